Background: an optimization exercise with open tools, aiming at small area and a short achievable clock period. Do not read the settings as production practice.
Where RTL was checked, it was by simulation tests only, not by an equivalence proof against the original.
Runs are listed by start time; runs that overlapped did not see each other's results, and the first one shown may already differ from the original design.
The series may have gaps, and a smaller design here may also do less where the tests do not look.
No functional check of the RTL was part of run 2.

==> config.mk <==
export PLATFORM = sky130hd
export DESIGN_NAME = mbot_rx_engine
export DESIGN_NICKNAME = mbot_rx_engine
export VERILOG_FILES = /design/flow/design.v
export SDC_FILE = /design/flow/constraint.sdc
export NUM_CORES = 4
export LEC_CHECK = 0
export CAP_MARGIN = 20
export CORE_MARGIN = 2
export CORE_UTILIZATION = 30
export SLEW_MARGIN = 20
==> constraint.sdc <==
create_clock -name core_clock -period 6.5 [get_ports {clk}]
set_input_delay 1.3000 -clock core_clock [delete_from_list [all_inputs] [get_ports {clk}]]
set_output_delay 1.3000 -clock core_clock [all_outputs]
set_load 0.01 [all_outputs]
==> run.sh <==
#!/bin/bash
# synth_recipe.tcl (not shown) runs the flow's synth.tcl, then flattens the netlist and writes it again
# the make line also repeats each setting of config.mk as NAME=value (left out here)
make -C /OpenROAD-flow-scripts/flow DESIGN_CONFIG=/design/flow/config.mk WORK_HOME=/design/flow/orfs CLKGATE_MAP_FILE= SYNTH_SCRIPT=/design/flow/synth_recipe.tcl finish
==> design.v <==
module mbot_rx_engine (
    input  wire        clk,
    input  wire        rst,
    input  wire        rx_valid,
    input  wire [7:0]  rx_data,
    output wire        rx_ready,
    input  wire        alloc_valid,
    input  wire [7:0]  alloc_handle,
    output wire [7:0]  alloc_index,
    input  wire        discard_all,
    output reg         cb_valid,
    input  wire        cb_ready,
    output reg         cb_first,
    output reg  [7:0]  cb_handle,
    output reg  [1:0]  cb_kind,
    output reg  [31:0] cb_value,
    output reg  [7:0]  cb_len,
    output wire [7:0]  cb_byte
);
    localparam [2:0] S_PREFIX_A = 3'd0,
                     S_PREFIX_B = 3'd1,
                     S_INDEX    = 3'd2,
                     S_TYPE     = 3'd3,
                     S_PAYLOAD  = 3'd4,
                     S_SUFFIX_A = 3'd5,
                     S_SUFFIX_B = 3'd6;
    localparam [7:0] TAG_BYTE   = 8'h01,
                     TAG_FLOAT  = 8'h02,
                     TAG_SHORT  = 8'h03,
                     TAG_TEXT   = 8'h04,
                     TAG_DOUBLE = 8'h05,
                     TAG_LONG   = 8'h06;
    localparam [1:0] KIND_INT   = 2'd0,
                     KIND_FLOAT = 2'd1,
                     KIND_TEXT  = 2'd2;
    localparam [7:0] IDX_MIN = 8'd2,
                     IDX_MAX = 8'd254;
    reg [2:0] rxs;
    reg [7:0] rx_index;
    reg [7:0] rx_type;
    reg [7:0] rx_remaining;
    reg       rx_lenpending;
    reg [7:0] pbuf [0:255];
    reg [7:0] pbuf_len;
    reg [7:0] cursor;
    reg [255:0] tbl_valid;
    reg [7:0] tbl_handle [0:255];
    assign rx_ready    = !cb_valid;
    assign alloc_index = cursor;
    wire rx_fire = rx_valid && rx_ready;
    wire known_tag = (rx_data == TAG_BYTE)   || (rx_data == TAG_FLOAT) ||
                     (rx_data == TAG_SHORT)  || (rx_data == TAG_TEXT)  ||
                     (rx_data == TAG_DOUBLE) || (rx_data == TAG_LONG);
    reg [7:0] type_len;
    always @(*) begin
        case (rx_data)
            TAG_BYTE:  type_len = 8'd1;
            TAG_SHORT: type_len = 8'd2;
            TAG_TEXT:  type_len = 8'd1;    
            default:   type_len = 8'd4;    
        endcase
    end
    wire frame_done = rx_fire && (rxs == S_SUFFIX_B) && (rx_data == 8'h0A);
    wire frame_hit  = frame_done && tbl_valid[rx_index];
    always @(posedge clk) begin
        if (rst) begin
            rxs <= S_PREFIX_A;
        end else if (rx_fire) begin
            case (rxs)
                S_PREFIX_A: if (rx_data == 8'hFF) rxs <= S_PREFIX_B;
                S_PREFIX_B: rxs <= (rx_data == 8'h55) ? S_INDEX : S_PREFIX_A;
                S_INDEX: begin
                    rx_index <= rx_data;
                    rxs      <= S_TYPE;
                end
                S_TYPE: begin
                    if (known_tag) begin
                        rx_type       <= rx_data;
                        pbuf_len      <= 8'd0;
                        rx_remaining  <= type_len;
                        rx_lenpending <= (rx_data == TAG_TEXT);
                        rxs           <= S_PAYLOAD;
                    end else begin
                        rxs <= S_PREFIX_A;
                    end
                end
                S_PAYLOAD: begin
                    if (rx_lenpending) begin
                        rx_remaining  <= rx_data;
                        rx_lenpending <= 1'b0;
                        if (rx_data == 8'd0) rxs <= S_SUFFIX_A;
                    end else begin
                        pbuf[pbuf_len] <= rx_data;
                        pbuf_len       <= pbuf_len + 8'd1;
                        rx_remaining   <= rx_remaining - 8'd1;
                        if (rx_remaining == 8'd1) rxs <= S_SUFFIX_A;
                    end
                end
                S_SUFFIX_A: rxs <= (rx_data == 8'h0D) ? S_SUFFIX_B : S_PREFIX_A;
                S_SUFFIX_B: rxs <= S_PREFIX_A;
                default:    rxs <= S_PREFIX_A;
            endcase
        end
    end
    reg [1:0]  dec_kind;
    reg [31:0] dec_value;
    reg [7:0]  dec_len;
    always @(*) begin
        dec_kind  = KIND_INT;
        dec_value = 32'd0;
        dec_len   = 8'd0;
        case (rx_type)
            TAG_BYTE:  dec_value = {24'd0, pbuf[0]};
            TAG_SHORT: dec_value = {16'd0, pbuf[1], pbuf[0]};
            TAG_LONG:  dec_value = {pbuf[3], pbuf[2], pbuf[1], pbuf[0]};
            TAG_FLOAT, TAG_DOUBLE: begin
                dec_kind  = KIND_FLOAT;
                dec_value = {pbuf[3], pbuf[2], pbuf[1], pbuf[0]};
            end
            default: begin
                dec_kind = KIND_TEXT;
                dec_len  = pbuf_len;
            end
        endcase
    end
    reg [7:0] rd_ptr;    
    assign cb_byte = pbuf[rd_ptr];
    always @(posedge clk) begin
        if (rst) begin
            cb_valid <= 1'b0;
        end else if (frame_hit) begin
            cb_valid  <= 1'b1;
            cb_first  <= 1'b1;
            cb_handle <= tbl_handle[rx_index];
            cb_kind   <= dec_kind;
            cb_value  <= dec_value;
            cb_len    <= dec_len;
            rd_ptr    <= 8'd0;
        end else if (cb_valid && cb_ready) begin
            if (cb_first) begin
                cb_first <= 1'b0;
                if (cb_kind != KIND_TEXT || cb_len == 8'd0)
                    cb_valid <= 1'b0;
            end else begin
                rd_ptr <= rd_ptr + 8'd1;
                if (rd_ptr == cb_len - 8'd1)
                    cb_valid <= 1'b0;
            end
        end
    end
    always @(posedge clk) begin
        if (rst)
            cursor <= IDX_MIN;
        else if (alloc_valid)
            cursor <= (cursor == IDX_MAX) ? IDX_MIN : cursor + 8'd1;
    end
    always @(posedge clk)
        if (alloc_valid)
            tbl_handle[cursor] <= alloc_handle;
    integer i;
    always @(posedge clk) begin
        for (i = 0; i < 256; i = i + 1) begin
            if (rst)
                tbl_valid[i] <= 1'b0;
            else if (alloc_valid && cursor == i[7:0])
                tbl_valid[i] <= 1'b1;
            else if (discard_all || (frame_done && rx_index == i[7:0]))
                tbl_valid[i] <= 1'b0;
        end
    end
endmodule
==> qor.txt, run 1 <==
commonest cells in the netlist = edfxtp_1 (4,188), mux4_2 (1,382), nand2_1 (374), nor2_1 (343), clkbuf_1 (308)
Syn Nets = 8,369
Layout Cells excl Fill = 16.8k
main flop type after synthesis = edfxtp_1
core area = 581,000 um^2
fin nets = 8,726
CTS Sinks = 4,464
Die Width = 767 um
YS warnings = 1
startpoint types = flop
vias per inst = 5.16
status = timing/DRC/antenna clean
fill count = 53.4k
H-Tree Depth = 5
GP Congestion = 0.876
CTS tree = done
clock skew = 79.7 ps
CP required = 5200 ps
WS Path Type = flop to primary output
area of the multi-input gates = 40,300 um^2
Data arrival, critical path = 4990 ps
clk root buf = clkbuf_16
Crit Path Max Fanout = 52
largest net degree at the start of global routing = 210
post-synth cell types = 64
Syn-to-layout area delta = 14.5%
EDFF count, synth = 4,188
Avg Cell Area, Syn = 21.0 um^2
final hold violations = 0
most numerous cell in the Yosys netlist = edfxtp_1
Post-Synthesis Cells = 8,335
unrepaired setup endpoints after global routing = false
top cells by area, synth = edfxtp_1 (72%), mux4_2 (18%), dfxtp_1 (3.2%), o211ai_1 (1.1%), a21oi_1 (0.81%)
clk buf depth = 4
top cell type's share of synthesized area = 71.9%
initial DRC count = 10.9k
sequential cell area = 131,000 um^2
Total GRT Usage = 15.0%
fin. max-slew vios = 0
fin crit period = 6290 ps
# rows = 280
starting density of the core = 30.1%
routed via count = 86.7k
Mapped Area = 175,000 um^2
cts bufs inserted = 416
Final ANT Viol Nets = 0
routed len/inst = 27.2 um
antenna violations before repair = 21
fmax = 0.159 GHz
worst skew pair latency = 1030 ps
dpl hpwl = 288,000 um
Slew @ Worst Pin = 1300 ps
post-synth top area cell = edfxtp_1
global route overflow = 0
die area = 589,000 um^2
clk slew on worst S/H paths = 60 ps
register area share after synthesis = 75.1%
share of layout cells above drive strength 1 = 26.6%
Top Ports = 91
number of global-route vias before repair = 88.2k
CP Capture Type = primary output
drt pass-1 iters = 6
Max-slew headroom = 13.4%
DRC = 0
hold crit path type = flop to flop
Async SR Flop Fraction = 0%
port bufs = 90
R2R Setup Slk = 1510 ps
Die Y = 767 um
placed cell count = 16.0k
Yosys reg bits = 4,464
max-cap violation count = 0
final wirelength = 457,000 um
first-pass GRT wire length = 654,000 um
final-report setup violation count = 0
final setup TNS = 0 ps
Tcrit/Tclk final = 96.8%
-- worst paths after layout --
check	endpoint	depth (start not counted)	from
worst max-delay path	cb_byte[4]	8	flop
worst min-delay path	tbl_valid[91]	2	tbl_valid[91]
worst max register to register	rd_ptr[5]	9	rx_index[0]
worst min register to register	tbl_valid[91]	2	tbl_valid[91]
-- through the flow --
step                      util [%]  hold WS, ps  instance area (um^2)  worst slack [ps]
after detailed placement      32.1          491                187000               848
after global routing          34.5          515                200000              26.5
after floorplan                  -          468                175000              1070
after CTS                     34.5          465                200000               130
final                         34.5          504                200000               210
after global placement        32.1          486                187000               834
-- final cells by class --
| cell class | count | area share [%] |
|---|---|---|
| antenna | 5 | 0.00625 |
| clock buffer | 540 | 5.56 |
| clock inverter | 226 | 1.19 |
| inverter | 283 | 0.537 |
| multi-input combinational | 3058 | 20.1 |
| sequential | 4464 | 65.6 |
| tap | 7755 | 4.84 |
| timing repair buffer | 469 | 2.17 |
-- worst max-delay path, cell delays in order (launching register included) --
cell and delay [ps]:
dfxtp_4 660, buf_12 330, buf_12 320, mux4_2 350, mux4_2 570, mux4_2 590
a22oi_1 330, nand2_1 170, clkdlybuf4s50_1 540
-- layout by cell type, fill, tap and decap left out, types with 13 or more instances in the layout --
cell type and instances:
edfxtp_1 4188, mux4_2 1382, clkbuf_16 424, nand2_1 373, buf_4 337, nor2_1 336, inv_1 283, a21oi_1 283
dfxtp_1 270, o211ai_1 254, clkbuf_1 105, clkinv_1 79, clkdlybuf4s50_1 73, clkinv_2 60, and2_1 57, buf_12 42
nand3_1 41, nor2b_1 36, bufinv_16 35, a22oi_1 26, xnor2_1 25, clkinvlp_4 20, o21ai_0 19, nor3_1 18
clkbuf_8 17, a31oi_1 15, and3_1 14, mux2i_1 14, nand2b_1 13
-- cell families after synthesis --
family / count (synthesis) / synth area share (%)
compound gates: 650 / 2.38
xor+xnor: 33 / 0.165
fa+ha+maj: 12 / 0.0859
buf+inv: 813 / 1.94
flops: 4464 / 75.1
mux: 1407 / 18.0
simple gates: 956 / 2.37
-- registers in the layout (all words and copies together), names as in the netlist, 32 cells and up, named ones only --
signal and count:
pbuf 2048, tbl_handle 2048, tbl_valid 256, cb_value 32
-- layer usage --
layer	GRT usage, %	vias to the layer above	part of all wire [%]
met3	3.16	910	8.4
met5	0	-	0.026
li1	-	35200	-
met2	24.2	4101	47
met1	20.3	46500	40
met4	5.21	20	3.7
-- what timing repair did --
action | CTS | global route
setup endpoints to repair | 5 | 0
setup buffers | 3 | 0
hold buffers | 0 | 0
gates resized for setup | 3 | 0
Power of run 1 is not shown: the default activity estimate is doubtful for this run.
==> run 2: changes to the inputs <==
==> design.v (replaced) <==
module mbot_rx_engine (
    input  wire        clk,
    input  wire        rst,
    input  wire        rx_valid,
    input  wire [7:0]  rx_data,
    output wire        rx_ready,
    input  wire        alloc_valid,
    input  wire [7:0]  alloc_handle,
    output wire [7:0]  alloc_index,
    input  wire        discard_all,
    output reg         cb_valid,
    input  wire        cb_ready,
    output reg         cb_first,
    output reg  [7:0]  cb_handle,
    output reg  [1:0]  cb_kind,
    output reg  [31:0] cb_value,
    output reg  [7:0]  cb_len,
    output reg  [7:0]  cb_byte
);
    localparam [2:0] S_PREFIX_A = 3'd0,
                     S_PREFIX_B = 3'd1,
                     S_INDEX    = 3'd2,
                     S_TYPE     = 3'd3,
                     S_PAYLOAD  = 3'd4,
                     S_SUFFIX_A = 3'd5,
                     S_SUFFIX_B = 3'd6,
                     S_TEXTLEN  = 3'd7;
    localparam [1:0] KIND_INT   = 2'd0,
                     KIND_FLOAT = 2'd1,
                     KIND_TEXT  = 2'd2;
    localparam [7:0] IDX_MIN = 8'd2,
                     IDX_MAX = 8'd254;
    reg [2:0] rxs;
    reg [7:0] rx_index;
    reg [1:0] lcode;        
    reg [7:0] ptr;          
    reg       rdy;          
    reg       cb_last;      
    reg [7:0] cursor;
    assign rx_ready    = rdy;
    assign alloc_index = cursor;
    wire rx_fire = rx_valid && rdy;
    wire is_text = (cb_kind == KIND_TEXT);
    wire cb_take = cb_valid && cb_ready;
    function [255:0] dec8;
        input [7:0] a;
        reg [15:0] hi, lo;
        integer k;
        begin
            hi = 16'd1 << a[7:4];
            lo = 16'd1 << a[3:0];
            for (k = 0; k < 256; k = k + 1)
                dec8[k] = hi[k / 16] & lo[k % 16];
        end
    endfunction
    wire [255:0] ln_cur = dec8(cursor);
    wire [255:0] ln_idx = dec8(rx_index);
    reg [7:0] tb     [0:255];
    reg [7:0] handle [2:254];
    reg [254:2] pend;
    reg [7:0] hd_rd;      
    reg       pd_rd;      
    integer j;
    always @(*) begin
        hd_rd = 8'd0;
        pd_rd = 1'b0;
        for (j = 2; j < 255; j = j + 1) begin
            hd_rd = hd_rd | ({8{ln_idx[j]}} & handle[j]);
            pd_rd = pd_rd | (ln_idx[j] & pend[j]);
        end
    end
    wire known_tag = (rx_data >= 8'h01) && (rx_data <= 8'h06);
    wire [7:0] nlen = {5'd0, lcode == 2'd2, lcode == 2'd1, lcode == 2'd0};
    wire pay_last  = (ptr == (is_text ? cb_len : nlen));
    wire st_pay    = (rxs == S_PAYLOAD);
    wire pay_fire  = rx_fire && st_pay;
    wire type_fire = rx_fire && (rxs == S_TYPE) && known_tag;
    wire frame_done = rx_fire && (rxs == S_SUFFIX_B) && (rx_data == 8'h0A);
    reg [7:0] hd_q;
    reg       pd_q;
    wire      fwd = alloc_valid && (cursor == rx_index);
    always @(posedge clk) begin
        hd_q <= fwd ? alloc_handle : hd_rd;
        pd_q <= fwd ? 1'b1 : (discard_all || frame_done) ? 1'b0 : pd_rd;
    end
    wire frame_hit  = frame_done && pd_q;
    always @(posedge clk) begin
        if (rst) begin
            rxs <= S_PREFIX_A;
        end else if (rx_fire) begin
            case (rxs)
                S_PREFIX_A: if (rx_data == 8'hFF) rxs <= S_PREFIX_B;
                S_PREFIX_B: rxs <= (rx_data == 8'h55) ? S_INDEX : S_PREFIX_A;
                S_INDEX:    rxs <= S_TYPE;
                S_TYPE: begin
                    if (!known_tag)             rxs <= S_PREFIX_A;
                    else if (rx_data == 8'h04)  rxs <= S_TEXTLEN;
                    else                        rxs <= S_PAYLOAD;
                end
                S_TEXTLEN:  rxs <= (rx_data == 8'd0) ? S_SUFFIX_A : S_PAYLOAD;
                S_PAYLOAD:  if (pay_last) rxs <= S_SUFFIX_A;
                S_SUFFIX_A: rxs <= (rx_data == 8'h0D) ? S_SUFFIX_B : S_PREFIX_A;
                default:    rxs <= S_PREFIX_A;
            endcase
        end
    end
    always @(posedge clk) begin
        if (rx_fire && rxs == S_INDEX)
            rx_index <= rx_data;
    end
    always @(posedge clk) begin
        if (type_fire) begin
            case (rx_data[2:0])
                3'd1:    begin cb_kind <= KIND_INT;   lcode <= 2'd0; end
                3'd3:    begin cb_kind <= KIND_INT;   lcode <= 2'd1; end
                3'd6:    begin cb_kind <= KIND_INT;   lcode <= 2'd2; end
                3'd4:    begin cb_kind <= KIND_TEXT;  lcode <= 2'd2; end
                default: begin cb_kind <= KIND_FLOAT; lcode <= 2'd2; end
            endcase
        end
    end
    always @(posedge clk) begin
        if (type_fire)
            cb_len <= 8'd0;
        else if (rx_fire && rxs == S_TEXTLEN)
            cb_len <= rx_data;
    end
    genvar g;
    generate
        for (g = 0; g < 4; g = g + 1) begin : g_val
            always @(posedge clk) begin
                if (type_fire)
                    cb_value[8*g+7:8*g] <= 8'd0;
                else if (pay_fire && !is_text && ptr == g + 1)
                    cb_value[8*g+7:8*g] <= rx_data;
            end
        end
    endgenerate
    wire [7:0] lm1   = cb_len - 8'd1;           
    wire [15:0] ent  = st_pay ? (16'd1 << lm1[3:0]) : 16'd0;
    wire [7:0] tap   = tb[8'd240 - {lm1[7:4], 4'd0}];
    wire tb_shift    = pay_fire || frame_hit || (cb_take && !cb_first);
    generate
        for (g = 0; g < 256; g = g + 1) begin : g_tb
            always @(posedge clk)
                if (tb_shift) begin
                    if (g == 255)
                        tb[g] <= rx_data;
                    else if (g >= 240 && ent[g % 16])
                        tb[g] <= rx_data;
                    else
                        tb[g] <= tb[(g + 1) % 256];
                end
        end
    endgenerate
    wire hdr_end = !is_text || (cb_len == 8'd0);
    always @(posedge clk) begin
        if (type_fire)
            ptr <= 8'd1;
        else if (pay_fire || (cb_take && !cb_first))
            ptr <= ptr + 8'd1;
        else if (frame_hit)
            ptr <= 8'd2;
    end
    always @(posedge clk) begin
        if (rst) begin
            cb_valid <= 1'b0;
            rdy      <= 1'b1;
        end else if (frame_hit) begin
            cb_valid <= 1'b1;
            rdy      <= 1'b0;
        end else if (cb_take && (cb_first ? hdr_end : cb_last)) begin
            cb_valid <= 1'b0;
            rdy      <= 1'b1;
        end
    end
    always @(posedge clk) begin
        if (frame_hit) begin
            cb_first  <= 1'b1;
            cb_handle <= hd_q;
            cb_byte   <= tap;
            cb_last   <= (cb_len == 8'd1);
        end else if (cb_take) begin
            cb_first <= 1'b0;
            if (!cb_first) begin
                cb_byte <= tap;
                cb_last <= pay_last;
            end
        end
    end
    always @(posedge clk) begin
        if (rst)
            cursor <= IDX_MIN;
        else if (alloc_valid)
            cursor <= (cursor == IDX_MAX) ? IDX_MIN : cursor + 8'd1;
    end
    generate
        for (g = 2; g < 255; g = g + 1) begin : g_tbl
            always @(posedge clk)
                if (alloc_valid && ln_cur[g])
                    handle[g] <= alloc_handle;
            always @(posedge clk) begin
                if (rst)
                    pend[g] <= 1'b0;
                else if (alloc_valid && ln_cur[g])
                    pend[g] <= 1'b1;
                else if (discard_all || (frame_done && ln_idx[g]))
                    pend[g] <= 1'b0;
            end
        end
    endgenerate
endmodule
--- a/config.mk
+++ b/config.mk
@@ -7,5 +7,7 @@
 export LEC_CHECK = 0
 export CAP_MARGIN = 20
 export CORE_MARGIN = 2
-export CORE_UTILIZATION = 30
+export CORE_UTILIZATION = 55
+export PLACE_DENSITY = 0.68
+export SETUP_SLACK_MARGIN = 3.5
 export SLEW_MARGIN = 20
==> qor.txt, run 2 <==
status = aborted with a tool error (was timing/DRC/antenna clean)
Last stage = global routing
stop err = [ERROR GRT-0232] Routing congestion too high. Check the congestion heatmap in the GUI.
dpl hpwl = 559,000 um (was 288,000 um)
post-synth cell types = 72 (was 64)
commonest cells in the netlist = edfxtp_1 (4,101), nand3_1 (842), nand2_1 (535), a22oi_1 (441), dfxtp_1 (324) (was edfxtp_1 (4,188), mux4_2 (1,382), nand2_1 (374), nor2_1 (343), clkbuf_1 (308))
Total GRT Usage = 69.9%
clk root buf = clkbuf_16 (unchanged)
Die Y = 538 um (was 767 um)
global route overflow = 1
post-synth top area cell = edfxtp_1 (unchanged)
placed cell count = 13.0k (was 16.0k)
starting density of the core = 55.4% (was 30.1%)
Avg Cell Area, Syn = 17.3 um^2 (was 21.0 um^2)
Syn Nets = 9,090 (was 8,369)
Top Ports = 91 (unchanged)
most numerous cell in the Yosys netlist = edfxtp_1 (unchanged)
port bufs = 90 (unchanged)
Die Width = 538 um (was 767 um)
top cells by area, synth = edfxtp_1 (79%), dfxtp_1 (4.1%), nand3_1 (2.7%), a22oi_1 (2.1%), nand2_1 (1.3%) (was edfxtp_1 (72%), mux4_2 (18%), dfxtp_1 (3.2%), o211ai_1 (1.1%), a21oi_1 (0.81%))
EDFF count, synth = 4,101 (was 4,188)
Mapped Area = 157,000 um^2 (was 175,000 um^2)
Async SR Flop Fraction = 0% (unchanged)
# rows = 195 (was 280)
GP Congestion = 1.22 (was 0.876)
top cell type's share of synthesized area = 78.6% (was 71.9%)
CTS Sinks = 4,425 (was 4,464)
register area share after synthesis = 82.8% (was 75.1%)
clk buf depth = 4 (unchanged)
Post-Synthesis Cells = 9,058 (was 8,335)
YS warnings = 3 (was 1)
Yosys reg bits = 4,425 (was 4,464)
main flop type after synthesis = edfxtp_1 (unchanged)
H-Tree Depth = 5 (unchanged)
cts bufs inserted = 428 (was 416)
largest net degree at the start of global routing = 157
## run 2: cells by family after synthesis
family	share of synthesized area (%)
AO/OA/AOI/OAI	6.80
adder cells (fa/ha/maj)	0.0799
flip-flops	82.8
AND/OR/NAND/NOR	6.95
multiplexers	1.15
buffers and inverters	2.12
XOR/XNOR	0.123
## run 2: timing repair
item | CTS
pin swaps | 100
setup buffers | 298
gates cloned | 64
hold buffers | 0
hold endpoints to repair | 0
gates resized for setup | 784
setup endpoints to repair | 4304
## run 2: per-layer routing
metal  GRT usage [%]  overflow
met5            41.2         0
met4            67.1         0
met3            57.2         0
met2            81.9         1
met1            71.7         0
## run 2: through the flow
stage	worst slack (ps)	hold WS (ps)	utilization [%]	area [um^2]
global placement	742	393	58.7	166000
floorplan	-26830	386	-	157000
CTS	2590	401	66.5	188000
detailed placement	1200	402	58.9	167000
## run 2: worst max path at each step
| stage | start | end | slack (ps) | depth (start not counted) |
|---|---|---|---|---|
| after CTS | rx_index[0] | hd_q[4] | 2590 | 11 |
| after global placement | rx_index[4] | hd_q[5] | 740 | 10 |
| after floorplan | rx_data[5] | tb[0][0] | -26830 | 8 |
| after detailed placement | rx_index[1] | hd_q[5] | 1200 | 9 |
==> run 3: changes to the inputs <==
--- a/design.v
+++ b/design.v
@@ -31,7 +31,6 @@
     localparam [7:0] IDX_MIN = 8'd2,
                      IDX_MAX = 8'd254;
     reg [2:0] rxs;
-    reg [7:0] rx_index;
     reg [1:0] lcode;        
     reg [7:0] ptr;          
     reg       rdy;          
@@ -42,33 +41,34 @@
     wire rx_fire = rx_valid && rdy;
     wire is_text = (cb_kind == KIND_TEXT);
     wire cb_take = cb_valid && cb_ready;
-    function [255:0] dec8;
-        input [7:0] a;
-        reg [15:0] hi, lo;
-        integer k;
-        begin
-            hi = 16'd1 << a[7:4];
-            lo = 16'd1 << a[3:0];
-            for (k = 0; k < 256; k = k + 1)
-                dec8[k] = hi[k / 16] & lo[k % 16];
-        end
-    endfunction
-    wire [255:0] ln_cur = dec8(cursor);
-    wire [255:0] ln_idx = dec8(rx_index);
-    reg [7:0] tb     [0:255];
-    reg [7:0] handle [2:254];
-    reg [254:2] pend;
-    reg [7:0] hd_rd;      
-    reg       pd_rd;      
-    integer j;
+    reg [7:0] th [0:252];        
+    reg [252:0] tp;              
+    reg       al_r;
+    reg [7:0] ah_r;
+    reg [7:0] rel;
+    reg [15:0] rlo, rhi;         
+    reg       idx_ok;
+    reg [255:0] ln_rel;
+    integer k;
+    always @(*)
+        for (k = 0; k < 256; k = k + 1)
+            ln_rel[k] = rhi[k / 16] & rlo[k % 16];
+    reg [7:0] gh_rd [0:15];
+    reg       gp_rd [0:15];
+    integer j, h;
     always @(*) begin
-        hd_rd = 8'd0;
-        pd_rd = 1'b0;
-        for (j = 2; j < 255; j = j + 1) begin
-            hd_rd = hd_rd | ({8{ln_idx[j]}} & handle[j]);
-            pd_rd = pd_rd | (ln_idx[j] & pend[j]);
-        end
-    end
+        for (h = 0; h < 16; h = h + 1) begin
+            gh_rd[h] = 8'd0;
+            gp_rd[h] = 1'b0;
+            for (j = 0; j < 16; j = j + 1)
+                if (16 * h + j < 253) begin
+                    gh_rd[h] = gh_rd[h] | ({8{rlo[j]}} & th[16 * h + j]);
+                    gp_rd[h] = gp_rd[h] | (rlo[j] & tp[16 * h + j]);
+                end
+        end
+    end
+    wire trk_wait = al_r && (rel == 8'd252);                  
+    wire trk_cur  = al_r ? (rel == 8'd251) : (rel == 8'd252);  
     wire known_tag = (rx_data >= 8'h01) && (rx_data <= 8'h06);
     wire [7:0] nlen = {5'd0, lcode == 2'd2, lcode == 2'd1, lcode == 2'd0};
     wire pay_last  = (ptr == (is_text ? cb_len : nlen));
@@ -78,10 +78,34 @@
     wire frame_done = rx_fire && (rxs == S_SUFFIX_B) && (rx_data == 8'h0A);
     reg [7:0] hd_q;
     reg       pd_q;
-    wire      fwd = alloc_valid && (cursor == rx_index);
-    always @(posedge clk) begin
-        hd_q <= fwd ? alloc_handle : hd_rd;
-        pd_q <= fwd ? 1'b1 : (discard_all || frame_done) ? 1'b0 : pd_rd;
+    reg [7:0] ga_h [0:15];
+    reg [15:0] ga_p;
+    reg [15:0] ga_sel;
+    reg       ga_new, ga_wait, ga_clr;
+    reg [7:0] ga_nh, ga_wh;
+    wire      clr     = discard_all || frame_done;
+    wire      new_idx = alloc_valid && trk_cur;
+    reg [7:0] ga_hs;
+    always @(*) begin
+        ga_hs = 8'd0;
+        for (h = 0; h < 16; h = h + 1)
+            ga_hs = ga_hs | ({8{ga_sel[h]}} & ga_h[h]);
+    end
+    wire [7:0] v1_h = ga_new ? ga_nh : ga_wait ? ga_wh : ga_hs;
+    wire       v1_p = ga_new || (ga_wait ? !ga_clr : |(ga_p & ga_sel));
+    always @(posedge clk) begin
+        for (h = 0; h < 16; h = h + 1) begin
+            ga_h[h] <= gh_rd[h];
+            ga_p[h] <= gp_rd[h] && !clr;
+        end
+        ga_sel  <= rhi;
+        ga_new  <= new_idx;
+        ga_nh   <= alloc_handle;
+        ga_wait <= trk_wait;
+        ga_wh   <= ah_r;
+        ga_clr  <= clr;
+        hd_q <= new_idx ? alloc_handle : v1_h;
+        pd_q <= idx_ok && (new_idx || (!clr && v1_p));
     end
     wire frame_hit  = frame_done && pd_q;
     always @(posedge clk) begin
@@ -104,9 +128,19 @@
             endcase
         end
     end
-    always @(posedge clk) begin
-        if (rx_fire && rxs == S_INDEX)
-            rx_index <= rx_data;
+    wire       idx_byte = rx_fire && (rxs == S_INDEX);
+    reg  [7:0] cm1, cm4;
+    wire [8:0] d_na  = {1'b0, cm1} - {1'b0, rx_data};
+    wire [7:0] d_nb  = cm4 - rx_data;
+    wire [7:0] r_na  = d_na[8] ? d_nb : d_na[7:0];
+    wire [7:0] r_inc = (rel == 8'd252) ? 8'd0 : rel + 8'd1;
+    wire [7:0] rel_k = al_r ? r_inc : rel;
+    always @(posedge clk) begin
+        rel <= idx_byte ? r_na : rel_k;
+        rlo <= idx_byte ? (16'd1 << r_na[3:0]) : (16'd1 << rel_k[3:0]);
+        rhi <= idx_byte ? (16'd1 << r_na[7:4]) : (16'd1 << rel_k[7:4]);
+        if (idx_byte)
+            idx_ok <= (rx_data >= IDX_MIN) && (rx_data <= IDX_MAX);
     end
     always @(posedge clk) begin
         if (type_fire) begin
@@ -136,6 +170,7 @@
             end
         end
     endgenerate
+    reg [7:0] tb [0:255];
     wire [7:0] lm1   = cb_len - 8'd1;           
     wire [15:0] ent  = st_pay ? (16'd1 << lm1[3:0]) : 16'd0;
     wire [7:0] tap   = tb[8'd240 - {lm1[7:4], 4'd0}];
@@ -189,24 +224,34 @@
         end
     end
     always @(posedge clk) begin
+        if (rst) begin
+            cursor <= IDX_MIN;
+            cm1    <= IDX_MIN - 8'd1;
+            cm4    <= IDX_MIN - 8'd4;
+        end else if (alloc_valid) begin
+            cursor <= (cursor == IDX_MAX) ? IDX_MIN : cursor + 8'd1;
+            cm1    <= (cursor == IDX_MAX) ? IDX_MIN - 8'd1 : cursor;
+            cm4    <= (cursor == IDX_MAX) ? IDX_MIN - 8'd4 : cursor - 8'd3;
+        end
+    end
+    wire [252:0] tp_kept = tp & ~({253{discard_all}} |
+                                  ({253{frame_done && idx_ok}} & ln_rel[252:0]));
+    wire         tp_in   = !(discard_all || (frame_done && idx_ok && trk_wait));
+    always @(posedge clk) begin
+        al_r <= alloc_valid && !rst;
+        ah_r <= alloc_handle;
         if (rst)
-            cursor <= IDX_MIN;
-        else if (alloc_valid)
-            cursor <= (cursor == IDX_MAX) ? IDX_MIN : cursor + 8'd1;
+            tp <= 253'd0;
+        else if (al_r)
+            tp <= {tp_kept[251:0], tp_in};
+        else
+            tp <= tp_kept;
     end
     generate
-        for (g = 2; g < 255; g = g + 1) begin : g_tbl
+        for (g = 0; g < 253; g = g + 1) begin : g_th
             always @(posedge clk)
-                if (alloc_valid && ln_cur[g])
-                    handle[g] <= alloc_handle;
-            always @(posedge clk) begin
-                if (rst)
-                    pend[g] <= 1'b0;
-                else if (alloc_valid && ln_cur[g])
-                    pend[g] <= 1'b1;
-                else if (discard_all || (frame_done && ln_idx[g]))
-                    pend[g] <= 1'b0;
-            end
+                if (al_r)
+                    th[g] <= (g == 0) ? ah_r : th[(g + 252) % 253];
         end
     endgenerate
 endmodule
--- a/config.mk
+++ b/config.mk
@@ -7,7 +7,9 @@
 export LEC_CHECK = 0
 export CAP_MARGIN = 20
 export CORE_MARGIN = 2
-export CORE_UTILIZATION = 55
-export PLACE_DENSITY = 0.68
-export SETUP_SLACK_MARGIN = 3.5
+export CORE_UTILIZATION = 40
+export CTS_CLUSTER_DIAMETER = 100
+export CTS_CLUSTER_SIZE = 20
+export PLACE_DENSITY = 0.55
+export SETUP_SLACK_MARGIN = 3.7
 export SLEW_MARGIN = 20
==> qor.txt, run 3 <==
status = timing/DRC/antenna clean (was aborted with a tool error)
startpoint types = flop
hold crit path type = flop to flop
GP Congestion = 0.797 (was 1.22)
CP Buf/Inv Count = 1
r2r worst-path depth = 10
main flop type after synthesis = edfxtp_1 (unchanged)
most numerous cell in the Yosys netlist = edfxtp_1 (unchanged)
Async SR Flop Fraction = 0% (unchanged)
Top reg by flops = tb
Post-Synthesis Cells = 8,574 (was 9,058)
Yosys reg bits = 4,652 (was 4,425)
Data arrival, critical path = 1620 ps
Layout Cells excl Fill = 14.2k
first-pass GRT wire length = 539,000 um
initial DRC count = 9,558
Syn-to-layout area delta = 11.9%
Die Y = 637 um (was 538 um)
clock skew = 76.5 ps
Die Width = 637 um (was 538 um)
DRC = 0
drt pass-1 iters = 6
starting density of the core = 40.2% (was 55.4%)
number of global-route vias before repair = 78.8k
final core occ = 44.9%
reg-to-reg endpoint = cb_byte[4]
YS warnings = 6 (was 3)
Final ANT Viol Nets = 0
WS Path Type = flop to primary output
die area = 406,000 um^2
unrepaired setup endpoints after global routing = true
EDFF count, synth = 4,094 (was 4,101)
R2R Setup Slk = 3700 ps
worst skew pair latency = 920 ps
Max-slew headroom = 26.6%
share of layout cells above drive strength 1 = 11.5%
fin crit period = 2920 ps
top cells by area, synth = edfxtp_1 (77%), dfxtp_1 (7.0%), a221oi_1 (3.2%), a22o_1 (3.1%), mux2i_1 (1.8%) (was edfxtp_1 (79%), dfxtp_1 (4.1%), nand3_1 (2.7%), a22oi_1 (2.1%), nand2_1 (1.3%))
antenna violations before repair = 7
commonest cells in the netlist = edfxtp_1 (4,094), a221oi_1 (583), a22o_1 (568), dfxtp_1 (558), clkbuf_1 (395) (was edfxtp_1 (4,101), nand3_1 (842), nand2_1 (535), a22oi_1 (441), dfxtp_1 (324))
CP Capture Type = primary output
global route overflow = 0
post-synth top area cell = edfxtp_1 (unchanged)
CTS tree = done
final setup TNS = 0 ps
clk slew on worst S/H paths = 80 ps
Critical Path Slowest Stage Cell = edfxtp_1
Hold Slack = 359 ps
critical path's largest stage delay = 520 ps
clk root buf = clkbuf_16 (unchanged)
CP endpoint = cb_byte[6]
most frequent cells in the layout = edfxtp_1 (4,094), a221oi_1 (582), a22o_1 (568), dfxtp_1 (484), nor2_1 (370)
port bufs = 90 (unchanged)
CP startpoint = cb_byte[6]
H-Tree Depth = 5 (unchanged)
biggest regs = tb: 2048 flops, th: 2024 flops, tp: 253 flops
cts hold-fix bufs = 0 (unchanged)
max-cap violation count = 0
fmax = 0.342 GHz
CTS Sinks = 4,652 (was 4,425)
Slew @ Worst Pin = 1100 ps
CP required = 5200 ps
clk buf depth = 4 (unchanged)
Stages on worst setup path = 1
Avg Cell Area, Syn = 18.7 um^2 (was 17.3 um^2)
Syn Nets = 8,621 (was 9,090)
WHS Path Cells = 0
placed cell count = 13.6k (was 13.0k)
routed len/inst = 26.2 um
largest net degree at the start of global routing = 204
dpl hpwl = 187,000 um (was 559,000 um)
Top Ports = 91 (unchanged)
routed via count = 81.0k
Tcrit/Tclk final = 45.0%
FF-to-FF Start = cb_len[2]
register area share after synthesis = 83.6% (was 82.8%)
CP delay by family, top = flip-flops
final wirelength = 372,000 um
final-report setup violation count = 0
# rows = 232 (was 195)
vias per inst = 5.70
Crit Path Max Fanout = 1
Mapped Area = 160,000 um^2 (was 157,000 um^2)
most common cell after layout, fill and taps aside = edfxtp_1
core area = 399,000 um^2
fin. max-slew vios = 0
CP cell instances = buf_2
Largest register FFs = 2,048
fin nets = 8,839
Total GRT Usage = 17.5%
top cell type's share of synthesized area = 76.6% (was 78.6%)
cts bufs inserted = 272 (was 428)
post-synth cell types = 81 (was 72)
final hold violations = 0
-- run 3: layer usage --
metal	vias up	GRT usage [%]	routed length, um	part of all wire [%]
met3	565	2.53	22600	6.1
met5	-	0	36	0.0097
met1	42800	24.8	163000	44
li1	34800	-	-	-
met2	2923	28.2	176000	47
met4	6	4.66	10200	2.8
-- run 3: worst min-delay path by stage --
stage          slack (ps)       start          to
3_3_place_gp          360     ah_r[7]    ga_wh[7]
4_1_cts               360  tb[194][3]  tb[193][3]
5_1_grt               370  tb[143][6]  tb[142][6]
3_5_place_dp          360     ah_r[7]    ga_wh[7]
6_report              360  tb[194][3]  tb[193][3]
2_1_floorplan         330      rhi[0]   ga_sel[0]
-- run 3: cell type report --
cell class | instances | area [um^2]
tap | 5265 | 6590
clock buffer | 407 | 7540
clock inverter | 20 | 249
inverter | 28 | 130
timing repair buffer | 456 | 5810
multi-input combinational | 3382 | 24900
fill | 33800 | 220000
antenna | 3 | 7.51
sequential | 4652 | 134000
-- run 3: worst register-to-register path: stages, from the launching register on --
cell and delay (ps):
dfxtp_4 350, buf_4 170, or4_4 560, buf_12 180, mux2_4 340, buf_12 150, nand2_4 80, o21ai_4 70
a32oi_2 170, a31oi_1 100, a2111o_1 390
-- run 3: kinds of logic (layout without fill, tap and decap cells) --
logic type / after synthesis / count (layout) / synth area share (%)
flops: 4652 / 4652 / 83.6
compound gates: 1785 / 1785 / 8.61
simple gates: 1176 / 1178 / 3.69
buf+inv: 542 / 911 / 1.36
mux: 366 / 366 / 2.40
xor+xnor: 28 / 28 / 0.158
fa+ha+maj: 25 / 25 / 0.204
other cells: 0 / 3 / 0
-- run 3: what timing repair did --
action | CTS | global route
hold endpoints to repair | 0 | 0
setup buffers | 128 | 37
pin swaps | 37 | 34
gates cloned | 37 | 7
gates resized for setup | 604 | 75
setup endpoints to repair | 2960 | 1976
-- run 3: metrics by stage --
stage	setup slack (ps)	instance area, um^2
floorplan	-9890	161000
global placement	1030	168000
detailed placement	1360	168000
CTS	3470	179000
global route	3500	179000
finish	3580	179000
Power of run 3 is not shown: the default activity estimate is doubtful for this run.
==> run 4: changes to the inputs <==
--- a/design.v
+++ b/design.v
@@ -41,18 +41,22 @@
     wire rx_fire = rx_valid && rdy;
     wire is_text = (cb_kind == KIND_TEXT);
     wire cb_take = cb_valid && cb_ready;
-    reg [7:0] th [0:252];        
-    reg [252:0] tp;              
+    reg [7:0] th [2:254];        
+    reg [254:2] tp;              
     reg       al_r;
     reg [7:0] ah_r;
-    reg [7:0] rel;
-    reg [15:0] rlo, rhi;         
-    reg       idx_ok;
-    reg [255:0] ln_rel;
+    reg [7:0] cur_r;             
+    wire [15:0] wlo = 16'd1 << cur_r[3:0];
+    wire [15:0] whi = 16'd1 << cur_r[7:4];
+    reg [7:0] idx;
+    reg [15:0] ilo, ihi;
+    reg [254:2] wl, rl;          
     integer k;
     always @(*)
-        for (k = 0; k < 256; k = k + 1)
-            ln_rel[k] = rhi[k / 16] & rlo[k % 16];
+        for (k = 2; k < 255; k = k + 1) begin
+            wl[k] = al_r & whi[k / 16] & wlo[k % 16];
+            rl[k] = ihi[k / 16] & ilo[k % 16];
+        end
     reg [7:0] gh_rd [0:15];
     reg       gp_rd [0:15];
     integer j, h;
@@ -61,14 +65,14 @@
             gh_rd[h] = 8'd0;
             gp_rd[h] = 1'b0;
             for (j = 0; j < 16; j = j + 1)
-                if (16 * h + j < 253) begin
-                    gh_rd[h] = gh_rd[h] | ({8{rlo[j]}} & th[16 * h + j]);
-                    gp_rd[h] = gp_rd[h] | (rlo[j] & tp[16 * h + j]);
+                if (16 * h + j >= 2 && 16 * h + j < 255) begin
+                    gh_rd[h] = gh_rd[h] | ({8{ilo[j]}} & th[16 * h + j]);
+                    gp_rd[h] = gp_rd[h] | (ilo[j] & tp[16 * h + j]);
                 end
         end
     end
-    wire trk_wait = al_r && (rel == 8'd252);                  
-    wire trk_cur  = al_r ? (rel == 8'd251) : (rel == 8'd252);  
+    wire trk_wait = al_r && (cur_r == idx);      
+    wire trk_cur  = (cursor == idx);             
     wire known_tag = (rx_data >= 8'h01) && (rx_data <= 8'h06);
     wire [7:0] nlen = {5'd0, lcode == 2'd2, lcode == 2'd1, lcode == 2'd0};
     wire pay_last  = (ptr == (is_text ? cb_len : nlen));
@@ -98,14 +102,14 @@
             ga_h[h] <= gh_rd[h];
             ga_p[h] <= gp_rd[h] && !clr;
         end
-        ga_sel  <= rhi;
+        ga_sel  <= ihi;
         ga_new  <= new_idx;
         ga_nh   <= alloc_handle;
         ga_wait <= trk_wait;
         ga_wh   <= ah_r;
         ga_clr  <= clr;
         hd_q <= new_idx ? alloc_handle : v1_h;
-        pd_q <= idx_ok && (new_idx || (!clr && v1_p));
+        pd_q <= new_idx || (!clr && v1_p);
     end
     wire frame_hit  = frame_done && pd_q;
     always @(posedge clk) begin
@@ -128,19 +132,13 @@
             endcase
         end
     end
-    wire       idx_byte = rx_fire && (rxs == S_INDEX);
-    reg  [7:0] cm1, cm4;
-    wire [8:0] d_na  = {1'b0, cm1} - {1'b0, rx_data};
-    wire [7:0] d_nb  = cm4 - rx_data;
-    wire [7:0] r_na  = d_na[8] ? d_nb : d_na[7:0];
-    wire [7:0] r_inc = (rel == 8'd252) ? 8'd0 : rel + 8'd1;
-    wire [7:0] rel_k = al_r ? r_inc : rel;
-    always @(posedge clk) begin
-        rel <= idx_byte ? r_na : rel_k;
-        rlo <= idx_byte ? (16'd1 << r_na[3:0]) : (16'd1 << rel_k[3:0]);
-        rhi <= idx_byte ? (16'd1 << r_na[7:4]) : (16'd1 << rel_k[7:4]);
-        if (idx_byte)
-            idx_ok <= (rx_data >= IDX_MIN) && (rx_data <= IDX_MAX);
+    wire idx_byte = rx_fire && (rxs == S_INDEX);
+    always @(posedge clk) begin
+        if (idx_byte) begin
+            idx <= rx_data;
+            ilo <= 16'd1 << rx_data[3:0];
+            ihi <= 16'd1 << rx_data[7:4];
+        end
     end
     always @(posedge clk) begin
         if (type_fire) begin
@@ -224,34 +222,30 @@
         end
     end
     always @(posedge clk) begin
-        if (rst) begin
+        if (rst)
             cursor <= IDX_MIN;
-            cm1    <= IDX_MIN - 8'd1;
-            cm4    <= IDX_MIN - 8'd4;
-        end else if (alloc_valid) begin
+        else if (alloc_valid)
             cursor <= (cursor == IDX_MAX) ? IDX_MIN : cursor + 8'd1;
-            cm1    <= (cursor == IDX_MAX) ? IDX_MIN - 8'd1 : cursor;
-            cm4    <= (cursor == IDX_MAX) ? IDX_MIN - 8'd4 : cursor - 8'd3;
-        end
-    end
-    wire [252:0] tp_kept = tp & ~({253{discard_all}} |
-                                  ({253{frame_done && idx_ok}} & ln_rel[252:0]));
-    wire         tp_in   = !(discard_all || (frame_done && idx_ok && trk_wait));
-    always @(posedge clk) begin
-        al_r <= alloc_valid && !rst;
-        ah_r <= alloc_handle;
-        if (rst)
-            tp <= 253'd0;
-        else if (al_r)
-            tp <= {tp_kept[251:0], tp_in};
-        else
-            tp <= tp_kept;
+    end
+    wire tp_in = !(discard_all || (frame_done && trk_wait));
+    always @(posedge clk) begin
+        al_r  <= alloc_valid && !rst;
+        ah_r  <= alloc_handle;
+        cur_r <= cursor;
     end
     generate
-        for (g = 0; g < 253; g = g + 1) begin : g_th
+        for (g = 2; g < 255; g = g + 1) begin : g_tbl
             always @(posedge clk)
-                if (al_r)
-                    th[g] <= (g == 0) ? ah_r : th[(g + 252) % 253];
+                if (wl[g])
+                    th[g] <= ah_r;
+            always @(posedge clk) begin
+                if (rst)
+                    tp[g] <= 1'b0;
+                else if (wl[g])
+                    tp[g] <= tp_in;
+                else if (discard_all || (frame_done && rl[g]))
+                    tp[g] <= 1'b0;
+            end
         end
     endgenerate
 endmodule
==> qor.txt, run 4 <==
CTS Sinks = 4,645 (was 4,652)
vias per inst = 5.94 (was 5.70)
sequential cell area = 135,000 um^2 (was 134,000 um^2)
clk slew on worst S/H paths = 90 ps (was 80 ps)
FF-to-FF Start = ga_sel[6] (was cb_len[2])
hold_sp = tb[114][0] (was tb[194][3])
antenna violations before repair = 26 (was 7)
hold crit path type = flop to flop (unchanged)
# rows = 232 (unchanged)
Top reg by flops = tb (unchanged)
worst skew pair latency = 960 ps (was 920 ps)
drt pass-1 iters = 6 (unchanged)
most common cell after layout, fill and taps aside = edfxtp_1 (unchanged)
Data arrival, critical path = 3710 ps (was 1620 ps)
GP Congestion = 0.905 (was 0.797)
DRC = 0 (unchanged)
fin nets = 9,036 (was 8,839)
top cells by area, synth = edfxtp_1 (77%), dfxtp_1 (6.4%), a221oi_1 (2.8%), a22o_1 (2.8%), nor2_1 (1.3%) (was edfxtp_1 (77%), dfxtp_1 (7.0%), a221oi_1 (3.2%), a22o_1 (3.1%), mux2i_1 (1.8%))
share of layout cells above drive strength 1 = 13.7% (was 11.5%)
fin area = 180,000 um^2 (was 179,000 um^2)
final-report setup violation count = 0 (unchanged)
unrepaired setup endpoints after global routing = true (unchanged)
Crit Path Max Fanout = 9 (was 1)
Syn Nets = 8,746 (was 8,621)
first-pass GRT wire length = 619,000 um (was 539,000 um)
Top Ports = 91 (unchanged)
CP required = 7260 ps (was 5200 ps)
commonest cells in the netlist = edfxtp_1 (4,133), nor2_1 (538), a221oi_1 (522), a22o_1 (514), dfxtp_1 (512) (was edfxtp_1 (4,094), a221oi_1 (583), a22o_1 (568), dfxtp_1 (558), clkbuf_1 (395))
most frequent cells in the layout = edfxtp_1 (4,133), a221oi_1 (522), a22o_1 (514), dfxtp_1 (449), nor2_1 (414) (was edfxtp_1 (4,094), a221oi_1 (582), a22o_1 (568), dfxtp_1 (484), nor2_1 (370))
die area = 406,000 um^2 (about the same)
cts bufs inserted = 272 (unchanged)
CTS tree = done (unchanged)
reg-to-reg endpoint = hd_q[4] (was cb_byte[4])
WHS Endpoint = tb[113][0] (was tb[193][3])
clk root buf = clkbuf_16 (unchanged)
status = timing/DRC/antenna clean (unchanged)
fin crit period = 2950 ps (was 2920 ps)
core area = 399,000 um^2 (unchanged)
clk buf depth = 4 (unchanged)
H-Tree Depth = 5 (unchanged)
final worst slack = 3550 ps (was 3580 ps)
Tcrit/Tclk final = 45.3% (was 45.0%)
port bufs = 90 (unchanged)
Yosys reg bits = 4,645 (was 4,652)
Max-slew headroom = 14.5% (was 26.6%)
Slew @ Worst Pin = 1280 ps (was 1100 ps)
final hold violations = 0 (unchanged)
post-synth top area cell = edfxtp_1 (unchanged)
Die Width = 638 um (was 637 um)
area of the multi-input gates = 24,600 um^2 (was 24,900 um^2)
largest net degree at the start of global routing = 174 (was 204)
dpl ws = 1780 ps (was 1360 ps)
fmax = 0.339 GHz (was 0.342 GHz)
final wirelength = 442,000 um (was 372,000 um)
biggest regs = tb: 2048 flops, th: 2024 flops, tp: 253 flops (unchanged)
Total GRT Usage = 21.0% (was 17.5%)
fill count = 33.8k (unchanged)
Die Y = 638 um (was 637 um)
top cell type's share of synthesized area = 77.3% (was 76.6%)
CP startpoint = ga_sel[6] (was cb_byte[6])
cts hold-fix bufs = 0 (unchanged)
most numerous cell in the Yosys netlist = edfxtp_1 (unchanged)
r2r worst-path depth = 5 (was 10)
Final ANT Viol Nets = 0 (unchanged)
YS warnings = 6 (unchanged)
routed len/inst = 30.6 um (was 26.2 um)
EDFF count, synth = 4,133 (was 4,094)
global route overflow = 0 (unchanged)
Mapped Area = 161,000 um^2 (was 160,000 um^2)
CP Capture Type = flop (was primary output)
initial DRC count = 11.5k (was 9,558)
Async SR Flop Fraction = 0% (unchanged)
number of global-route vias before repair = 82.4k (was 78.8k)
clock skew = 92.7 ps (was 76.5 ps)
WS Path Type = flop to flop (was flop to primary output)
dpl hpwl = 245,000 um (was 187,000 um)
Syn-to-layout area delta = 12.4% (was 11.9%)
startpoint types = flop (unchanged)
fin. max-slew vios = 0 (unchanged)
starting density of the core = 40.2% (about the same)
routed via count = 85.7k (was 81.0k)
main flop type after synthesis = edfxtp_1 (unchanged)
post-synth cell types = 77 (was 81)
register area share after synthesis = 83.7% (was 83.6%)
Avg Cell Area, Syn = 18.4 um^2 (was 18.7 um^2)
dpl cell area = 169,000 um^2 (was 168,000 um^2)
Largest register FFs = 2,048 (unchanged)
R2R Setup Slk = 3550 ps (was 3700 ps)
Post-Synthesis Cells = 8,718 (was 8,574)
WHS Path Cells = 0 (unchanged)
max-cap violation count = 0 (unchanged)
run 4: cell count changes in the layout (fill, tap and decap cells not counted), sizes merged, moves of 93 or more:
| cell | delta |
|---|---|
| mux2i | -259 |
| nor2 | +155 |
| nand2b | -254 |
| a22oi | +93 |
| inv | +180 |
| a2111oi | +195 |
run 4: cells by family (layout without fill, tap and decap cells):
logic type / count (synthesis) / in the layout / share of synthesized area, %
AO/OA/AOI/OAI: 1875 / 1876 / 9.37
XOR/XNOR: 29 / 29 / 0.158
adder cells (fa/ha/maj): 7 / 7 / 0.0530
buffers and inverters: 738 / 1169 / 1.83
flip-flops: 4645 / 4645 / 83.7
multiplexers: 141 / 141 / 0.984
other: 0 / 12 / 0
AND/OR/NAND/NOR: 1283 / 1285 / 3.91
run 4: worst max path at each step:
stage,endpoint,slack [ps],cells after the start
CTS,tp[62],3450,7
floorplan,ptr[4],-4530,8
global route,cb_byte[5],3500,1
global placement,tp[224],1830,8
finish,hd_q[4],3550,5
detailed placement,tb[166][4],1780,8
run 4: metal layers:
metal / wire [um] / track usage [%] / vias up
met5: 23 / 0 / -
met4: 21200 / 9.12 / 4
met3: 38200 / 3.82 / 967
met2: 199000 / 32.3 / 4374
met1: 184000 / 29.3 / 44800
li1: - / - / 35600
run 4: per-stage QoR:
stage	cells	utilization, %	setup TNS [ps]	hold WS, ps
after CTS	14400	45.0	0	349
after global placement	13900	42.3	0	389
after detailed placement	13900	42.4	0	389
final	14400	45.2	0	357
after floorplan	8718	-	-8601810	346
after global routing	14400	45.2	0	352
run 4: critical path, cell delays in order (launching register included):
cell       delay [ps]
dfxtp_1           540
a22oi_1           690
nand4_1           210
a2111oi_2        1020
o31a_1            240
a21oi_1            70
run 4: timing repair:
item | CTS | global route
setup endpoints to repair | 3759 | 2402
setup buffers | 63 | 28
gates resized for setup | 655 | 80
cloned | 35 | 5
pin swaps | 13 | 7
run 4: area by class of cell:
type	count	share of cell area, %
clock buffers	396	4.13
diodes	12	0.0166
flip-flops and latches	4645	74.6
repair buffers	549	3.44
clock inverters	22	0.162
inverters	202	0.421
well taps	5265	3.65
multi-input cells	3338	13.6
Power of run 4 is not shown: the default activity estimate is doubtful for this run.
==> run 5: changes to the inputs <==
--- a/design.v
+++ b/design.v
@@ -33,19 +33,26 @@
     reg [2:0] rxs;
     reg [1:0] lcode;        
     reg [7:0] ptr;          
+    reg        q_valid, q_first;
+    reg [7:0]  q_handle_n;   
+    reg [1:0]  q_kind_n;
+    reg [31:0] q_value;
+    reg [7:0]  q_len;
+    reg [7:0]  q_byte;
     reg       rdy;          
     reg       cb_last;      
     reg [7:0] cursor;
     assign rx_ready    = rdy;
     assign alloc_index = cursor;
     wire rx_fire = rx_valid && rdy;
-    wire is_text = (cb_kind == KIND_TEXT);
-    wire cb_take = cb_valid && cb_ready;
+    wire is_text = (q_kind_n == ~KIND_TEXT);
+    wire cb_take = q_valid && cb_ready;
     reg [7:0] th [2:254];        
     reg [254:2] tp;              
     reg       al_r;
     reg [7:0] ah_r;
     reg [7:0] cur_r;             
+    reg       disc_r, done_r;
     wire [15:0] wlo = 16'd1 << cur_r[3:0];
     wire [15:0] whi = 16'd1 << cur_r[7:4];
     reg [7:0] idx;
@@ -57,17 +64,17 @@
             wl[k] = al_r & whi[k / 16] & wlo[k % 16];
             rl[k] = ihi[k / 16] & ilo[k % 16];
         end
-    reg [7:0] gh_rd [0:15];
-    reg       gp_rd [0:15];
+    reg [7:0] gh_rd [0:3];
+    reg       gp_rd [0:3];
     integer j, h;
     always @(*) begin
-        for (h = 0; h < 16; h = h + 1) begin
+        for (h = 0; h < 4; h = h + 1) begin
             gh_rd[h] = 8'd0;
             gp_rd[h] = 1'b0;
-            for (j = 0; j < 16; j = j + 1)
-                if (16 * h + j >= 2 && 16 * h + j < 255) begin
-                    gh_rd[h] = gh_rd[h] | ({8{ilo[j]}} & th[16 * h + j]);
-                    gp_rd[h] = gp_rd[h] | (ilo[j] & tp[16 * h + j]);
+            for (j = 0; j < 64; j = j + 1)
+                if (64 * h + j >= 2 && 64 * h + j < 255) begin
+                    gh_rd[h] = gh_rd[h] | ({8{rl[64 * h + j]}} & th[64 * h + j]);
+                    gp_rd[h] = gp_rd[h] | (rl[64 * h + j] & tp[64 * h + j]);
                 end
         end
     end
@@ -75,16 +82,16 @@
     wire trk_cur  = (cursor == idx);             
     wire known_tag = (rx_data >= 8'h01) && (rx_data <= 8'h06);
     wire [7:0] nlen = {5'd0, lcode == 2'd2, lcode == 2'd1, lcode == 2'd0};
-    wire pay_last  = (ptr == (is_text ? cb_len : nlen));
+    wire pay_last  = (ptr == (is_text ? q_len : nlen));
     wire st_pay    = (rxs == S_PAYLOAD);
     wire pay_fire  = rx_fire && st_pay;
     wire type_fire = rx_fire && (rxs == S_TYPE) && known_tag;
     wire frame_done = rx_fire && (rxs == S_SUFFIX_B) && (rx_data == 8'h0A);
     reg [7:0] hd_q;
     reg       pd_q;
-    reg [7:0] ga_h [0:15];
-    reg [15:0] ga_p;
-    reg [15:0] ga_sel;
+    reg [7:0] ga_h [0:3];
+    reg [3:0] ga_p;
+    reg [3:0] ga_sel;
     reg       ga_new, ga_wait, ga_clr;
     reg [7:0] ga_nh, ga_wh;
     wire      clr     = discard_all || frame_done;
@@ -92,17 +99,17 @@
     reg [7:0] ga_hs;
     always @(*) begin
         ga_hs = 8'd0;
-        for (h = 0; h < 16; h = h + 1)
+        for (h = 0; h < 4; h = h + 1)
             ga_hs = ga_hs | ({8{ga_sel[h]}} & ga_h[h]);
     end
     wire [7:0] v1_h = ga_new ? ga_nh : ga_wait ? ga_wh : ga_hs;
     wire       v1_p = ga_new || (ga_wait ? !ga_clr : |(ga_p & ga_sel));
     always @(posedge clk) begin
-        for (h = 0; h < 16; h = h + 1) begin
-            ga_h[h] <= gh_rd[h];
-            ga_p[h] <= gp_rd[h] && !clr;
-        end
-        ga_sel  <= ihi;
+        for (h = 0; h < 4; h = h + 1) begin
+            ga_h[h]   <= gh_rd[h];
+            ga_p[h]   <= gp_rd[h] && !disc_r && !done_r && !clr;
+            ga_sel[h] <= |ihi[4 * h +: 4];
+        end
         ga_new  <= new_idx;
         ga_nh   <= alloc_handle;
         ga_wait <= trk_wait;
@@ -140,39 +147,64 @@
             ihi <= 16'd1 << rx_data[7:4];
         end
     end
+    reg [1:0] kind_d;
+    always @(*) begin
+        case (rx_data[2:0])
+            3'd1, 3'd3, 3'd6: kind_d = KIND_INT;
+            3'd4:             kind_d = KIND_TEXT;
+            default:          kind_d = KIND_FLOAT;
+        endcase
+    end
     always @(posedge clk) begin
         if (type_fire) begin
+            q_kind_n <= ~kind_d;
             case (rx_data[2:0])
-                3'd1:    begin cb_kind <= KIND_INT;   lcode <= 2'd0; end
-                3'd3:    begin cb_kind <= KIND_INT;   lcode <= 2'd1; end
-                3'd6:    begin cb_kind <= KIND_INT;   lcode <= 2'd2; end
-                3'd4:    begin cb_kind <= KIND_TEXT;  lcode <= 2'd2; end
-                default: begin cb_kind <= KIND_FLOAT; lcode <= 2'd2; end
+                3'd1:    lcode <= 2'd0;
+                3'd3:    lcode <= 2'd1;
+                default: lcode <= 2'd2;
             endcase
         end
     end
     always @(posedge clk) begin
         if (type_fire)
-            cb_len <= 8'd0;
-        else if (rx_fire && rxs == S_TEXTLEN)
-            cb_len <= rx_data;
-    end
+            q_len <= 8'd0;
+        else if (len_fire)
+            q_len <= rx_data;
+    end
+    wire len_fire = rx_fire && (rxs == S_TEXTLEN);
+    wire [3:0] val_we;
     genvar g;
     generate
         for (g = 0; g < 4; g = g + 1) begin : g_val
+            assign val_we[g] = pay_fire && !is_text && ptr == g + 1;
             always @(posedge clk) begin
                 if (type_fire)
-                    cb_value[8*g+7:8*g] <= 8'd0;
-                else if (pay_fire && !is_text && ptr == g + 1)
-                    cb_value[8*g+7:8*g] <= rx_data;
+                    q_value[8*g+7:8*g] <= 8'd0;
+                else if (val_we[g])
+                    q_value[8*g+7:8*g] <= rx_data;
             end
         end
     endgenerate
     reg [7:0] tb [0:255];
-    wire [7:0] lm1   = cb_len - 8'd1;           
-    wire [15:0] ent  = st_pay ? (16'd1 << lm1[3:0]) : 16'd0;
-    wire [7:0] tap   = tb[8'd240 - {lm1[7:4], 4'd0}];
-    wire tb_shift    = pay_fire || frame_hit || (cb_take && !cb_first);
+    reg  [15:0] sel_q, sel_r;
+    wire [7:0]  lm1 = rx_data - 8'd1;           
+    always @(posedge clk)
+        if (rx_fire && rxs == S_TEXTLEN) begin
+            sel_q <= 16'd1 << lm1[7:4];
+            sel_r <= 16'd1 << lm1[3:0];
+        end
+    wire [15:0] ent  = st_pay ? sel_r : 16'd0;
+    reg  [7:0]  tap0, tap1;
+    always @(*) begin
+        tap0 = 8'd0;
+        tap1 = 8'd0;
+        for (j = 0; j < 16; j = j + 1) begin
+            tap0 = tap0 | ({8{sel_q[j]}} & tb[240 - 16 * j]);
+            tap1 = tap1 | ({8{sel_q[j]}} & tb[241 - 16 * j]);
+        end
+    end
+    wire [7:0] tap = frame_hit ? tap0 : tap1;
+    wire tb_shift    = pay_fire || (cb_take && !q_first);
     generate
         for (g = 0; g < 256; g = g + 1) begin : g_tb
             always @(posedge clk)
@@ -186,37 +218,37 @@
                 end
         end
     endgenerate
-    wire hdr_end = !is_text || (cb_len == 8'd0);
+    wire hdr_end = !is_text || (q_len == 8'd0);
     always @(posedge clk) begin
         if (type_fire)
             ptr <= 8'd1;
-        else if (pay_fire || (cb_take && !cb_first))
+        else if (pay_fire || (cb_take && !q_first))
             ptr <= ptr + 8'd1;
         else if (frame_hit)
             ptr <= 8'd2;
     end
     always @(posedge clk) begin
         if (rst) begin
-            cb_valid <= 1'b0;
+            q_valid <= 1'b0;
             rdy      <= 1'b1;
         end else if (frame_hit) begin
-            cb_valid <= 1'b1;
+            q_valid <= 1'b1;
             rdy      <= 1'b0;
-        end else if (cb_take && (cb_first ? hdr_end : cb_last)) begin
-            cb_valid <= 1'b0;
+        end else if (cb_take && (q_first ? hdr_end : cb_last)) begin
+            q_valid <= 1'b0;
             rdy      <= 1'b1;
         end
     end
     always @(posedge clk) begin
         if (frame_hit) begin
-            cb_first  <= 1'b1;
-            cb_handle <= hd_q;
-            cb_byte   <= tap;
-            cb_last   <= (cb_len == 8'd1);
+            q_first  <= 1'b1;
+            q_handle_n <= ~hd_q;
+            q_byte   <= tap;
+            cb_last   <= (q_len == 8'd1);
         end else if (cb_take) begin
-            cb_first <= 1'b0;
-            if (!cb_first) begin
-                cb_byte <= tap;
+            q_first <= 1'b0;
+            if (!q_first) begin
+                q_byte <= tap;
                 cb_last <= pay_last;
             end
         end
@@ -227,11 +259,12 @@
         else if (alloc_valid)
             cursor <= (cursor == IDX_MAX) ? IDX_MIN : cursor + 8'd1;
     end
-    wire tp_in = !(discard_all || (frame_done && trk_wait));
-    always @(posedge clk) begin
-        al_r  <= alloc_valid && !rst;
-        ah_r  <= alloc_handle;
-        cur_r <= cursor;
+    always @(posedge clk) begin
+        al_r   <= alloc_valid && !rst;
+        ah_r   <= alloc_handle;
+        cur_r  <= cursor;
+        disc_r <= discard_all;
+        done_r <= frame_done;
     end
     generate
         for (g = 2; g < 255; g = g + 1) begin : g_tbl
@@ -242,10 +275,25 @@
                 if (rst)
                     tp[g] <= 1'b0;
                 else if (wl[g])
-                    tp[g] <= tp_in;
-                else if (discard_all || (frame_done && rl[g]))
+                    tp[g] <= 1'b1;
+                else if (disc_r || (done_r && rl[g]))
                     tp[g] <= 1'b0;
             end
         end
     endgenerate
+    wire byte_ld = frame_hit || (cb_take && !q_first);
+    wire end_ev  = cb_take && (q_first ? hdr_end : cb_last);
+    always @(posedge clk) begin
+        cb_valid  <= rst ? 1'b0 : frame_hit ? 1'b1 : end_ev ? 1'b0 : q_valid;
+        cb_first  <= frame_hit ? 1'b1 : cb_take ? 1'b0 : q_first;
+        cb_handle <= frame_hit ? hd_q : ~q_handle_n;
+        cb_byte   <= byte_ld ? tap : q_byte;
+        cb_kind   <= type_fire ? kind_d : ~q_kind_n;
+        cb_len    <= type_fire ? 8'd0 : len_fire ? rx_data : q_len;
+        cb_value  <= type_fire ? 32'd0 :
+                     {val_we[3] ? rx_data : q_value[31:24],
+                      val_we[2] ? rx_data : q_value[23:16],
+                      val_we[1] ? rx_data : q_value[15:8],
+                      val_we[0] ? rx_data : q_value[7:0]};
+    end
 endmodule
--- a/config.mk
+++ b/config.mk
@@ -11,5 +11,5 @@
 export CTS_CLUSTER_DIAMETER = 100
 export CTS_CLUSTER_SIZE = 20
 export PLACE_DENSITY = 0.55
-export SETUP_SLACK_MARGIN = 3.7
+export SETUP_SLACK_MARGIN = 3.75
 export SLEW_MARGIN = 20
==> qor.txt, run 5 <==
final setup TNS = 0 ps (unchanged)
routed via count = 86.9k (was 85.7k)
xor/xnor cell area share of the yosys netlist = 0.165% (was 0.158%)
Final ANT Viol Nets = 0 (unchanged)
drt pass-1 iters = 10 (was 6)
commonest cells in the netlist = edfxtp_1 (4,164), a22oi_1 (720), nor2_1 (638), clkbuf_1 (453), dfxtp_1 (412) (was edfxtp_1 (4,133), nor2_1 (538), a221oi_1 (522), a22o_1 (514), dfxtp_1 (512))
max-cap violation count = 0 (unchanged)
Compound-Gate Fraction of Synth Area = 8.79% (was 9.37%)
post-synth top area cell = edfxtp_1 (unchanged)
final-report setup violation count = 0 (unchanged)
Simple-Gate Fraction of Synth Area = 4.44% (was 3.91%)
fill count = 33.7k (was 33.8k)
post-synth cell types = 75 (was 77)
Slew @ Worst Pin = 1330 ps (was 1280 ps)
crit-path most repeated cell = nor2_1
antenna violations before repair = 17 (was 26)
Post-Synthesis Cells = 8,802 (was 8,718)
dpl hpwl = 260,000 um (was 245,000 um)
most frequent cells in the layout = edfxtp_1 (4,164), a22oi_1 (720), nor2_1 (459), dfxtp_1 (338), nand2_1 (332) (was edfxtp_1 (4,133), a221oi_1 (522), a22o_1 (514), dfxtp_1 (449), nor2_1 (414))
adder-cell share of the synthesized area = 0.0550% (was 0.0530%)
largest net degree at the start of global routing = 208 (was 174)
Die Y = 635 um (was 638 um)
CP delay by family, top = simple AND/OR/NAND/NOR gates (was compound AO/OA/AOI/OAI gates)
Syn Nets = 8,831 (was 8,746)
number of global-route vias before repair = 81.7k (was 82.4k)
CTS Sinks = 4,576 (was 4,645)
met1 usage = 31.0% (was 29.3%)
status = timing/DRC/antenna clean (unchanged)
clk slew on worst S/H paths = 90 ps (about the same)
unrepaired setup endpoints after global routing = true (unchanged)
die area = 403,000 um^2 (was 406,000 um^2)
CTS tree = done (unchanged)
sequential cell area = 133,000 um^2 (was 135,000 um^2)
Mapped Area = 159,000 um^2 (was 161,000 um^2)
clk root buf = clkbuf_16 (unchanged)
cts bufs inserted = 269 (was 272)
fin crit period = 2970 ps (was 2950 ps)
largest family of logic cells by synthesized area = compound AO/OA/AOI/OAI gates (unchanged)
top cell type's share of synthesized area = 78.6% (was 77.3%)
gr busiest metal = met2 (unchanged)
cts hold-fix bufs = 0 (unchanged)
CP cell instances = nor2_1 -> nand2_1 -> nor2_1 -> buf_4 (was a22oi_1 -> nand4_1 -> a2111oi_2 -> o31a_1 -> a21oi_1)
main flop type after synthesis = edfxtp_1 (unchanged)
initial DRC count = 13.9k (was 11.5k)
Largest register FFs = 2,048 (unchanged)
Critical Path Slowest Stage Cell = nor2_1 (was a2111oi_2)
Data arrival, critical path = 3610 ps (was 3710 ps)
most common cell after layout, fill and taps aside = edfxtp_1 (unchanged)
vias per inst = 6.04 (was 5.94)
clock skew = 67.1 ps (was 92.7 ps)
Top Ports = 91 (unchanged)
Avg Cell Area, Syn = 18.1 um^2 (was 18.4 um^2)
Max-slew headroom = 11.5% (was 14.5%)
final hold violations = 0 (unchanged)
mux cell area share after synthesis = 1.33% (was 0.984%)
global route overflow = 0 (unchanged)
DRC = 0 (unchanged)
Async SR Flop Fraction = 0% (unchanged)
starting density of the core = 40.2% (about the same)
fin nets = 8,997 (was 9,036)
startpoint types = flop (unchanged)
top cells by area, synth = edfxtp_1 (79%), dfxtp_1 (5.2%), a22oi_1 (3.4%), nor2_1 (1.5%), a22o_1 (1.5%) (was edfxtp_1 (77%), dfxtp_1 (6.4%), a221oi_1 (2.8%), a22o_1 (2.8%), nor2_1 (1.3%))
worst skew pair latency = 940 ps (was 960 ps)
met2 usage = 32.7% (was 32.3%)
# rows = 231 (was 232)
H-Tree Depth = 5 (unchanged)
fin. max-slew vios = 0 (unchanged)
GP Congestion = 0.894 (was 0.905)
clk buf depth = 4 (unchanged)
Crit Path Max Fanout = 14 (was 9)
Total GRT Usage = 21.6% (was 21.0%)
share of layout cells above drive strength 1 = 13.5% (was 13.7%)
area of the multi-input gates = 24,800 um^2 (was 24,600 um^2)
critical path's largest stage delay = 750 ps (was 1020 ps)
EDFF count, synth = 4,164 (was 4,133)
Die Width = 635 um (was 638 um)
register area share after synthesis = 83.7% (about the same)
Syn-to-layout area delta = 11.8% (was 12.4%)
CP Capture Type = flop (unchanged)
CP required = 7140 ps (was 7260 ps)
fmax = 0.337 GHz (was 0.339 GHz)
Tcrit/Tclk final = 45.7% (was 45.3%)
WS Path Type = flop to flop (unchanged)
hold crit path type = flop to flop (unchanged)
CP Buf/Inv Count = 1 (was 0)
port bufs = 90 (unchanged)
biggest regs = tb: 2048 flops, th: 2024 flops, tp: 253 flops (unchanged)
first-pass GRT wire length = 626,000 um (was 619,000 um)
YS warnings = 6 (unchanged)
routed len/inst = 31.5 um (was 30.6 um)
core area = 396,000 um^2 (was 399,000 um^2)
most numerous cell in the Yosys netlist = edfxtp_1 (unchanged)
final wirelength = 453,000 um (was 442,000 um)
Top reg by flops = tb (unchanged)
Yosys reg bits = 4,576 (was 4,645)
GR Util met3 = 4.18% (was 3.82%)
run 5: cell types whose count changed in the layout (fill, tap and decap cells not counted), moves of 168 or more:
cell      delta
a31oi_1    +179
a21oi_1    -234
a22o_1     -243
a221oi_1   -363
a22oi_1    +566
inv_1      -168
run 5: through the flow:
stage	hold slack [ps]	cells	instance area [um^2]	utilization [%]	setup WS (ps)
floorplan	392	8802	159000	-	-26640
global placement	400	13800	167000	42.2	1610
detailed placement	405	13800	167000	42.2	1530
CTS	376	14300	177000	44.7	3290
global route	407	14400	178000	44.9	3540
finish	383	14400	178000	44.9	3530
run 5: what timing repair did:
item,4_1_cts,5_1_grt
gates cloned,8,10
setup buffers,46,25
pin swaps,10,7
setup endpoints to repair,3762,2874
gates resized for setup,749,118
endpoints found under the hold margin,0,0
run 5: area by class of cell:
| class | count | area share (%) |
|---|---|---|
| antenna | 7 | 0.00985 |
| clock buffer | 424 | 4.20 |
| clock inverter | 24 | 0.182 |
| inverter | 48 | 0.132 |
| multi-input combinational | 3606 | 13.9 |
| sequential | 4576 | 75.1 |
| tap | 5242 | 3.69 |
| timing repair buffer | 465 | 2.79 |
| timing repair inverter | 2 | 0.00703 |
run 5: cells by family (layout without fill, tap and decap cells):
group / count (synthesis) / after routing
AOI/OAI and AO/OA: 1823 / 1823
other: 0 / 7
buffers and inverters: 621 / 963
muxes: 190 / 190
xor gates and xnor gates: 30 / 30
and+or+nand+nor: 1555 / 1556
adders and majority gates: 7 / 7
DFF: 4576 / 4576
run 5: per-layer routing:
| metal | part of all wire (%) | up-vias |
|---|---|---|
| met2 | 44 | 5178 |
| met5 | 0.0088 | - |
| li1 | - | 35600 |
| met1 | 41 | 45200 |
| met4 | 4.2 | 6 |
| met3 | 10 | 908 |
run 5: worst paths after layout:
check	depth (start not counted)	slack, ps	from	end
setup / recovery	4	3530	cur_r[7]	th[3][6]
hold / removal	0	380	tb[115][1]	tb[114][1]
setup reg to reg	4	3530	cur_r[7]	th[3][6]
hold reg to reg	0	380	tb[115][1]	tb[114][1]
Power of run 5 is not shown: the default activity estimate is doubtful for this run.
==> run 6: changes to the inputs <==
--- a/design.v
+++ b/design.v
@@ -64,17 +64,17 @@
             wl[k] = al_r & whi[k / 16] & wlo[k % 16];
             rl[k] = ihi[k / 16] & ilo[k % 16];
         end
-    reg [7:0] gh_rd [0:3];
-    reg       gp_rd [0:3];
+    reg [7:0] gh_rd [0:15];
+    reg       gp_rd [0:15];
     integer j, h;
     always @(*) begin
-        for (h = 0; h < 4; h = h + 1) begin
+        for (h = 0; h < 16; h = h + 1) begin
             gh_rd[h] = 8'd0;
             gp_rd[h] = 1'b0;
-            for (j = 0; j < 64; j = j + 1)
-                if (64 * h + j >= 2 && 64 * h + j < 255) begin
-                    gh_rd[h] = gh_rd[h] | ({8{rl[64 * h + j]}} & th[64 * h + j]);
-                    gp_rd[h] = gp_rd[h] | (rl[64 * h + j] & tp[64 * h + j]);
+            for (j = 0; j < 16; j = j + 1)
+                if (16 * h + j >= 2 && 16 * h + j < 255) begin
+                    gh_rd[h] = gh_rd[h] | ({8{ilo[j]}} & th[16 * h + j]);
+                    gp_rd[h] = gp_rd[h] | (ilo[j] & tp[16 * h + j]);
                 end
         end
     end
@@ -89,9 +89,9 @@
     wire frame_done = rx_fire && (rxs == S_SUFFIX_B) && (rx_data == 8'h0A);
     reg [7:0] hd_q;
     reg       pd_q;
-    reg [7:0] ga_h [0:3];
-    reg [3:0] ga_p;
-    reg [3:0] ga_sel;
+    reg [7:0] ga_h [0:15];
+    reg [15:0] ga_p;
+    reg [15:0] ga_sel;
     reg       ga_new, ga_wait, ga_clr;
     reg [7:0] ga_nh, ga_wh;
     wire      clr     = discard_all || frame_done;
@@ -99,17 +99,17 @@
     reg [7:0] ga_hs;
     always @(*) begin
         ga_hs = 8'd0;
-        for (h = 0; h < 4; h = h + 1)
+        for (h = 0; h < 16; h = h + 1)
             ga_hs = ga_hs | ({8{ga_sel[h]}} & ga_h[h]);
     end
     wire [7:0] v1_h = ga_new ? ga_nh : ga_wait ? ga_wh : ga_hs;
     wire       v1_p = ga_new || (ga_wait ? !ga_clr : |(ga_p & ga_sel));
     always @(posedge clk) begin
-        for (h = 0; h < 4; h = h + 1) begin
-            ga_h[h]   <= gh_rd[h];
-            ga_p[h]   <= gp_rd[h] && !disc_r && !done_r && !clr;
-            ga_sel[h] <= |ihi[4 * h +: 4];
-        end
+        for (h = 0; h < 16; h = h + 1) begin
+            ga_h[h] <= gh_rd[h];
+            ga_p[h] <= gp_rd[h] && !disc_r && !done_r && !clr;
+        end
+        ga_sel <= ihi;
         ga_new  <= new_idx;
         ga_nh   <= alloc_handle;
         ga_wait <= trk_wait;
==> qor.txt, run 6 <==
Avg Cell Area, Syn = 18.8 um^2 (was 18.1 um^2)
final hold violations = 0 (unchanged)
routed len/inst = 30.3 um (was 31.5 um)
port bufs = 90 (unchanged)
starting density of the core = 40.1% (was 40.2%)
fmax = 0.331 GHz (was 0.337 GHz)
Layout Cells excl Fill = 14.1k (was 14.4k)
fin crit period = 3020 ps (was 2970 ps)
fin area = 177,000 um^2 (was 178,000 um^2)
global route overflow = 0 (unchanged)
critical path's largest stage delay = 830 ps (was 750 ps)
Max-slew headroom = 14.5% (was 11.5%)
r2r worst-path depth = 3 (was 4)
worst skew pair latency = 900 ps (was 940 ps)
R2R Setup Slk = 3480 ps (was 3530 ps)
final worst slack = 3480 ps (was 3530 ps)
first-pass GRT wire length = 599,000 um (was 626,000 um)
hold crit path type = flop to flop (unchanged)
Syn Nets = 8,549 (was 8,831)
routed via count = 83.3k (was 86.9k)
area of the multi-input gates = 23,400 um^2 (was 24,800 um^2)
reg-to-reg endpoint = th[50][2] (was th[3][6])
FF-to-FF Start = cur_r[5] (was cur_r[7])
share of layout cells above drive strength 1 = 13.3% (was 13.5%)
CTS tree = done (unchanged)
Stages on worst setup path = 3 (was 4)
Async SR Flop Fraction = 0% (unchanged)
die area = 405,000 um^2 (was 403,000 um^2)
fin. max-slew vios = 0 (unchanged)
Yosys reg bits = 4,696 (was 4,576)
fill count = 34.1k (was 33.7k)
# rows = 232 (was 231)
Top Ports = 91 (unchanged)
most numerous cell in the Yosys netlist = edfxtp_1 (unchanged)
Slew @ Worst Pin = 1280 ps (was 1330 ps)
status = timing/DRC/antenna clean (unchanged)
final wirelength = 427,000 um (was 453,000 um)
Post-Synthesis Cells = 8,520 (was 8,802)
CP delay by family, top = simple AND/OR/NAND/NOR gates (unchanged)
core area = 399,000 um^2 (was 396,000 um^2)
fin nets = 8,667 (was 8,997)
Die Width = 636 um (was 635 um)
clk buf depth = 4 (unchanged)
Syn-to-layout area delta = 10.9% (was 11.8%)
Crit Path Max Fanout = 16 (was 14)
H-Tree Depth = 5 (unchanged)
GP Congestion = 0.888 (was 0.894)
WHS Path Cells = 0 (unchanged)
post-synth top area cell = edfxtp_1 (unchanged)
number of global-route vias before repair = 80.2k (was 81.7k)
top cell type's share of synthesized area = 78.2% (was 78.6%)
Critical Path Slowest Stage Cell = nor2_2 (was nor2_1)
DRC = 0 (unchanged)
biggest regs = tb: 2048 flops, th: 2024 flops, tp: 253 flops (unchanged)
sequential cell area = 136,000 um^2 (was 133,000 um^2)
initial DRC count = 11.1k (was 13.9k)
CP Capture Type = flop (unchanged)
CP required = 7000 ps (was 7140 ps)
CP cell instances = and3_1 -> nand2_2 -> nor2_2 (was nor2_1 -> nand2_1 -> nor2_1 -> buf_4)
most frequent cells in the layout = edfxtp_1 (4,164), a221oi_1 (554), a22o_1 (546), dfxtp_1 (451), nor2_1 (408) (was edfxtp_1 (4,164), a22oi_1 (720), nor2_1 (459), dfxtp_1 (338), nand2_1 (332))
post-synth cell types = 69 (was 75)
largest net degree at the start of global routing = 178 (was 208)
register area share after synthesis = 84.8% (was 83.7%)
clk slew on worst S/H paths = 80 ps (was 90 ps)
Largest register FFs = 2,048 (unchanged)
clk root buf = clkbuf_16 (unchanged)
Data arrival, critical path = 3520 ps (was 3610 ps)
YS warnings = 6 (unchanged)
EDFF count, synth = 4,164 (unchanged)
hold_sp = tb[147][5] (was tb[115][1])
vias per inst = 5.92 (was 6.04)
cts bufs inserted = 277 (was 269)
dpl hpwl = 238,000 um (was 260,000 um)
Final ANT Viol Nets = 0 (unchanged)
dpl cell area = 168,000 um^2 (was 167,000 um^2)
final-report setup violation count = 0 (unchanged)
final core occ = 44.5% (was 44.9%)
Top reg by flops = tb (unchanged)
commonest cells in the netlist = edfxtp_1 (4,164), nor2_1 (614), a221oi_1 (554), a22o_1 (546), dfxtp_1 (532) (was edfxtp_1 (4,164), a22oi_1 (720), nor2_1 (638), clkbuf_1 (453), dfxtp_1 (412))
main flop type after synthesis = edfxtp_1 (unchanged)
placed cell count = 13.6k (was 13.8k)
startpoint types = flop (unchanged)
Total GRT Usage = 20.3% (was 21.6%)
max-cap violation count = 0 (unchanged)
antenna violations before repair = 14 (was 17)
most common cell after layout, fill and taps aside = edfxtp_1 (unchanged)
CTS Sinks = 4,696 (was 4,576)
dpl ws = 2320 ps (was 1530 ps)
top cells by area, synth = edfxtp_1 (78%), dfxtp_1 (6.7%), a221oi_1 (3.0%), a22o_1 (3.0%), nor2_1 (1.4%) (was edfxtp_1 (79%), dfxtp_1 (5.2%), a22oi_1 (3.4%), nor2_1 (1.5%), a22o_1 (1.5%))
clock skew = 66.0 ps (was 67.1 ps)
CP Buf/Inv Count = 0 (was 1)
Die Y = 636 um (was 635 um)
Mapped Area = 160,000 um^2 (was 159,000 um^2)
cts hold-fix bufs = 0 (unchanged)
unrepaired setup endpoints after global routing = true (unchanged)
WS Path Type = flop to flop (unchanged)
Tcrit/Tclk final = 46.4% (was 45.7%)
drt pass-1 iters = 6 (was 10)
WHS Endpoint = tb[146][5] (was tb[114][1])
run 6: changes by cell type after synthesis, sizes merged, moves of 85 or more:
cell	previous run	this run
a22o	271	546
a221oi	162	555
nand3	209	87
a22oi	720	209
dfxtp	412	532
a222oi	102	17
run 6: metal layers:
layer / up-vias / routed length (um) / GRT usage [%]
met5: - / 20 / 0
met4: 2 / 21700 / 9.18
met3: 961 / 34300 / 3.58
met2: 4272 / 195000 / 31.6
met1: 43700 / 176000 / 28.1
li1: 34400 / - / -
run 6: cell type report:
type                            instances  share of cell area [%]
Multi-Input combinational cell       3274                    13.2
Antenna cell                            9                  0.0127
Tap cell                             5265                    3.71
Timing Repair inverter                  1                 0.00917
Timing Repair Buffer                  366                    1.94
Inverter                               22                  0.0734
Sequential cell                      4696                    76.6
Clock buffer                          433                    4.37
Clock inverter                         11                  0.0600
run 6: worst reg2reg max path, delay by kind of cell, from the launching register on:
kind / cells / cell delay (ps)
and+or+nand+nor: 3 / 2130
DFF: 1 / 500
run 6: cell families after synthesis:
group                      after synthesis  share of synthesized area (%)
adders and majority gates                7                         0.0548
xor gates and xnor gates                27                          0.148
and+or+nand+nor                       1385                           3.91
buffers and inverters                  553                           1.35
muxes                                  158                           1.10
AOI/OAI and AO/OA                     1694                           8.61
DFF                                   4696                           84.8
run 6: timing repair:
action	4_1_cts	5_1_grt
endpoints found under the setup margin	4004	1440
setup buffers	31	8
gates cloned	8	3
pin swaps	4	2
gates resized for setup	691	65
run 6: worst max-delay path by stage:
stage / to / from / slack [ps]
after global placement: cb_byte[7] / rx_data[1] / 2360
after detailed placement: cb_byte[0] / rx_data[1] / 2320
after CTS: th[107][4] / cur_r[0] / 3470
after global routing: th[50][4] / cur_r[5] / 3600
final: th[50][2] / cur_r[5] / 3480
after floorplan: ptr[0] / rx_valid / -530
run 6: metrics by stage:
step | TNS (ps) | hold slack, ps
2_1_floorplan | -3660 | 346
6_report | 0 | 401
3_3_place_gp | 0 | 401
4_1_cts | 0 | 399
3_5_place_dp | 0 | 405
5_1_grt | 0 | 410
Power of run 6 is not shown: the default activity estimate is doubtful for this run.
==> run 7: changes to the inputs <==
--- a/design.v
+++ b/design.v
@@ -52,16 +52,15 @@
     reg       al_r;
     reg [7:0] ah_r;
     reg [7:0] cur_r;             
+    reg [15:0] wlo, whi;         
     reg       disc_r, done_r;
-    wire [15:0] wlo = 16'd1 << cur_r[3:0];
-    wire [15:0] whi = 16'd1 << cur_r[7:4];
     reg [7:0] idx;
     reg [15:0] ilo, ihi;
     reg [254:2] wl, rl;          
     integer k;
     always @(*)
         for (k = 2; k < 255; k = k + 1) begin
-            wl[k] = al_r & whi[k / 16] & wlo[k % 16];
+            wl[k] = whi[k / 16] & wlo[k % 16];
             rl[k] = ihi[k / 16] & ilo[k % 16];
         end
     reg [7:0] gh_rd [0:15];
@@ -263,6 +262,8 @@
         al_r   <= alloc_valid && !rst;
         ah_r   <= alloc_handle;
         cur_r  <= cursor;
+        wlo    <= 16'd1 << cursor[3:0];
+        whi    <= (alloc_valid && !rst) ? 16'd1 << cursor[7:4] : 16'd0;
         disc_r <= discard_all;
         done_r <= frame_done;
     end
==> qor.txt, run 7 <==
global route overflow = 0 (unchanged)
Final ANT Viol Nets = 0 (unchanged)
Total GRT Usage = 20.6% (was 20.3%)
Critical Path Slowest Stage Cell = a2111oi_1 (was nor2_2)
EDFF count, synth = 4,164 (unchanged)
CP Capture Type = flop (unchanged)
CP required = 7260 ps (was 7000 ps)
CP delay by family, top = compound AO/OA/AOI/OAI gates (was simple AND/OR/NAND/NOR gates)
fin crit period = 2920 ps (was 3020 ps)
DRC = 0 (unchanged)
main flop type after synthesis = edfxtp_1 (unchanged)
starting density of the core = 40.2% (was 40.1%)
H-Tree Depth = 5 (unchanged)
top cells by area, synth = edfxtp_1 (77%), dfxtp_1 (7.0%), a221oi_1 (3.0%), a22o_1 (2.9%), o21a_1 (1.2%) (was edfxtp_1 (78%), dfxtp_1 (6.7%), a221oi_1 (3.0%), a22o_1 (3.0%), nor2_1 (1.4%))
Syn Nets = 8,559 (was 8,549)
Top Ports = 91 (unchanged)
max-cap violation count = 0 (unchanged)
fin. max-slew vios = 0 (unchanged)
top cell type's share of synthesized area = 77.1% (was 78.2%)
worst skew pair latency = 950 ps (was 900 ps)
placed cell count = 13.6k (about the same)
fill count = 34.3k (was 34.1k)
final hold violations = 0 (unchanged)
largest net degree at the start of global routing = 219 (was 178)
Die Width = 641 um (was 636 um)
die area = 411,000 um^2 (was 405,000 um^2)
antenna violations before repair = 31 (was 14)
CP cell instances = a22oi_1 -> nand4_1 -> a2111oi_1 -> nor3_1 -> a21oi_1 -> a21oi_1 (was and3_1 -> nand2_2 -> nor2_2)
hold crit path type = flop to flop (unchanged)
commonest cells in the netlist = edfxtp_1 (4,164), dfxtp_1 (564), a221oi_1 (552), a22o_1 (543), clkbuf_1 (451) (was edfxtp_1 (4,164), nor2_1 (614), a221oi_1 (554), a22o_1 (546), dfxtp_1 (532))
final wirelength = 435,000 um (was 427,000 um)
post-synth top area cell = edfxtp_1 (unchanged)
post-synth cell types = 59 (was 69)
Post-Synthesis Cells = 8,526 (was 8,520)
final-report setup violation count = 0 (unchanged)
dpl hpwl = 241,000 um (was 238,000 um)
Async SR Flop Fraction = 0% (unchanged)
register area share after synthesis = 84.1% (was 84.8%)
first-pass GRT wire length = 607,000 um (was 599,000 um)
status = timing/DRC/antenna clean (unchanged)
Max-slew headroom = 18.3% (was 14.5%)
clk root buf = clkbuf_16 (unchanged)
share of layout cells above drive strength 1 = 9.55% (was 13.3%)
routed len/inst = 30.6 um (was 30.3 um)
Top reg by flops = tb (unchanged)
crit-path most repeated cell = a21oi_1
drt pass-1 iters = 6 (unchanged)
initial DRC count = 11.2k (was 11.1k)
clk buf depth = 4 (unchanged)
WS Path Type = flop to flop (unchanged)
Largest register FFs = 2,048 (unchanged)
Mapped Area = 162,000 um^2 (was 160,000 um^2)
routed via count = 82.8k (was 83.3k)
Slew @ Worst Pin = 1230 ps (was 1280 ps)
CTS tree = done (unchanged)
CTS Sinks = 4,728 (was 4,696)
most frequent cells in the layout = edfxtp_1 (4,164), a221oi_1 (552), a22o_1 (543), dfxtp_1 (483), a21oi_1 (312) (was edfxtp_1 (4,164), a221oi_1 (554), a22o_1 (546), dfxtp_1 (451), nor2_1 (408))
Avg Cell Area, Syn = 19.0 um^2 (was 18.8 um^2)
vias per inst = 5.82 (was 5.92)
biggest regs = tb: 2048 flops, th: 2024 flops, tp: 253 flops (unchanged)
YS warnings = 6 (unchanged)
most numerous cell in the Yosys netlist = edfxtp_1 (unchanged)
fin nets = 8,605 (was 8,667)
Tcrit/Tclk final = 44.9% (was 46.4%)
unrepaired setup endpoints after global routing = true (unchanged)
Die Y = 641 um (was 636 um)
cts hold-fix bufs = 0 (unchanged)
Yosys reg bits = 4,728 (was 4,696)
core area = 403,000 um^2 (was 399,000 um^2)
most common cell after layout, fill and taps aside = edfxtp_1 (unchanged)
Layout Cells excl Fill = 14.2k (was 14.1k)
number of global-route vias before repair = 79.2k (was 80.2k)
port bufs = 90 (unchanged)
critical path's largest stage delay = 720 ps (was 830 ps)
clock skew = 46.4 ps (was 66.0 ps)
cts bufs inserted = 275 (was 277)
Data arrival, critical path = 3680 ps (was 3520 ps)
GP Congestion = 0.880 (was 0.888)
Crit Path Max Fanout = 9 (was 16)
fmax = 0.342 GHz (was 0.331 GHz)
# rows = 233 (was 232)
startpoint types = flop (unchanged)
CP Buf/Inv Count = 0 (unchanged)
Syn-to-layout area delta = 10.1% (was 10.9%)
clk slew on worst S/H paths = 80 ps (about the same)
==> run 7: cells by family (layout without fill, tap and decap cells) <==
family,after synthesis,after routing,share of synthesized area (%)
DFF,4728,4728,84.1
AOI/OAI and AO/OA,1950,1950,9.39
and+or+nand+nor,1107,1107,3.96
buffers and inverters,547,792,1.30
muxes,150,150,1.03
xor gates and xnor gates,33,33,0.178
adders and majority gates,11,11,0.0849
other,0,32,0
==> run 7: final cells by class <==
cell class	count	area (um^2)	area share, %
diodes	32	80.1	0.0448
clock buffers	453	7690	4.30
clock inverters	23	295	0.165
inverters	20	113	0.0630
multi-input cells	3251	23800	13.3
flip-flops and latches	4728	137000	76.4
well taps	5405	6760	3.79
repair buffers	294	3280	1.84
repair inverters	2	32.5	0.0182
==> run 7: final timing paths <==
check / from / endpoint / slack, ps / cells past startpoint
max: ga_sel[3] / hd_q[7] / 3580 / 6
min reg2reg: tb[196][3] / tb[195][3] / 400 / 0
max reg2reg: ga_sel[3] / hd_q[7] / 3580 / 6
min: tb[196][3] / tb[195][3] / 400 / 0
==> run 7: what timing repair did <==
action,4_1_cts,5_1_grt
pin swaps,1,0
setup buffers,43,3
setup endpoints to repair,2072,891
gates cloned,6,2
resized for setup,491,13
==> run 7: routing by layer <==
| layer | global-route usage [%] | vias up | wire length, um |
|---|---|---|---|
| met4 | 8.20 | 4 | 18100 |
| met3 | 3.49 | 838 | 36000 |
| li1 | - | 34300 | - |
| met5 | 0 | - | 29 |
| met2 | 32.0 | 3966 | 200000 |
| met1 | 28.8 | 43600 | 182000 |
==> run 7: metrics by stage <==
stage | cell area, um^2 | utilization (%) | setup WS, ps | TNS (ps) | hold WS (ps)
after floorplan | 162000 | - | -3.91 | -3.91 | 346
final | 179000 | 44.3 | 3580 | 0 | 399
after detailed placement | 169000 | 42.0 | 1840 | 0 | 405
after global placement | 169000 | 42.0 | 1940 | 0 | 400
after global routing | 179000 | 44.3 | 3640 | 0 | 411
after CTS | 178000 | 44.2 | 3620 | 0 | 396
Power of run 7 is not shown: the default activity estimate is doubtful for this run.
==> run 8: changes to the inputs <==
--- a/config.mk
+++ b/config.mk
@@ -11,5 +11,5 @@
 export CTS_CLUSTER_DIAMETER = 100
 export CTS_CLUSTER_SIZE = 20
 export PLACE_DENSITY = 0.55
-export SETUP_SLACK_MARGIN = 3.75
+export SETUP_SLACK_MARGIN = 3.85
 export SLEW_MARGIN = 20
==> qor.txt, run 8 <==
Syn-to-layout area delta = 10.2% (was 10.1%)
reg-to-reg endpoint = hd_q[3] (was hd_q[7])
final wirelength = 436,000 um (was 435,000 um)
Die Y = 641 um (unchanged)
clk slew on worst S/H paths = 90 ps (was 80 ps)
Tcrit/Tclk final = 43.2% (was 44.9%)
post-synth cell types = 59 (unchanged)
cts bufs inserted = 275 (unchanged)
cts hold-fix bufs = 0 (unchanged)
drt pass-1 iters = 8 (was 6)
r2r worst-path depth = 6 (unchanged)
register area share after synthesis = 84.1% (unchanged)
most frequent cells in the layout = edfxtp_1 (4,164), a221oi_1 (552), a22o_1 (543), dfxtp_1 (482), a21oi_1 (311) (was edfxtp_1 (4,164), a221oi_1 (552), a22o_1 (543), dfxtp_1 (483), a21oi_1 (312))
WHS Endpoint = tb[195][3] (unchanged)
CP Capture Type = flop (unchanged)
EDFF count, synth = 4,164 (unchanged)
biggest regs = tb: 2048 flops, th: 2024 flops, tp: 253 flops (unchanged)
final-report setup violation count = 0 (unchanged)
final core occ = 44.3% (about the same)
initial DRC count = 11.0k (was 11.2k)
status = timing/DRC/antenna clean (unchanged)
fin nets = 8,612 (was 8,605)
# rows = 233 (unchanged)
global route overflow = 0 (unchanged)
crit-path most repeated cell = a21oi_1 (unchanged)
Yosys reg bits = 4,728 (unchanged)
clk root buf = clkbuf_16 (unchanged)
DRC = 0 (unchanged)
unrepaired setup endpoints after global routing = true (unchanged)
WS Path Type = flop to flop (unchanged)
worst skew pair latency = 960 ps (was 950 ps)
fill count = 34.3k (about the same)
vias per inst = 5.84 (was 5.82)
top cell type's share of synthesized area = 77.1% (unchanged)
Final ANT Viol Nets = 0 (unchanged)
fmax = 0.356 GHz (was 0.342 GHz)
Critical Path Slowest Stage Cell = a2111oi_0 (was a2111oi_1)
commonest cells in the netlist = edfxtp_1 (4,164), dfxtp_1 (564), a221oi_1 (552), a22o_1 (543), clkbuf_1 (451) (unchanged)
CTS Sinks = 4,728 (unchanged)
Data arrival, critical path = 3600 ps (was 3680 ps)
H-Tree Depth = 5 (unchanged)
fin. max-slew vios = 0 (unchanged)
Async SR Flop Fraction = 0% (unchanged)
first-pass GRT wire length = 607,000 um (about the same)
Crit Path Max Fanout = 9 (unchanged)
Top Ports = 91 (unchanged)
startpoint types = flop (unchanged)
top cells by area, synth = edfxtp_1 (77%), dfxtp_1 (7.0%), a221oi_1 (3.0%), a22o_1 (2.9%), o21a_1 (1.2%) (unchanged)
fin crit period = 2810 ps (was 2920 ps)
GP Congestion = 0.880 (unchanged)
Syn Nets = 8,559 (unchanged)
Largest register FFs = 2,048 (unchanged)
CP cell instances = a22oi_1 -> nand4_1 -> a2111oi_0 -> nor3_1 -> a21oi_1 -> a21oi_1 (was a22oi_1 -> nand4_1 -> a2111oi_1 -> nor3_1 -> a21oi_1 -> a21oi_1)
post-synth top area cell = edfxtp_1 (unchanged)
hold_sp = tb[196][3] (unchanged)
dpl hpwl = 241,000 um (unchanged)
share of layout cells above drive strength 1 = 9.66% (was 9.55%)
Avg Cell Area, Syn = 19.0 um^2 (unchanged)
FF-to-FF Start = ga_sel[14] (was ga_sel[3])
CTS tree = done (unchanged)
port bufs = 90 (unchanged)
die area = 411,000 um^2 (unchanged)
max-cap violation count = 0 (unchanged)
Top reg by flops = tb (unchanged)
hold crit path type = flop to flop (unchanged)
CP required = 7290 ps (was 7260 ps)
Max-slew headroom = 17.6% (was 18.3%)
Total GRT Usage = 20.6% (about the same)
core area = 403,000 um^2 (unchanged)
WHS Path Cells = 0 (unchanged)
number of global-route vias before repair = 79.2k (about the same)
Mapped Area = 162,000 um^2 (unchanged)
Slew @ Worst Pin = 1240 ps (was 1230 ps)
final hold violations = 0 (unchanged)
main flop type after synthesis = edfxtp_1 (unchanged)
routed via count = 83.0k (was 82.8k)
critical path's largest stage delay = 760 ps (was 720 ps)
most numerous cell in the Yosys netlist = edfxtp_1 (unchanged)
clk buf depth = 4 (unchanged)
Post-Synthesis Cells = 8,526 (unchanged)
Die Width = 641 um (unchanged)
most common cell after layout, fill and taps aside = edfxtp_1 (unchanged)
YS warnings = 6 (unchanged)
R2R Setup Slk = 3690 ps (was 3580 ps)
clock skew = 47.4 ps (was 46.4 ps)
starting density of the core = 40.2% (unchanged)
antenna violations before repair = 31 (unchanged)
largest net degree at the start of global routing = 192 (was 219)
routed len/inst = 30.7 um (was 30.6 um)
## run 8: how the worst max path moves through the flow
stage	from	to	slack, ps
final	ga_sel[14]	hd_q[3]	3690
after global routing	rdy	rx_ready	3640
after CTS	rdy	rx_ready	3620
after detailed placement	rx_valid	tb[79][5]	1840
after global placement	rx_valid	tb[159][5]	1940
after floorplan	cb_ready	ptr[6]	-4
## run 8: cell type report
class	count	area, um^2	area share (%)
Clock inverter	23	295	0.165
Timing Repair Buffer	301	3420	1.92
Inverter	20	113	0.0630
Tap cell	5405	6760	3.78
Sequential cell	4728	137000	76.4
Multi-Input combinational cell	3251	23800	13.3
Timing Repair inverter	2	32.5	0.0182
Antenna cell	38	95.1	0.0532
Clock buffer	453	7690	4.30
## run 8: per-layer routing
| layer | GRT usage (%) | share of wire [%] | vias up |
|---|---|---|---|
| met1 | 28.9 | 42 | 43800 |
| met2 | 32.1 | 46 | 3996 |
| met3 | 3.47 | 8.2 | 842 |
| li1 | - | - | 34400 |
| met5 | 0 | 0.0062 | - |
| met4 | 8.21 | 4.2 | 4 |
## run 8: cells by family after synthesis
family	synth area share (%)
AOI/OAI and AO/OA	9.39
xor gates and xnor gates	0.178
adders and majority gates	0.0849
buffers and inverters	1.30
DFF	84.1
muxes	1.03
and+or+nand+nor	3.96
## run 8: worst max-delay path: cells and delay by family (launching register included)
family           cells  cell delay (ps)
AO/OA/AOI/OAI        4             1890
flip-flops           1              470
AND/OR/NAND/NOR      2              290
## run 8: per-stage QoR
stage,setup WS (ps),cells,setup TNS [ps],hold WS [ps],instance area (um^2)
after floorplan,-3.91,8526,-3.91,346,162000
after global placement,1940,13600,0,400,169000
after detailed placement,1840,13600,0,405,169000
after CTS,3620,14200,0,396,178000
after global routing,3640,14200,0,411,179000
final,3690,14200,0,399,179000
## run 8: timing repair
item                       in CTS  in global routing
pin swaps                       1                  1
resized for setup             498                 27
setup buffers                  43                  8
gates cloned                    8                  2
setup endpoints to repair    2299                827
Power of run 8 is not shown: the default activity estimate is doubtful for this run.
==> run 9: changes to the inputs <==
--- a/config.mk
+++ b/config.mk
@@ -11,5 +11,5 @@
 export CTS_CLUSTER_DIAMETER = 100
 export CTS_CLUSTER_SIZE = 20
 export PLACE_DENSITY = 0.55
-export SETUP_SLACK_MARGIN = 3.85
+export SETUP_SLACK_MARGIN = 3.95
 export SLEW_MARGIN = 20
==> qor.txt, run 9 <==
hold crit path type = flop to flop (unchanged)
Die Width = 641 um (unchanged)
CTS Sinks = 4,728 (unchanged)
R2R Setup Slk = 3850 ps (was 3690 ps)
starting density of the core = 40.2% (unchanged)
post-synth cell types = 59 (unchanged)
CP endpoint = rx_ready (was hd_q[3])
Die Y = 641 um (unchanged)
FF-to-FF Start = ga_wait (was ga_sel[14])
main flop type after synthesis = edfxtp_1 (unchanged)
startpoint types = flop (unchanged)
hold_sp = tb[196][3] (unchanged)
Post-Synthesis Cells = 8,526 (unchanged)
fin crit period = 2800 ps (was 2810 ps)
DRC = 0 (unchanged)
EDFF count, synth = 4,164 (unchanged)
first-pass GRT wire length = 608,000 um (was 607,000 um)
Tcrit/Tclk final = 43.0% (was 43.2%)
fmax = 0.358 GHz (was 0.356 GHz)
CTS tree = done (unchanged)
reg-to-reg endpoint = hd_q[6] (was hd_q[3])
CP Capture Type = primary output (was flop)
Mapped Area = 162,000 um^2 (unchanged)
Total GRT Usage = 20.6% (about the same)
Async SR Flop Fraction = 0% (unchanged)
biggest regs = tb: 2048 flops, th: 2024 flops, tp: 253 flops (unchanged)
post-synth top area cell = edfxtp_1 (unchanged)
Top reg by flops = tb (unchanged)
most numerous cell in the Yosys netlist = edfxtp_1 (unchanged)
Slew @ Worst Pin = 1250 ps (was 1240 ps)
fin. max-slew vios = 0 (unchanged)
most frequent cells in the layout = edfxtp_1 (4,164), a221oi_1 (551), a22o_1 (543), dfxtp_1 (482), a21oi_1 (309) (was edfxtp_1 (4,164), a221oi_1 (552), a22o_1 (543), dfxtp_1 (482), a21oi_1 (311))
routed via count = 83.3k (was 83.0k)
dpl hpwl = 241,000 um (unchanged)
clk root buf = clkbuf_16 (unchanged)
Layout Cells excl Fill = 14.2k (about the same)
final-report setup violation count = 0 (unchanged)
Max-slew headroom = 16.4% (was 17.6%)
initial DRC count = 11.1k (was 11.0k)
Yosys reg bits = 4,728 (unchanged)
port bufs = 90 (unchanged)
Largest register FFs = 2,048 (unchanged)
final setup TNS = 0 ps (unchanged)
Syn-to-layout area delta = 10.4% (was 10.2%)
drt pass-1 iters = 8 (unchanged)
top cell type's share of synthesized area = 77.1% (unchanged)
clk slew on worst S/H paths = 90 ps (about the same)
unrepaired setup endpoints after global routing = true (unchanged)
share of layout cells above drive strength 1 = 9.89% (was 9.66%)
core area = 403,000 um^2 (unchanged)
r2r worst-path depth = 4 (was 6)
final hold violations = 0 (unchanged)
Data arrival, critical path = 1500 ps (was 3600 ps)
# rows = 233 (unchanged)
GP Congestion = 0.880 (unchanged)
largest net degree at the start of global routing = 192 (unchanged)
top cells by area, synth = edfxtp_1 (77%), dfxtp_1 (7.0%), a221oi_1 (3.0%), a22o_1 (2.9%), o21a_1 (1.2%) (unchanged)
dpl ws = 1840 ps (unchanged)
CP startpoint = rdy (was ga_sel[14])
CP required = 5200 ps (was 7290 ps)
register area share after synthesis = 84.1% (unchanged)
WS Path Type = flop to primary output (was flop to flop)
final core occ = 44.4% (was 44.3%)
cts bufs inserted = 275 (unchanged)
Top Ports = 91 (unchanged)
worst skew pair latency = 960 ps (about the same)
Crit Path Max Fanout = 2 (was 9)
clock skew = 48.4 ps (was 47.4 ps)
placed cell count = 13.6k (unchanged)
status = timing/DRC/antenna clean (unchanged)
clk buf depth = 4 (unchanged)
H-Tree Depth = 5 (unchanged)
final wirelength = 438,000 um (was 436,000 um)
fin nets = 8,627 (was 8,612)
most common cell after layout, fill and taps aside = edfxtp_1 (unchanged)
fill count = 34.2k (was 34.3k)
Syn Nets = 8,559 (unchanged)
number of global-route vias before repair = 79.3k (was 79.2k)
Avg Cell Area, Syn = 19.0 um^2 (unchanged)
routed len/inst = 30.8 um (was 30.7 um)
global route overflow = 0 (unchanged)
vias per inst = 5.85 (was 5.84)
antenna violations before repair = 31 (unchanged)
die area = 411,000 um^2 (unchanged)
max-cap violation count = 0 (unchanged)
commonest cells in the netlist = edfxtp_1 (4,164), dfxtp_1 (564), a221oi_1 (552), a22o_1 (543), clkbuf_1 (451) (unchanged)
Final ANT Viol Nets = 0 (unchanged)
final worst slack = 3700 ps (was 3690 ps)
YS warnings = 6 (unchanged)
## run 9: cell counts after synthesis
No cell type changed its count.
## run 9: worst min path at each step
| stage | cells after the start | end |
|---|---|---|
| finish | 0 | tb[195][3] |
| global route | 0 | tb[234][6] |
| CTS | 1 | cb_handle[7] |
| detailed placement | 0 | tb[102][3] |
| global placement | 0 | tb[170][7] |
| floorplan | 0 | ga_sel[10] |
## run 9: timing repair
action	CTS	global route
hold endpoints to repair	0	0
gates resized for setup	523	31
hold buffers	0	0
setup buffers	50	9
cloned	9	8
endpoints found under the setup margin	2421	1300
pin swaps	7	4
## run 9: kinds of logic (layout without fill, tap and decap cells)
kind of cell	Yosys count	after routing	synth area share (%)
AO/OA/AOI/OAI	1950	1950	9.39
XOR/XNOR	33	33	0.178
adder cells (fa/ha/maj)	11	11	0.0849
buffers and inverters	547	814	1.30
flip-flops	4728	4728	84.1
multiplexers	150	150	1.03
other	0	38	0
AND/OR/NAND/NOR	1107	1107	3.96
## run 9: layout make-up
| cell class | instances | area, um^2 | area share [%] |
|---|---|---|---|
| Timing Repair Buffer | 315 | 3700 | 2.07 |
| Multi-Input combinational cell | 3251 | 23900 | 13.3 |
| Antenna cell | 38 | 95.1 | 0.0531 |
| Sequential cell | 4728 | 137000 | 76.2 |
| Clock buffer | 453 | 7690 | 4.29 |
| Tap cell | 5405 | 6760 | 3.78 |
| Inverter | 20 | 113 | 0.0629 |
| Clock inverter | 23 | 295 | 0.165 |
| Timing Repair inverter | 3 | 43.8 | 0.0245 |
## run 9: critical path: stages (launching register included)
cell and delay, ps:
dfxtp_2 330, buf_6 120, buf_6 110
## run 9: per-layer routing
| layer | wire length (um) | GRT usage [%] | up-vias |
|---|---|---|---|
| li1 | - | - | 34400 |
| met1 | 182000 | 29.0 | 43900 |
| met2 | 201000 | 32.2 | 4155 |
| met3 | 37300 | 3.37 | 854 |
| met4 | 18300 | 8.09 | 6 |
| met5 | 40 | 0 | - |
## run 9: through the flow
step	hold slack, ps	cell area, um^2
2_1_floorplan	346	162000
3_3_place_gp	400	169000
3_5_place_dp	405	169000
4_1_cts	396	179000
5_1_grt	411	179000
6_report	399	179000
Power of run 9 is not shown: the default activity estimate is doubtful for this run.

-- separate check: timing with driven ports --
In the flow no input, the clock included, has a driving cell. The finished layouts below were timed again as built, in two steps. Step 1, drivers: a clkbuf_16 drives clk and a buf_2 each remaining input, both assumed. Step 2 moves the port delays by t, midway between the first and last clock arrival at a register: inputs arrive t later, outputs are due t later. That takes back most of the time a late clock gives input paths. Slacks: ideal / step 1 / step 2; pairs: ideal / step 1.
run | shift t [ns] | slack for setup (ns) | worst hold slack (ns) | worst register clock-pin slew, ns | pins driven straight from the clock port
run 1 | 1.114 | 0.210 / 0.085 / 1.122 | 0.504 / 0.486 / 0.504 | 0.07 / 0.07 | 1
run 3 | 0.984 | 3.578 / 3.475 / 2.779 | 0.359 / 0.359 / 0.359 | 0.09 / 0.09 | 1
run 4 | 1.030 | 3.553 / 3.445 / 2.615 | 0.357 / 0.357 / 0.357 | 0.09 / 0.09 | 1
run 5 | 1.024 | 3.529 / 3.529 / 2.767 | 0.383 / 0.383 / 0.383 | 0.09 / 0.09 | 1
run 6 | 0.984 | 3.482 / 3.482 / 2.744 | 0.401 / 0.401 / 0.401 | 0.09 / 0.09 | 1
run 7 | 1.030 | 3.580 / 3.580 / 2.689 | 0.399 / 0.399 / 0.399 | 0.09 / 0.09 | 1
run 8 | 1.034 | 3.694 / 3.599 / 2.833 | 0.399 / 0.399 / 0.399 | 0.09 / 0.09 | 1
run 9 | 1.036 | 3.704 / 3.597 / 2.976 | 0.399 / 0.399 / 0.399 | 0.09 / 0.09 | 1
After both steps every run listed still meets setup and hold. For run 4, which loses most, drivers alone change the setup slack by -0.108 ns; drivers and shift together by -0.938 ns.
